Context: an optimization exercise on an open-source flow, tuned for small area. The choices shown serve that exercise and are no tape-out recipe.
Only simulation tests tie the RTL to the original design; equivalence was not proved.
The runs stand in the order in which they began. Some may have run side by side, so a run need not build on the results above it, and the first need not be the original design.
The series may have gaps, and a smaller design here may also do less where the tests do not look.
Power is estimated from default activity; no workload was simulated.

[design/flow/run.sh]
#!/bin/bash
# synth_recipe.tcl (not shown) runs the flow's synth.tcl, then flattens the netlist and writes it again
# the make line also repeats each setting of config.mk as NAME=value (left out here)
make -C /OpenROAD-flow-scripts/flow DESIGN_CONFIG=/design/flow/config.mk WORK_HOME=/design/flow/orfs CLKGATE_MAP_FILE= SYNTH_SCRIPT=/design/flow/synth_recipe.tcl finish
[design/flow/config.mk]
export PLATFORM = sky130hd
export DESIGN_NAME = hyi_telemetry
export DESIGN_NICKNAME = hyi_telemetry
export VERILOG_FILES = /design/flow/design.v
export SDC_FILE = /design/flow/constraint.sdc
export NUM_CORES = 4
export LEC_CHECK = 0
export CAP_MARGIN = 20
export CORE_MARGIN = 2
export CORE_UTILIZATION = 25
export SLEW_MARGIN = 20
[design/flow/constraint.sdc]
create_clock -name core_clock -period 12.0 [get_ports {clk}]
set_input_delay 2.4000 -clock core_clock [delete_from_list [all_inputs] [get_ports {clk}]]
set_output_delay 2.4000 -clock core_clock [all_outputs]
set_load 0.01 [all_outputs]
[design/flow/design.v]
module hyi_framer #(
    parameter [7:0] HDR = 8'hAB,
    parameter       LEN = 52,
    parameter [7:0] FTR = 8'h56
) (
    input  wire             clk,
    input  wire             rst,
    input  wire             clear,
    input  wire             push,
    input  wire [7:0]       din,
    output wire             frame_ok,
    output wire             frame_bad,
    output wire [8*LEN-1:0] frame
);
    localparam LW = $clog2(LEN);
    reg  [8*(LEN-1)-1:0] sr;     
    reg  [LW-1:0]        len;
    wire full = (len == LEN-1);
    wire [8*LEN-1:0] cand = {din, sr};
    assign frame = cand;
    reg [7:0] sum;
    integer i;
    always @(*) begin
        sum = 8'd0;
        for (i = 0; i <= LEN-3; i = i + 1)
            sum = sum + cand[8*i +: 8];
    end
    wire sum_ok    = (sum == cand[8*(LEN-2) +: 8]);
    wire footer_ok = (din == FTR);
    assign frame_ok  = push && full && footer_ok && sum_ok;
    assign frame_bad = push && full && footer_ok && !sum_ok;
    reg [LW-1:0] k;
    reg          found;
    integer j;
    always @(*) begin
        k = {LW{1'b0}};
        found = 1'b0;
        for (j = LEN-1; j >= 1; j = j - 1)
            if (cand[8*j +: 8] == HDR) begin
                k = j[LW-1:0];
                found = 1'b1;
            end
    end
    always @(posedge clk) begin
        if (push)
            sr <= {din, sr[8*(LEN-1)-1:8]};
    end
    always @(posedge clk) begin
        if (rst || clear) begin
            len <= {LW{1'b0}};
        end else if (push) begin
            if (len == 0) begin
                if (din == HDR) len <= 1;
            end else if (!full) begin
                len <= len + 1'b1;
            end else if (!footer_ok && found) begin
                len <= LEN - k;
            end else begin
                len <= {LW{1'b0}};
            end
        end
    end
endmodule
module hyi_telemetry (
    input  wire        clk,
    input  wire        rst,             
    input  wire        ev_valid,
    input  wire [15:0] ev_word,
    input  wire [4:0]  rd_addr,         
    output reg  [31:0] rd_data,
    output reg  [1:0]  chst_av,
    output reg  [1:0]  chst_pl,
    output reg  [1:0]  chst_jg,
    output reg         tick_running,
    output reg  [7:0]  seq,
    output reg  [7:0]  err_av,
    output reg  [7:0]  err_pl,
    output reg  [7:0]  err_jg,
    output reg  [2:0]  n_connected,     
    output reg  [2:0]  n_disconnected,
    output reg  [2:0]  n_open_error,
    output reg  [2:0]  n_errcnt,
    output reg  [1:0]  n_decoded,       
    output reg         n_sent,
    output reg         n_send_error,
    output wire        tx_valid,
    output wire [7:0]  tx_byte
);
    localparam [7:0] TEAM_ID = 8'h2A;
    localparam [1:0] CLOSED = 2'd0, OPENING = 2'd1, OPEN = 2'd2, FAULTED = 2'd3;
    localparam [1:0] CH_AV = 2'd0, CH_PL = 2'd1, CH_JG = 2'd2;
    localparam [3:0] OP_RXB = 4'h1, OP_TICK = 4'h2, OP_CONN = 4'h3, OP_OPENOK = 4'h4,
                     OP_OPENERR = 4'h5, OP_PCLOSE = 4'h6, OP_DISC = 4'h7, OP_MALF = 4'h8;
    wire [3:0] op   = ev_word[15:12];
    wire [1:0] ch   = ev_word[11:10];
    wire [1:0] rsv  = ev_word[9:8];
    wire [7:0] data = ev_word[7:0];
    reg well_formed;
    always @(*) begin
        well_formed = 1'b0;
        if (rsv == 2'b00 && ch != 2'd3) begin
            case (op)
                OP_RXB:     well_formed = 1'b1;
                OP_TICK:    well_formed = (ch == CH_JG) && (data[7:1] == 7'd0);
                OP_CONN, OP_OPENOK, OP_OPENERR, OP_PCLOSE, OP_DISC:
                            well_formed = (data == 8'd0);
                OP_MALF:    well_formed = (ch == CH_AV) && (data == 8'd0);
                default:    well_formed = 1'b0;
            endcase
        end
    end
    wire ev = ev_valid && well_formed;
    wire is_rxb    = ev && op == OP_RXB;
    wire is_tick   = ev && op == OP_TICK;
    wire is_conn   = ev && op == OP_CONN;
    wire is_openok = ev && op == OP_OPENOK;
    wire is_openerr= ev && op == OP_OPENERR;
    wire is_pclose = ev && op == OP_PCLOSE;
    wire is_disc   = ev && op == OP_DISC;
    wire is_malf   = ev && op == OP_MALF;
    wire clr_av = (ch == CH_AV) && (is_conn || is_disc ||
                  (is_openok && chst_av == OPENING) || (is_pclose && chst_av == OPEN));
    wire clr_pl = (ch == CH_PL) && (is_conn || is_disc ||
                  (is_openok && chst_pl == OPENING) || (is_pclose && chst_pl == OPEN));
    wire push_av = is_rxb && ch == CH_AV && chst_av == OPEN;
    wire push_pl = is_rxb && ch == CH_PL && chst_pl == OPEN;
    wire           av_ok, av_bad, pl_ok, pl_bad;
    wire [52*8-1:0] av_frame;
    wire [27*8-1:0] pl_frame;
    hyi_framer #(.HDR(8'hAB), .LEN(52), .FTR(8'h56)) u_av (
        .clk(clk), .rst(rst), .clear(clr_av), .push(push_av), .din(data),
        .frame_ok(av_ok), .frame_bad(av_bad), .frame(av_frame));
    hyi_framer #(.HDR(8'hAA), .LEN(27), .FTR(8'h55)) u_pl (
        .clk(clk), .rst(rst), .clear(clr_pl), .push(push_pl), .din(data),
        .frame_ok(pl_ok), .frame_bad(pl_bad), .frame(pl_frame));
    reg [31:0] t_reg [0:18];
    integer s;
    always @(posedge clk) begin
        if (rst) begin
            for (s = 0; s <= 18; s = s + 1)
                t_reg[s] <= 32'd0;
        end else begin
            if (av_ok) begin
                for (s = 0; s <= 11; s = s + 1)
                    t_reg[s] <= av_frame[8*(1+4*s) +: 32];
                t_reg[12] <= {24'd0, av_frame[8*49 +: 8]};
            end
            if (pl_ok) begin
                for (s = 0; s <= 5; s = s + 1)
                    t_reg[13+s] <= pl_frame[8*(1+4*s) +: 32];
            end
        end
    end
    always @(*) begin
        if (rd_addr <= 5'd18)
            rd_data = t_reg[rd_addr];
        else
            rd_data = 32'd0;
    end
    reg [78*8-1:0] out_frame;
    reg [7:0]      out_sum;
    integer b;
    always @(*) begin
        out_frame = {78*8{1'b0}};
        out_frame[8*0 +: 8]  = 8'hFF;
        out_frame[8*1 +: 8]  = 8'hFF;
        out_frame[8*2 +: 8]  = 8'h54;
        out_frame[8*3 +: 8]  = 8'h52;
        out_frame[8*4 +: 8]  = TEAM_ID;
        out_frame[8*5 +: 8]  = seq;
        out_frame[8*6  +: 32] = t_reg[4];     
        out_frame[8*10 +: 32] = t_reg[2];     
        out_frame[8*14 +: 32] = t_reg[0];     
        out_frame[8*18 +: 32] = t_reg[1];     
        out_frame[8*22 +: 32] = t_reg[15];    
        out_frame[8*26 +: 32] = t_reg[13];    
        out_frame[8*30 +: 32] = t_reg[14];    
        out_frame[8*34 +: 32] = 32'd0;        
        out_frame[8*38 +: 32] = 32'd0;        
        out_frame[8*42 +: 32] = 32'd0;        
        out_frame[8*46 +: 32] = t_reg[8];     
        out_frame[8*50 +: 32] = t_reg[9];     
        out_frame[8*54 +: 32] = t_reg[10];    
        out_frame[8*58 +: 32] = t_reg[5];     
        out_frame[8*62 +: 32] = t_reg[6];     
        out_frame[8*66 +: 32] = t_reg[7];     
        out_frame[8*70 +: 32] = t_reg[11];    
        out_frame[8*74 +: 8]  = t_reg[12][7:0];
        out_sum = 8'd0;
        for (b = 4; b <= 74; b = b + 1)
            out_sum = out_sum + out_frame[8*b +: 8];
        out_frame[8*75 +: 8] = out_sum;
        out_frame[8*76 +: 8] = 8'h0D;
        out_frame[8*77 +: 8] = 8'h0A;
    end
    reg [78*8-1:0] tx_frame;
    reg [6:0]      tx_idx;
    reg            tx_active;
    wire do_tx = is_tick && tick_running && chst_jg == OPEN;
    always @(posedge clk) begin
        if (rst) begin
            tx_active <= 1'b0;
            tx_idx    <= 7'd0;
        end else if (do_tx) begin
            tx_frame  <= out_frame;
            tx_active <= 1'b1;
            tx_idx    <= 7'd0;
        end else if (tx_active) begin
            if (tx_idx == 7'd77) begin
                tx_active <= 1'b0;
                tx_idx    <= 7'd0;
            end else begin
                tx_idx <= tx_idx + 7'd1;
            end
        end
    end
    assign tx_valid = tx_active;
    assign tx_byte  = tx_active ? tx_frame[8*tx_idx +: 8] : 8'd0;
    function [1:0] next_state;
        input [1:0] st;
        input       conn, openok, openerr, pclose, disc;
        begin
            next_state = st;
            if (conn)
                next_state = OPENING;
            else if (disc)
                next_state = CLOSED;
            else if (openok && st == OPENING)
                next_state = OPEN;
            else if (openerr && st == OPENING)
                next_state = FAULTED;
            else if (pclose && st == OPEN)
                next_state = CLOSED;
        end
    endfunction
    wire sel_av = (ch == CH_AV);
    wire sel_pl = (ch == CH_PL);
    wire sel_jg = (ch == CH_JG);
    wire count_av = av_bad || is_malf;
    wire count_pl = pl_bad;
    wire count_jg = do_tx && !data[0];
    always @(posedge clk) begin
        if (rst) begin
            chst_av        <= CLOSED;
            chst_pl        <= CLOSED;
            chst_jg        <= CLOSED;
            tick_running   <= 1'b0;
            seq            <= 8'd0;
            err_av         <= 8'd0;
            err_pl         <= 8'd0;
            err_jg         <= 8'd0;
            n_connected    <= 3'd0;
            n_disconnected <= 3'd0;
            n_open_error   <= 3'd0;
            n_errcnt       <= 3'd0;
            n_decoded      <= 2'd0;
            n_sent         <= 1'b0;
            n_send_error   <= 1'b0;
        end else begin
            chst_av <= next_state(chst_av, is_conn && sel_av, is_openok && sel_av,
                                  is_openerr && sel_av, is_pclose && sel_av, is_disc && sel_av);
            chst_pl <= next_state(chst_pl, is_conn && sel_pl, is_openok && sel_pl,
                                  is_openerr && sel_pl, is_pclose && sel_pl, is_disc && sel_pl);
            chst_jg <= next_state(chst_jg, is_conn && sel_jg, is_openok && sel_jg,
                                  is_openerr && sel_jg, is_pclose && sel_jg, is_disc && sel_jg);
            if (sel_jg && (is_conn || is_disc || (is_pclose && chst_jg == OPEN)))
                tick_running <= 1'b0;
            else if (sel_jg && is_openok && chst_jg == OPENING)
                tick_running <= 1'b1;
            else if (is_tick && tick_running && chst_jg != OPEN)
                tick_running <= 1'b0;
            if (do_tx)
                seq <= seq + 8'd1;
            if (count_av && err_av != 8'hFF) err_av <= err_av + 8'd1;
            if (count_pl && err_pl != 8'hFF) err_pl <= err_pl + 8'd1;
            if (count_jg && err_jg != 8'hFF) err_jg <= err_jg + 8'd1;
            n_connected[0]    <= is_openok && sel_av && chst_av == OPENING;
            n_connected[1]    <= is_openok && sel_pl && chst_pl == OPENING;
            n_connected[2]    <= is_openok && sel_jg && chst_jg == OPENING;
            n_disconnected[0] <= sel_av && (is_disc || (is_pclose && chst_av == OPEN));
            n_disconnected[1] <= sel_pl && (is_disc || (is_pclose && chst_pl == OPEN));
            n_disconnected[2] <= sel_jg && (is_disc || (is_pclose && chst_jg == OPEN));
            n_open_error[0]   <= is_openerr && sel_av && chst_av == OPENING;
            n_open_error[1]   <= is_openerr && sel_pl && chst_pl == OPENING;
            n_open_error[2]   <= is_openerr && sel_jg && chst_jg == OPENING;
            n_errcnt          <= {count_jg, count_pl, count_av};
            n_decoded         <= {pl_ok, av_ok};
            n_sent            <= do_tx && data[0];
            n_send_error      <= do_tx && !data[0];
        end
    end
endmodule
==> results of run 1 <==
cells in the final DEF, fill, tap and decap left out, types with 25 or more instances in the layout:
| cell type | netlist | layout |
|---|---|---|
| edfxtp_1 | 1088 | 1088 |
| xor2_1 | 46 | 46 |
| xnor2_1 | 253 | 253 |
| a221oi_1 | 72 | 72 |
| dfxtp_1 | 657 | 653 |
| a21oi_1 | 279 | 277 |
| buf_4 | 17 | 101 |
| o21ai_0 | 46 | 45 |
| mux2i_1 | 464 | 464 |
| nor4bb_1 | 88 | 58 |
| clkbuf_8 | 0 | 26 |
| nand3_1 | 51 | 51 |
| mux4_2 | 98 | 98 |
| a22oi_1 | 110 | 110 |
| a222oi_1 | 28 | 28 |
| nand2_1 | 519 | 517 |
| clkinv_2 | 0 | 32 |
| nor4bb_2 | 0 | 30 |
| nor3_1 | 31 | 25 |
| a31oi_1 | 28 | 28 |
| ha_1 | 115 | 115 |
| inv_1 | 801 | 800 |
| fa_1 | 770 | 770 |
| nor2b_1 | 62 | 62 |
| nand4_1 | 82 | 82 |
| a22o_1 | 58 | 58 |
| nor2_1 | 533 | 519 |
| clkdlybuf4s50_1 | 0 | 118 |
| clkbuf_1 | 206 | 56 |
| clkbuf_16 | 0 | 203 |
layout make-up:
class	instances	area (um^2)
Clock buffer	285	5648
Inverter	803	3018
Multi-Input combinational cell	4011	39180
Clock inverter	92	1044
Tap cell	4730	5918
Antenna cell	15	37.54
Sequential cell	1745	45830
Fill cell	35790	250300
Timing Repair Buffer	235	2255
final timing paths:
kind	startpoint	end	slack [ns]	cells past startpoint
worst max-delay path	u_av.sr[171]	t_reg[1][18]	2.10	24
worst min-delay path	t_reg[17][7]	t_reg[17][7]	0.46	2
worst max register to register	u_av.sr[171]	t_reg[1][18]	2.10	24
worst min register to register	t_reg[17][7]	t_reg[17][7]	0.46	2
cell families after synthesis:
| group | count (synthesis) |
|---|---|
| AO/OA/AOI/OAI | 751 |
| XOR/XNOR | 306 |
| adder cells (fa/ha/maj) | 885 |
| buffers and inverters | 1089 |
| flip-flops | 1745 |
| multiplexers | 570 |
| AND/OR/NAND/NOR | 1499 |
metal layers:
metal | wire [um] | vias up | track usage, %
met1 | 147900 | 31180 | 26.85
met2 | 166900 | 3330 | 31.53
met5 | 115 | - | 0
met4 | 20410 | 16 | 9.825
met3 | 40410 | 534 | 5.642
li1 | - | 24040 | -
per-stage QoR:
stage	instances	setup WS, ns	cell area [um^2]	hold slack, ns	util [%]
2_1_floorplan	6845	0.5857	88850	0.4295	-
3_3_place_gp	11520	2.009	96180	0.4454	27.23
3_5_place_dp	11520	2.232	96200	0.4491	27.23
4_1_cts	11900	2.170	102900	0.4581	29.13
5_1_grt	11910	1.891	102900	0.4755	29.13
6_report	11920	2.102	102900	0.4603	29.14
worst reg2reg max path, cell delays in order, from the launching register on:
cell	delay, ns
edfxtp_1	0.49
fa_1	0.57
inv_1	0.05
fa_1	0.55
fa_1	0.62
fa_1	0.46
fa_1	0.60
fa_1	0.73
fa_1	0.53
fa_1	0.49
fa_1	0.50
inv_1	0.06
ha_1	0.27
a21o_1	0.19
a21o_1	0.23
a21o_1	0.20
a21oi_1	0.52
xnor2_1	0.17
xnor3_1	0.50
nand4_1	0.21
nor2_4	0.27
buf_4	0.24
buf_4	0.78
mux2i_1	0.45
nor2_1	0.06
==> qor.csv, run 1 <==
stage;metric;value;unit
worst_setup_path;crit path cell chain;fa_1, inv_1, fa_1, fa_1, fa_1, fa_1, fa_1, fa_1, fa_1, fa_1, inv_1, ha_1, a21o_1, a21o_1, a21o_1, a21oi_1, xnor2_1, xnor3_1, nand4_1, nor2_4, buf_4, buf_4, mux2i_1, nor2_1;
synthesis;largest area contributor in the netlist;edfxtp_1;
sta;final worst path period share;82.48;%
synthesis;largest family of logic cells by synthesized area;adder cells;
placement;number of port buffers;119;
layout;max reg flops;584;
worst_setup_path;delay-heaviest family, CP;adder cells;
worst_setup_path;Crit path top cell by count;fa_1;
synthesis;Cell variety after synth;74;
grt;number of global-route vias before repair;58830;
worst_setup_path;Crit-path slowest cell;buf_4;
synthesis;xor and xnor area share after synthesis;3.125;%
drt;DR DRC count;0;
drt;Avg Vias per Cell;4.960;
cts;postcts setup bufs;0;
worst_setup_path;Crit Path Class;flop to flop;
grt;first-pass GRT wire length;505500;um
sta;Final Hold Fails;0;
grt;total grt overflow;0;
grt;Total GRT Usage;20.59;%
synthesis;post-synthesis compound-gate area fraction;5.728;%
grt;largest net degree at the start of global routing;193;
synthesis;mux cell area share after synthesis;7.814;%
floorplanning;Die Ht;600.1;um
drt;post-DR wirelength/cell;31.53;um
drt;DRT iter0 DRCs;7862;
drt;Post-DRT Antenna Nets;0;
sta;Finish-stage setup viols;0;
synthesis;top-area cell type share of the netlist area;36.78;%
sta;clk_skew;0.05127;ns
worst_setup_path;CP Data Required Time;12.71;ns
floorplanning;Die Wd;600.1;um
synthesis;number of synthesized flops with an enable pin;1088;
synthesis;Gate Count Post-Synth;6845;
layout;Layout area overhead;15.86;%
layout;Nets;7903;
floorplanning;Placeable Area;353200;um^2
outcome;status;no timing/DRC/antenna violations;
placement;hpwl dp;294100;um
cts;CTS Buffer Depth;3;
synthesis;commonest cells in the netlist;edfxtp_1 (1088), inv_1 (801), fa_1 (770), dfxtp_1 (657), nor2_1 (533);
synthesis;#FFs+latches synth;1745;
floorplanning;Ports;120;
sta;fmax;101.0;MHz
min_path;worst hold path type;flop to flop;
grt;initial antenna violation count;31;
worst_setup_path;CP startpoint kind;flop;
synthesis;Adder-Cell Fraction of Synth Area;18.97;%
drt;WL final;375700;um
cts;clock slew at reported path FFs;0.07;ns
synthesis;Avg Cell Area, Syn;12.98;um^2
cts;htree depth;4;
layout;layout cell share with drive strength beyond 1;8.562;%
cts;Post-CTS Hold Buffers;0;
synthesis;dominant synthesized flop cell;edfxtp_1;
cts;Clock Tree Root;clkbuf_16;
placement;gp weighted congestion;1.025;
sta;RSZ-0062 raised after global routing;no;
synthesis;post-synth net total;7754;
sta;setup TNS;0;ns
job;max_cap viols;0;
sta;Slew HR;15.20;%
synthesis;YS warnings;4;
floorplanning;row count;218;
worst_setup_path;Worst Path Arrival;10.61;ns
synthesis;top cells by area, synth;edfxtp_1 (37%), fa_1 (17%), dfxtp_1 (15%), mux2i_1 (5.2%), inv_1 (3.4%);
worst_setup_path;CP Max Fanout;56;
synthesis;Seq/Total Area, Yosys;51.58;%
cts;CTS buffer count;198;
floorplanning;Initial Utilization;25.15;%
worst_setup_path;Setup crit end kind;flop;
drt;routed via count;59100;
worst_setup_path;Worst path max stage delay;0.78;ns
cts;post-CTS resize count;0;
floorplanning;die area;360100;um^2
worst_setup_path;Buf+Inv Stages, Crit Path;4;
synthesis;most frequent cell after synthesis;edfxtp_1;
synthesis;post-synthesis simple-gate area fraction;8.041;%
sta;Final Max Tran Viols;0;
synthesis;Synth async-reset ratio;0;%
cts;CTS tree;done;
sta;Period minus WS final;9.898;ns
cts;CTS sink count;1745;
sta;measured slew at the worst slew-check pin;1.259;ns
drt;1st-pass router iterations;9;
cts;Worst-Skew Late Latency;0.88;ns
synthesis;Syn Std Cell Area;88840;um^2
Power of run 1 is not shown: the default activity estimate is doubtful for this run.
==> inputs of run 2 (changes only) <==
--- a/design/flow/design.v
+++ b/design/flow/design.v
@@ -10,40 +10,44 @@
     input  wire [7:0]       din,
     output wire             frame_ok,
     output wire             frame_bad,
-    output wire [8*LEN-1:0] frame
+    output wire [8*(LEN-2)-1:0] frame    
 );
+    localparam N  = LEN - 2;
     localparam LW = $clog2(LEN);
-    reg  [8*(LEN-1)-1:0] sr;     
-    reg  [LW-1:0]        len;
-    wire full = (len == LEN-1);
-    wire [8*LEN-1:0] cand = {din, sr};
-    assign frame = cand;
-    reg [7:0] sum;
-    integer i;
-    always @(*) begin
-        sum = 8'd0;
-        for (i = 0; i <= LEN-3; i = i + 1)
-            sum = sum + cand[8*i +: 8];
-    end
-    wire sum_ok    = (sum == cand[8*(LEN-2) +: 8]);
+    localparam PW = $clog2(N + 1);
+    reg  [8*N-1:0]  sr;
+    reg  [LW-1:0]   len;
+    reg  [7:0]      sum;
+    reg  [PW-1:0]   pc;
+    assign frame = sr;
+    wire full      = (len == LEN-1);
     wire footer_ok = (din == FTR);
+    wire sum_ok    = (sum + HDR == sr[8*(N-1) +: 8]);
     assign frame_ok  = push && full && footer_ok && sum_ok;
     assign frame_bad = push && full && footer_ok && !sum_ok;
-    reg [LW-1:0] k;
-    reg          found;
+    wire [8*LEN-1:0] cand = {din, sr, HDR};
+    reg [LW-1:0] nlen;
     integer j;
     always @(*) begin
-        k = {LW{1'b0}};
-        found = 1'b0;
+        nlen = {LW{1'b0}};
         for (j = LEN-1; j >= 1; j = j - 1)
-            if (cand[8*j +: 8] == HDR) begin
-                k = j[LW-1:0];
-                found = 1'b1;
-            end
+            if (cand[8*j +: 8] == HDR)
+                nlen = LEN - j;
     end
     always @(posedge clk) begin
         if (push)
-            sr <= {din, sr[8*(LEN-1)-1:8]};
+            sr <= {din, sr[8*N-1:8]};
+    end
+    wire [7:0] add_in  = (pc != 0) ? sr[8*(N-1) +: 8] : 8'd0;
+    wire [7:0] sub_out = (pc == N) ? sr[7:0] : 8'd0;
+    always @(posedge clk) begin
+        if (rst) begin
+            sum <= 8'd0;
+            pc  <= {PW{1'b0}};
+        end else if (push) begin
+            sum <= sum + add_in - sub_out;
+            if (pc != N) pc <= pc + 1'b1;
+        end
     end
     always @(posedge clk) begin
         if (rst || clear) begin
@@ -53,8 +57,8 @@
                 if (din == HDR) len <= 1;
             end else if (!full) begin
                 len <= len + 1'b1;
-            end else if (!footer_ok && found) begin
-                len <= LEN - k;
+            end else if (!footer_ok) begin
+                len <= nlen;
             end else begin
                 len <= {LW{1'b0}};
             end
@@ -125,84 +129,109 @@
     wire push_av = is_rxb && ch == CH_AV && chst_av == OPEN;
     wire push_pl = is_rxb && ch == CH_PL && chst_pl == OPEN;
     wire           av_ok, av_bad, pl_ok, pl_bad;
-    wire [52*8-1:0] av_frame;
-    wire [27*8-1:0] pl_frame;
+    wire [50*8-1:0] av_frame;    
+    wire [25*8-1:0] pl_frame;    
     hyi_framer #(.HDR(8'hAB), .LEN(52), .FTR(8'h56)) u_av (
         .clk(clk), .rst(rst), .clear(clr_av), .push(push_av), .din(data),
         .frame_ok(av_ok), .frame_bad(av_bad), .frame(av_frame));
     hyi_framer #(.HDR(8'hAA), .LEN(27), .FTR(8'h55)) u_pl (
         .clk(clk), .rst(rst), .clear(clr_pl), .push(push_pl), .din(data),
         .frame_ok(pl_ok), .frame_bad(pl_bad), .frame(pl_frame));
-    reg [31:0] t_reg [0:18];
+    reg [12*32-1:0] t_av;
+    reg [7:0]  t12;
+    reg [6*32-1:0]  t_pl;
+    reg        av_vld, pl_vld;
     integer s;
     always @(posedge clk) begin
+        if (av_ok) begin
+            for (s = 0; s <= 11; s = s + 1)
+                t_av[32*s +: 32] <= av_frame[8*(4*s) +: 32];
+            t12 <= av_frame[8*48 +: 8];
+        end
+        if (pl_ok) begin
+            for (s = 0; s <= 5; s = s + 1)
+                t_pl[32*s +: 32] <= pl_frame[8*(4*s) +: 32];
+        end
+    end
+    always @(posedge clk) begin
         if (rst) begin
-            for (s = 0; s <= 18; s = s + 1)
-                t_reg[s] <= 32'd0;
+            av_vld <= 1'b0;
+            pl_vld <= 1'b0;
         end else begin
-            if (av_ok) begin
-                for (s = 0; s <= 11; s = s + 1)
-                    t_reg[s] <= av_frame[8*(1+4*s) +: 32];
-                t_reg[12] <= {24'd0, av_frame[8*49 +: 8]};
-            end
-            if (pl_ok) begin
-                for (s = 0; s <= 5; s = s + 1)
-                    t_reg[13+s] <= pl_frame[8*(1+4*s) +: 32];
-            end
+            if (av_ok) av_vld <= 1'b1;
+            if (pl_ok) pl_vld <= 1'b1;
         end
     end
+    reg [31:0] t_rd;
     always @(*) begin
-        if (rd_addr <= 5'd18)
-            rd_data = t_reg[rd_addr];
+        case (rd_addr)
+            5'd0:  t_rd = t_av[32*0 +: 32];
+            5'd1:  t_rd = t_av[32*1 +: 32];
+            5'd2:  t_rd = t_av[32*2 +: 32];
+            5'd3:  t_rd = t_av[32*3 +: 32];
+            5'd4:  t_rd = t_av[32*4 +: 32];
+            5'd5:  t_rd = t_av[32*5 +: 32];
+            5'd6:  t_rd = t_av[32*6 +: 32];
+            5'd7:  t_rd = t_av[32*7 +: 32];
+            5'd8:  t_rd = t_av[32*8 +: 32];
+            5'd9:  t_rd = t_av[32*9 +: 32];
+            5'd10: t_rd = t_av[32*10 +: 32];
+            5'd11: t_rd = t_av[32*11 +: 32];
+            5'd12: t_rd = {24'd0, t12};
+            5'd13: t_rd = t_pl[32*0 +: 32];
+            5'd14: t_rd = t_pl[32*1 +: 32];
+            5'd15: t_rd = t_pl[32*2 +: 32];
+            5'd16: t_rd = t_pl[32*3 +: 32];
+            5'd17: t_rd = t_pl[32*4 +: 32];
+            5'd18: t_rd = t_pl[32*5 +: 32];
+            default: t_rd = 32'd0;
+        endcase
+        if (rd_addr <= 5'd12)
+            rd_data = av_vld ? t_rd : 32'd0;
         else
-            rd_data = 32'd0;
+            rd_data = pl_vld ? t_rd : 32'd0;
     end
-    reg [78*8-1:0] out_frame;
-    reg [7:0]      out_sum;
+    wire do_tx = is_tick && tick_running && chst_jg == OPEN;
+    reg [75*8-1:0] ld;        
+    reg [74:0]     ld_en;     
     integer b;
     always @(*) begin
-        out_frame = {78*8{1'b0}};
-        out_frame[8*0 +: 8]  = 8'hFF;
-        out_frame[8*1 +: 8]  = 8'hFF;
-        out_frame[8*2 +: 8]  = 8'h54;
-        out_frame[8*3 +: 8]  = 8'h52;
-        out_frame[8*4 +: 8]  = TEAM_ID;
-        out_frame[8*5 +: 8]  = seq;
-        out_frame[8*6  +: 32] = t_reg[4];     
-        out_frame[8*10 +: 32] = t_reg[2];     
-        out_frame[8*14 +: 32] = t_reg[0];     
-        out_frame[8*18 +: 32] = t_reg[1];     
-        out_frame[8*22 +: 32] = t_reg[15];    
-        out_frame[8*26 +: 32] = t_reg[13];    
-        out_frame[8*30 +: 32] = t_reg[14];    
-        out_frame[8*34 +: 32] = 32'd0;        
-        out_frame[8*38 +: 32] = 32'd0;        
-        out_frame[8*42 +: 32] = 32'd0;        
-        out_frame[8*46 +: 32] = t_reg[8];     
-        out_frame[8*50 +: 32] = t_reg[9];     
-        out_frame[8*54 +: 32] = t_reg[10];    
-        out_frame[8*58 +: 32] = t_reg[5];     
-        out_frame[8*62 +: 32] = t_reg[6];     
-        out_frame[8*66 +: 32] = t_reg[7];     
-        out_frame[8*70 +: 32] = t_reg[11];    
-        out_frame[8*74 +: 8]  = t_reg[12][7:0];
-        out_sum = 8'd0;
-        for (b = 4; b <= 74; b = b + 1)
-            out_sum = out_sum + out_frame[8*b +: 8];
-        out_frame[8*75 +: 8] = out_sum;
-        out_frame[8*76 +: 8] = 8'h0D;
-        out_frame[8*77 +: 8] = 8'h0A;
-    end
-    reg [78*8-1:0] tx_frame;
-    reg [6:0]      tx_idx;
-    reg            tx_active;
-    wire do_tx = is_tick && tick_running && chst_jg == OPEN;
+        ld    = {75*8{1'b0}};
+        ld_en = 75'd0;
+        ld[8*5 +: 8]   = seq;
+        ld[8*6  +: 32] = t_av[32*4 +: 32];
+        ld[8*10 +: 32] = t_av[32*2 +: 32];
+        ld[8*14 +: 32] = t_av[32*0 +: 32];
+        ld[8*18 +: 32] = t_av[32*1 +: 32];
+        ld[8*22 +: 32] = t_pl[32*2 +: 32];
+        ld[8*26 +: 32] = t_pl[32*0 +: 32];
+        ld[8*30 +: 32] = t_pl[32*1 +: 32];
+        ld[8*46 +: 32] = t_av[32*8 +: 32];
+        ld[8*50 +: 32] = t_av[32*9 +: 32];
+        ld[8*54 +: 32] = t_av[32*10 +: 32];
+        ld[8*58 +: 32] = t_av[32*5 +: 32];
+        ld[8*62 +: 32] = t_av[32*6 +: 32];
+        ld[8*66 +: 32] = t_av[32*7 +: 32];
+        ld[8*70 +: 32] = t_av[32*11 +: 32];
+        ld[8*74 +: 8]  = t12;
+        for (b = 5; b <= 33; b = b + 1) ld_en[b] = 1'b1;
+        for (b = 46; b <= 74; b = b + 1) ld_en[b] = 1'b1;
+    end
+    reg [75*8-1:0] chain;
+    always @(posedge clk) begin
+        for (b = 0; b <= 73; b = b + 1)
+            chain[8*b +: 8] <= (do_tx && ld_en[b]) ? ld[8*b +: 8] : chain[8*(b+1) +: 8];
+        chain[8*74 +: 8] <= ld[8*74 +: 8];
+    end
+    reg [6:0] tx_idx;
+    reg       tx_active;
+    reg       snap_av, snap_pl;
+    reg [7:0] tx_sum;
     always @(posedge clk) begin
         if (rst) begin
             tx_active <= 1'b0;
             tx_idx    <= 7'd0;
         end else if (do_tx) begin
-            tx_frame  <= out_frame;
             tx_active <= 1'b1;
             tx_idx    <= 7'd0;
         end else if (tx_active) begin
@@ -214,8 +243,34 @@
             end
         end
     end
+    always @(posedge clk) begin
+        if (do_tx) begin
+            snap_av <= av_vld;
+            snap_pl <= pl_vld;
+        end
+    end
+    wire [7:0] head = chain[7:0];
+    reg  [7:0] tx_out;
+    always @(*) begin
+        if (tx_idx <= 7'd1)       tx_out = 8'hFF;
+        else if (tx_idx == 7'd2)  tx_out = 8'h54;
+        else if (tx_idx == 7'd3)  tx_out = 8'h52;
+        else if (tx_idx == 7'd4)  tx_out = TEAM_ID;
+        else if (tx_idx == 7'd5)  tx_out = head;
+        else if (tx_idx <= 7'd21) tx_out = snap_av ? head : 8'd0;
+        else if (tx_idx <= 7'd33) tx_out = snap_pl ? head : 8'd0;
+        else if (tx_idx <= 7'd45) tx_out = 8'd0;
+        else if (tx_idx <= 7'd74) tx_out = snap_av ? head : 8'd0;
+        else if (tx_idx == 7'd75) tx_out = tx_sum;
+        else if (tx_idx == 7'd76) tx_out = 8'h0D;
+        else                      tx_out = 8'h0A;
+    end
+    always @(posedge clk) begin
+        if (do_tx) tx_sum <= 8'h5C;
+        else       tx_sum <= tx_sum + tx_out;
+    end
     assign tx_valid = tx_active;
-    assign tx_byte  = tx_active ? tx_frame[8*tx_idx +: 8] : 8'd0;
+    assign tx_byte  = tx_out;
     function [1:0] next_state;
         input [1:0] st;
         input       conn, openok, openerr, pclose, disc;
==> run 2 against run 1 <==
Still clean on timing, DRC and antenna. Global-route usage decreased by 5.0 points. Routed wire length decreased by 42%. Worst hold slack got worse by 0.15 ns. Die area decreased by 25%. Design area decreased by 24%. Largest cell class unchanged. Highest routed layer unchanged.
==> qor.csv, run 2 <==
stage;metric;value;unit;change
outcome;status;no timing/DRC/antenna violations;;unchanged
cts;Clock Tree Root;clkbuf_16;;unchanged
worst_setup_path;CP Data Required Time;9.60;ns;was 12.71 ns
placement;hpwl dp;158400;um;was 294100 um
synthesis;post-synth net total;5078;;was 7754
synthesis;Synth async-reset ratio;0;%;unchanged
sta;RSZ-0062 raised after global routing;no;;unchanged
synthesis;Cell variety after synth;85;;was 74
drt;post-DR wirelength/cell;24.62;um;was 31.53 um
worst_setup_path;CP Max Fanout;23;;was 56
synthesis;Gate Count Post-Synth;4995;;was 6845
floorplanning;Placeable Area;264600;um^2;was 353200 um^2
synthesis;#FFs+latches synth;1896;;was 1745
sta;fmax;113.1;MHz;was 101.0 MHz
grt;GRT met3 Usage;3.298;%;was 5.642%
floorplanning;Die Ht;519.3;um;was 600.1 um
worst_setup_path;Crit Path Class;input port to output port;;was flop to flop
worst_setup_path;crit path cell chain;clkdlybuf4s50_1, or3_1, nor2_4, buf_4, a22oi_1, nand4_1, nor2_1, a21oi_1, clkdlybuf4s50_1;;was fa_1, inv_1, fa_1, fa_1, fa_1, fa_1, fa_1, fa_1, fa_1, fa_1, inv_1, ha_1, a21o_1, a21o_1, a21o_1, a21oi_1, xnor2_1, xnor3_1, nand4_1, nor2_4, buf_4, buf_4, mux2i_1, nor2_1
sta;final worst path period share;73.66;%;was 82.48%
sta;final worst setup slack;3.161;ns;was 2.102 ns
sta;Final Max Tran Viols;0;;unchanged
power;power per standard cell area;164.7;nW/um^2;
cts;CTS sink count;1896;;was 1745
worst_setup_path;Worst Path Arrival;6.44;ns;was 10.61 ns
worst_setup_path;Crit path top cell by count;clkdlybuf4s50_1;;was fa_1
floorplanning;Ports;120;;unchanged
layout;most frequent cells in the layout;nand2_1 (1504), edfxtp_1 (1186), dfxtp_1 (710);;was edfxtp_1 (1088), inv_1 (800), fa_1 (770)
worst_setup_path;Setup crit end kind;output port;;was flop
grt;GR Layer Usage met1;21.01;%;was 26.85%
grt;Total GRT Usage;15.62;%;was 20.59%
cts;Post-CTS Hold Buffers;0;;unchanged
grt;number of global-route vias before repair;38940;;was 58830
floorplanning;die area;269700;um^2;was 360100 um^2
cts;postcts setup bufs;0;;unchanged
synthesis;dominant synthesized flop cell;edfxtp_1;;unchanged
synthesis;Syn Std Cell Area;66390;um^2;was 88840 um^2
cts;post-CTS resize count;0;;unchanged
placement;number of port buffers;119;;unchanged
synthesis;YS warnings;3;;was 4
placement;gp weighted congestion;0.9447;;was 1.025
sta;Final Hold Fails;0;;unchanged
layout;max reg flops;600;;was 584
synthesis;most frequent cell after synthesis;nand2_1;;was edfxtp_1
drt;routed via count;41330;;was 59100
synthesis;number of synthesized flops with an enable pin;1186;;was 1088
grt;first-pass GRT wire length;300500;um;was 505500 um
placement;area post-placement;71910;um^2;was 96200 um^2
synthesis;top cells by area, synth;edfxtp_1 (54%), dfxtp_1 (21%), nand2_1 (8.5%), a221oi_1 (1.3%), a22o_1 (1.3%);;was edfxtp_1 (37%), fa_1 (17%), dfxtp_1 (15%), mux2i_1 (5.2%), inv_1 (3.4%)
drt;1st-pass router iterations;6;;was 9
cts;CTS Buffer Depth;3;;unchanged
cts;CTS buffer count;180;;was 198
synthesis;top-area cell type share of the netlist area;53.64;%;was 36.78%
grt;total grt overflow;0;;unchanged
drt;WL final;217800;um;was 375700 um
job;max_cap viols;0;;unchanged
sta;measured slew at the worst slew-check pin;1.232;ns;was 1.259 ns
synthesis;largest area contributor in the netlist;edfxtp_1;;unchanged
layout;commonest non-fill, non-tap cell in the layout;nand2_1;;was edfxtp_1
cts;CTS tree;done;;unchanged
worst_setup_path;Crit-path slowest cell;a21oi_1;;was buf_4
worst_setup_path;Buf+Inv Stages, Crit Path;3;;was 4
cts;Worst-Skew Late Latency;0.84;ns;was 0.88 ns
power;Leak;0.02744;uW;
placement;Setup WS pre-CTS;3.220;ns;was 2.232 ns
min_path;worst hold path type;flop to flop;;unchanged
drt;Avg Vias per Cell;4.672;;was 4.960
drt;Post-DRT Antenna Nets;0;;unchanged
layout;Final Instance Area;77990;um^2;was 102900 um^2
layout;Layout area overhead;17.47;%;was 15.86%
grt;initial antenna violation count;10;;was 31
sta;Period minus WS final;8.839;ns;was 9.898 ns
floorplanning;Die Wd;519.3;um;was 600.1 um
sta;setup TNS;0;ns;unchanged
synthesis;Seq/Total Area, Yosys;75.05;%;was 51.58%
sta;Finish-stage setup viols;0;;unchanged
drt;DR DRC count;0;;unchanged
drt;DRT iter0 DRCs;5549;;was 7862
cts;clock slew at reported path FFs;0.06;ns;was 0.07 ns
synthesis;Avg Cell Area, Syn;13.29;um^2;was 12.98 um^2
worst_setup_path;Worst path max stage delay;0.84;ns;was 0.78 ns
grt;global route hottest layer;met2;;unchanged
worst_setup_path;delay-heaviest family, CP;buffers and inverters;;was adder cells
layout;Nets;5236;;was 7903
floorplanning;row count;189;;was 218
floorplanning;Initial Utilization;25.09;%;was 25.15%
sta;clk_skew;0.02445;ns;was 0.05127 ns
synthesis;commonest cells in the netlist;nand2_1 (1504), edfxtp_1 (1186), dfxtp_1 (710), nor2_1 (160), clkbuf_1 (128);;was edfxtp_1 (1088), inv_1 (801), fa_1 (770), dfxtp_1 (657), nor2_1 (533)
grt;GRT met2 Usage;24.56;%;was 31.53%
worst_setup_path;CP startpoint kind;input port;;was flop
layout;layout cell share with drive strength beyond 1;7.458;%;was 8.562%
grt;largest net degree at the start of global routing;174;;was 193
sta;Slew HR;16.99;%;was 15.20%
cts;htree depth;4;;unchanged
power;Max VDD drop;159.7;uV;
## run 2: changes by cell type in the layout (fill, tap and decap cells not counted), sizes merged, moves of 204 or more
cell / delta
mux2i: -452
a21oi: -204
fa: -755
xnor2: -210
nand2: +985
nor2: -372
inv: -741
## run 2: final timing paths
| kind | startpoint | end | slack [ns] | cells after the start |
|---|---|---|---|---|
| hold reg to reg | chain[290] | chain[282] | 0.31 | 0 |
| setup / recovery | rd_addr[1] | rd_data[6] | 3.16 | 9 |
| setup reg to reg | tx_idx[0] | tx_sum[7] | 7.27 | 18 |
| hold / removal | chain[290] | chain[282] | 0.31 | 0 |
## run 2: worst register-to-register path, delay by kind of cell (launching register included)
family	cells	cell delay [ns]
buf+inv	1	0.11
xor+xnor	2	0.34
fa+ha+maj	2	0.60
compound gates	9	2.88
flops	1	0.38
simple gates	4	0.34
## run 2: routing by layer
layer | up-vias | share of wire [%]
met5 | - | 0.024
met3 | 302 | 8.3
met4 | 10 | 3.9
li1 | 18210 | -
met1 | 21020 | 42
met2 | 1791 | 46
## run 2: kinds of logic (layout without fill, tap and decap cells)
| logic type | after synthesis | after routing | synth area share, % |
|---|---|---|---|
| other | 0 | 4 | 0 |
| xor gates and xnor gates | 78 | 78 | 1.029 |
| buffers and inverters | 269 | 584 | 1.666 |
| DFF | 1896 | 1896 | 75.05 |
| muxes | 16 | 16 | 0.2488 |
| and+or+nand+nor | 2126 | 2126 | 14.53 |
| AOI/OAI and AO/OA | 551 | 551 | 6.194 |
| adders and majority gates | 59 | 59 | 1.281 |
## run 2: power breakdown
| group | switching [uW] | total (uW) | internal [uW] | leakage (uW) |
|---|---|---|---|---|
| combinational | 99.2 | 173 | 74.1 | 0.00801 |
| sequential | 9.51 | 6870 | 6860 | 0.0165 |
| clock | 2560 | 5800 | 3240 | 0.00291 |
| total | 2670 | 12800 | 10200 | 0.0274 |
## run 2: through the flow
stage	util, %	instances	power [uW]	hold slack (ns)
2_1_floorplan	-	4995	7124	0.3096
3_3_place_gp	27.17	8502	7174	0.3112
3_5_place_dp	27.18	8503	7179	0.3121
4_1_cts	29.46	8842	12930	0.3087
5_1_grt	29.47	8845	13190	0.3141
6_report	29.47	8847	12840	0.3055
## run 2: final cells by class
type,count,area [um^2]
fillers,26450,186600
flip-flops and latches,1896,49830
multi-input cells,2830,15690
clock buffers,252,5064
well taps,3533,4420
repair buffers,176,1737
clock inverters,87,969.7
inverters,69,274.0
diodes,4,10.01
==> inputs of run 3 (changes only) <==
--- a/design/flow/design.v
+++ b/design/flow/design.v
@@ -192,36 +192,17 @@
             rd_data = pl_vld ? t_rd : 32'd0;
     end
     wire do_tx = is_tick && tick_running && chst_jg == OPEN;
-    reg [75*8-1:0] ld;        
-    reg [74:0]     ld_en;     
-    integer b;
-    always @(*) begin
-        ld    = {75*8{1'b0}};
-        ld_en = 75'd0;
-        ld[8*5 +: 8]   = seq;
-        ld[8*6  +: 32] = t_av[32*4 +: 32];
-        ld[8*10 +: 32] = t_av[32*2 +: 32];
-        ld[8*14 +: 32] = t_av[32*0 +: 32];
-        ld[8*18 +: 32] = t_av[32*1 +: 32];
-        ld[8*22 +: 32] = t_pl[32*2 +: 32];
-        ld[8*26 +: 32] = t_pl[32*0 +: 32];
-        ld[8*30 +: 32] = t_pl[32*1 +: 32];
-        ld[8*46 +: 32] = t_av[32*8 +: 32];
-        ld[8*50 +: 32] = t_av[32*9 +: 32];
-        ld[8*54 +: 32] = t_av[32*10 +: 32];
-        ld[8*58 +: 32] = t_av[32*5 +: 32];
-        ld[8*62 +: 32] = t_av[32*6 +: 32];
-        ld[8*66 +: 32] = t_av[32*7 +: 32];
-        ld[8*70 +: 32] = t_av[32*11 +: 32];
-        ld[8*74 +: 8]  = t12;
-        for (b = 5; b <= 33; b = b + 1) ld_en[b] = 1'b1;
-        for (b = 46; b <= 74; b = b + 1) ld_en[b] = 1'b1;
-    end
-    reg [75*8-1:0] chain;
+    reg [32*7-1:0] snap_a;    
+    reg [32*7-1:0] snap_b;    
+    reg [7:0]      snap_c;    
     always @(posedge clk) begin
-        for (b = 0; b <= 73; b = b + 1)
-            chain[8*b +: 8] <= (do_tx && ld_en[b]) ? ld[8*b +: 8] : chain[8*(b+1) +: 8];
-        chain[8*74 +: 8] <= ld[8*74 +: 8];
+        if (do_tx) begin
+            snap_a <= {t_pl[32*1 +: 32], t_pl[32*0 +: 32], t_pl[32*2 +: 32],
+                       t_av[32*1 +: 32], t_av[32*0 +: 32], t_av[32*2 +: 32], t_av[32*4 +: 32]};
+            snap_b <= {t_av[32*11 +: 32], t_av[32*7 +: 32], t_av[32*6 +: 32], t_av[32*5 +: 32],
+                       t_av[32*10 +: 32], t_av[32*9 +: 32], t_av[32*8 +: 32]};
+            snap_c <= t12;
+        end
     end
     reg [6:0] tx_idx;
     reg       tx_active;
@@ -249,18 +230,19 @@
             snap_pl <= pl_vld;
         end
     end
-    wire [7:0] head = chain[7:0];
+    wire [6:0] widx = tx_idx - 7'd6;
     reg  [7:0] tx_out;
     always @(*) begin
         if (tx_idx <= 7'd1)       tx_out = 8'hFF;
         else if (tx_idx == 7'd2)  tx_out = 8'h54;
         else if (tx_idx == 7'd3)  tx_out = 8'h52;
         else if (tx_idx == 7'd4)  tx_out = TEAM_ID;
-        else if (tx_idx == 7'd5)  tx_out = head;
-        else if (tx_idx <= 7'd21) tx_out = snap_av ? head : 8'd0;
-        else if (tx_idx <= 7'd33) tx_out = snap_pl ? head : 8'd0;
+        else if (tx_idx == 7'd5)  tx_out = seq - 8'd1;
+        else if (tx_idx <= 7'd21) tx_out = snap_av ? snap_a[8*widx[4:0] +: 8] : 8'd0;
+        else if (tx_idx <= 7'd33) tx_out = snap_pl ? snap_a[8*widx[4:0] +: 8] : 8'd0;
         else if (tx_idx <= 7'd45) tx_out = 8'd0;
-        else if (tx_idx <= 7'd74) tx_out = snap_av ? head : 8'd0;
+        else if (tx_idx <= 7'd73) tx_out = snap_av ? snap_b[8*(widx - 7'd40) +: 8] : 8'd0;
+        else if (tx_idx == 7'd74) tx_out = snap_av ? snap_c : 8'd0;
         else if (tx_idx == 7'd75) tx_out = tx_sum;
         else if (tx_idx == 7'd76) tx_out = 8'h0D;
         else                      tx_out = 8'h0A;
==> design/flow/flow/run.sh (new file) <==
#!/bin/bash
# Own layout flow:
#  1. the standard synthesis (standard.sh synth), unchanged;
#  2. the gates between the flip-flops re-mapped for area by Yosys/ABC
#     (flow/remap.tcl): every flip-flop keeps its name and cell type;
#  3. the standard layout from that netlist (standard.sh), with the
#     clock tree built from clkbuf_8 leaf buffers in larger clusters and
#     without dummy loads, and the port buffers made with buf_1.
# Each tool's output goes to a log file of its own in the work folder.
set -euo pipefail
W=$(pwd)
R=$W/orfs/results/$FLOW_PLATFORM/hyi_telemetry/base
PDK=$FLOW_HOME/platforms/$FLOW_PLATFORM

bash standard.sh synth > $W/log_1_synth.txt 2>&1

DONT_USE=$(sed -n '/^export DONT_USE_CELLS/,/^#/p' $PDK/config.mk | grep -o 'sky130_fd_sc_hd__[a-z0-9_]*' | tr '\n' ' ')
cp $R/1_2_yosys.v $W/netlist_standard.v
REMAP_LIB=$PDK/lib/sky130_fd_sc_hd__tt_025C_1v80.lib \
REMAP_FLOPS=$W/flow/flops.v \
REMAP_ABC=$W/flow/area.abc \
REMAP_IN=$W/netlist_standard.v \
REMAP_OUT=$W/netlist_remapped.v \
REMAP_TOP=$FLOW_TOP \
REMAP_LOGDIR=$W \
REMAP_DONT_USE="$DONT_USE" \
  yosys -c $W/flow/remap.tcl > $W/log_2_remap.txt 2>&1
cp $W/netlist_remapped.v $R/1_2_yosys.v
rm -f $R/1_synth.odb $R/1_synth.sdc

CTS="-sink_clustering_enable -repair_clock_nets -dont_use_dummy_load -buf_list sky130_fd_sc_hd__clkbuf_8 -sink_clustering_size 16 -sink_clustering_max_diameter 70"
bash standard.sh finish "CTS_ARGS=$CTS" "BUFFER_PORTS_ARGS=-buffer_cell sky130_fd_sc_hd__buf_1" > $W/log_3_layout.txt 2>&1
==> design/flow/flow/area.abc (new file) <==
strash
&get -n
&fraig -x
&put
dc2
strash
&get -n
&dch -f
&nf -R 1000
&put
==> design/flow/flow/flops.v (new file) <==
(* techmap_celltype = "sky130_fd_sc_hd__edfxtp_1" *)
module _map_edfxtp (input CLK, input D, input DE, output Q);
  \$_DFFE_PP_ _TECHMAP_REPLACE_ (.C(CLK), .D(D), .E(DE), .Q(Q));
endmodule
(* techmap_celltype = "sky130_fd_sc_hd__dfxtp_1" *)
module _map_dfxtp (input CLK, input D, output Q);
  \$_DFF_P_ _TECHMAP_REPLACE_ (.C(CLK), .D(D), .Q(Q));
endmodule
==> design/flow/flow/remap.tcl (new file) <==
# Re-map the combinational logic of the standard synthesis netlist for area.
# The flip-flops keep their instance names and cell types: they are turned back
# into Yosys flip-flops for the re-mapping and mapped again by dfflibmap.
yosys -import
set lib $::env(REMAP_LIB)
set dont_use {}
foreach c $::env(REMAP_DONT_USE) { lappend dont_use -dont_use $c }
read_liberty -ignore_miss_func $lib
read_verilog $::env(REMAP_IN)
hierarchy -check -top $::env(REMAP_TOP)
tee -o $::env(REMAP_LOGDIR)/remap_before.txt stat -liberty $lib
techmap -map $::env(REMAP_FLOPS)
flatten
opt_clean -purge
tee -o $::env(REMAP_LOGDIR)/remap_mid.txt stat
abc -liberty $lib -script $::env(REMAP_ABC) {*}$dont_use
read_liberty -lib -overwrite $lib
dfflibmap -liberty $lib {*}$dont_use
opt_clean -purge
hilomap -singleton -hicell sky130_fd_sc_hd__conb_1 HI -locell sky130_fd_sc_hd__conb_1 LO
splitnets
opt_clean -purge
insbuf -buf sky130_fd_sc_hd__buf_4 A X
tee -o $::env(REMAP_LOGDIR)/remap_check.txt check -assert -mapped
tee -o $::env(REMAP_LOGDIR)/remap_after.txt stat -liberty $lib
write_verilog -noattr -nohex -nodec $::env(REMAP_OUT)
==> design/flow/standard.sh (new file) <==
#!/bin/bash
# synth_recipe.tcl (not shown) runs the flow's synth.tcl, then flattens the netlist and writes it again
# the make line also repeats each setting of config.mk as NAME=value (left out here)
make -C /OpenROAD-flow-scripts/flow DESIGN_CONFIG=/design/flow/config.mk WORK_HOME=/design/flow/orfs CLKGATE_MAP_FILE= SYNTH_SCRIPT=/design/flow/synth_recipe.tcl "${@:-finish}"
--- a/design/flow/config.mk
+++ b/design/flow/config.mk
@@ -7,5 +7,5 @@
 export LEC_CHECK = 0
 export CAP_MARGIN = 20
 export CORE_MARGIN = 2
-export CORE_UTILIZATION = 25
+export CORE_UTILIZATION = 60
 export SLEW_MARGIN = 20
removed: design/flow/run.sh
==> run 3 against run 2 <==
Count of clock-buffer cells in the layout decreased by 131. Clock power decreased by 53%. Setup slack improved by 0.32 ns. Sequential power decreased by 4.1%. Synthesized cell count decreased by 24%. First-iteration DRC count increased by 57%. Flip-flop and latch count decreased by 144. Register-to-register slack got worse by 1.9 ns. Die area decreased by 59%. Critical path type is now flop to output port. Largest cell class unchanged.
==> qor.csv, run 3 <==
stage;metric;value;unit;change
outcome;status;no timing/DRC/antenna violations;;unchanged
layout;storage element area;51510;um^2;was 49830 um^2
drt;routed via count;39920;;was 41330
worst_setup_path;Worst path max stage delay;1.03;ns;was 0.84 ns
cts;CTS tree;done;;unchanged
grt;first-pass GRT wire length;298700;um;was 300500 um
worst_setup_path;flop-to-flop setup slack;5.39;ns;was 7.27 ns
sta;Period minus WS final;8.517;ns;was 8.839 ns
sta;Final Hold Fails;0;;unchanged
worst_setup_path;Worst setup startpoint;tx_idx[1];;was rd_addr[1]
placement;hpwl dp;159500;um;was 158400 um
placement;area post-placement;66680;um^2;was 71910 um^2
layout;Final Instance Area;68360;um^2;was 77990 um^2
grt;Total GRT Usage;40.89;%;was 15.62%
synthesis;Syn Std Cell Area;64220;um^2;was 66390 um^2
power;Tot Pwr;9425;uW;was 12840 uW
cts;post-CTS resize count;0;;unchanged
drt;DR DRC count;0;;unchanged
sta;fmax;117.4;MHz;was 113.1 MHz
worst_setup_path;Setup crit end kind;output port;;unchanged
worst_setup_path;CP Max Fanout;39;;was 23
layout;Multi-input gate area;12240;um^2;was 15690 um^2
grt;total grt overflow;0;;unchanged
cts;Clock Tree Root;clkbuf_8;;was clkbuf_16
layout;commonest non-fill, non-tap cell in the layout;edfxtp_1;;was nand2_1
sta;RSZ-0062 raised after global routing;no;;unchanged
floorplanning;die area;109700;um^2;was 269700 um^2
placement;dpl cells;5295;;was 8503
worst_setup_path;CP Data Required Time;9.60;ns;about the same
placement;Setup WS pre-CTS;3.723;ns;was 3.220 ns
synthesis;YS warnings;3;;unchanged
worst_setup_path;Worst Path Arrival;6.12;ns;was 6.44 ns
layout;most frequent cells in the layout;edfxtp_1 (1642), nand2_1 (262), a21oi_1 (217);;was nand2_1 (1504), edfxtp_1 (1186), dfxtp_1 (710)
synthesis;Avg Cell Area, Syn;16.96;um^2;was 13.29 um^2
synthesis;post-synth net total;3811;;was 5078
min_path;HP Start;t_av[14];;was chain[290]
power;power per standard cell area;137.9;nW/um^2;was 164.7 nW/um^2
sta;Final Max Tran Viols;0;;unchanged
sta;Slew HR;16.19;%;was 16.99%
sta;measured slew at the worst slew-check pin;1.257;ns;was 1.232 ns
cts;CTS buffer count;121;;was 180
power;Leak;0.02056;uW;was 0.02744 uW
layout;final non-filler cell total;5423;;was 8847
floorplanning;row count;120;;was 189
sta;Finish-stage setup viols;0;;unchanged
floorplanning;Placeable Area;106600;um^2;was 264600 um^2
power;Max VDD drop;111.0;uV;was 159.7 uV
cts;CTS Buffer Depth;3;;unchanged
cts;clock slew at reported path FFs;0.11;ns;was 0.06 ns
job;max_cap viols;0;;unchanged
worst_setup_path;Crit Path Class;flop to output port;;was input port to output port
sta;clk_skew;0.1130;ns;was 0.02445 ns
synthesis;Gate Count Post-Synth;3787;;was 4995
drt;WL final;225200;um;was 217800 um
layout;filler instances;7520;;was 26450
worst_setup_path;Crit-path slowest cell;dfxtp_1;;was a21oi_1
cts;htree depth;3;;was 4
drt;Post-DRT Antenna Nets;0;;unchanged
drt;1st-pass router iterations;10;;was 6
drt;Avg Vias per Cell;7.360;;was 4.672
cts;Post-CTS Hold Buffers;0;;unchanged
placement;number of port buffers;119;;unchanged
worst_setup_path;Crit path top cell by count;o21ai_0;;was clkdlybuf4s50_1
grt;number of global-route vias before repair;36240;;was 38940
drt;DRT iter0 DRCs;8722;;was 5549
worst_setup_path;crit path cell chain;and2_4, buf_4, buf_4, a222oi_1, a21oi_1, nand2_1, nand2_1, o21ai_0, o21ai_0, o21ai_0, o31ai_1, buf_1;;was clkdlybuf4s50_1, or3_1, nor2_4, buf_4, a22oi_1, nand4_1, nor2_1, a21oi_1, clkdlybuf4s50_1
floorplanning;Die Wd;331.2;um;was 519.3 um
floorplanning;Initial Utilization;60.24;%;was 25.09%
layout;post-route core utilization;64.13;%;was 29.47%
layout;Layout area overhead;6.455;%;was 17.47%
placement;gp weighted congestion;1.055;;was 0.9447
cts;Worst-Skew Late Latency;0.87;ns;was 0.84 ns
sta;final worst setup slack;3.483;ns;was 3.161 ns
worst_setup_path;delay-heaviest family, CP;compound AO/OA/AOI/OAI gates;;was buffers and inverters
worst_setup_path;Buf+Inv Stages, Crit Path;3;;unchanged
layout;Nets;4039;;was 5236
grt;initial antenna violation count;25;;was 10
drt;post-DR wirelength/cell;41.53;um;was 24.62 um
sta;final worst path period share;70.97;%;was 73.66%
floorplanning;Die Ht;331.2;um;was 519.3 um
cts;postcts setup bufs;0;;unchanged
floorplanning;Ports;120;;unchanged
min_path;worst hold path type;flop to flop;;unchanged
worst_setup_path;R2R Path Start;tx_idx[1];;was tx_idx[0]
worst_setup_path;CP startpoint kind;flop;;was input port
layout;layout cell share with drive strength beyond 1;5.632;%;was 7.458%
grt;largest net degree at the start of global routing;182;;was 174
cts;CTS sink count;1752;;was 1896
layout;max reg flops;400;;was 600
run 3: per-stage QoR:
| step | setup TNS (ns) | hold WS [ns] |
|---|---|---|
| CTS | 0 | 0.4275 |
| detailed placement | 0 | 0.4374 |
| global placement | 0 | 0.4305 |
| finish | 0 | 0.4209 |
| global route | 0 | 0.4318 |
| floorplan | -6337.78 | 0.4168 |
run 3: final cells by class:
type | count | area share [%]
well taps | 1403 | 2.568
repair buffers | 184 | 1.497
inverters | 29 | 0.2196
multi-input cells | 1927 | 17.91
clock buffers | 121 | 2.436
flip-flops and latches | 1752 | 75.35
diodes | 7 | 0.02562
run 3: layer usage:
metal	global-route usage [%]	wire length, um	up-vias	share of wire [%]
met3	16.47	37320	471	17
met1	56.17	78980	20050	35
met2	58.02	96500	3467	43
met5	0	70	-	0.031
li1	-	-	15910	-
met4	18.15	12370	10	5.5
run 3: final timing paths:
| path | endpoint | cells past startpoint |
|---|---|---|
| worst min-delay path | snap_a[78] | 0 |
| worst max register to register | tx_sum[7] | 19 |
| worst max-delay path | tx_byte[2] | 12 |
| worst min register to register | snap_a[78] | 0 |
run 3: power breakdown:
group,switching (uW),leakage (uW),internal (uW)
Combinational,78.7,0.00405,39.9
Clock,1810,0.000870,898
Sequential,14.6,0.0156,6580
==> inputs of run 4 (changes only) <==
--- a/design/flow/design.v
+++ b/design/flow/design.v
@@ -17,12 +17,13 @@
     localparam PW = $clog2(N + 1);
     reg  [8*N-1:0]  sr;
     reg  [LW-1:0]   len;
-    reg  [7:0]      sum;
+    reg  [7:0]      acc;
     reg  [PW-1:0]   pc;
     assign frame = sr;
+    wire [7:0] ck      = sr[8*(N-1) +: 8];
     wire full      = (len == LEN-1);
     wire footer_ok = (din == FTR);
-    wire sum_ok    = (sum + HDR == sr[8*(N-1) +: 8]);
+    wire sum_ok    = (acc == {ck[6:0], 1'b0});
     assign frame_ok  = push && full && footer_ok && sum_ok;
     assign frame_bad = push && full && footer_ok && !sum_ok;
     wire [8*LEN-1:0] cand = {din, sr, HDR};
@@ -38,14 +39,13 @@
         if (push)
             sr <= {din, sr[8*N-1:8]};
     end
-    wire [7:0] add_in  = (pc != 0) ? sr[8*(N-1) +: 8] : 8'd0;
     wire [7:0] sub_out = (pc == N) ? sr[7:0] : 8'd0;
     always @(posedge clk) begin
         if (rst) begin
-            sum <= 8'd0;
+            acc <= HDR;
             pc  <= {PW{1'b0}};
         end else if (push) begin
-            sum <= sum + add_in - sub_out;
+            acc <= acc + din - sub_out;
             if (pc != N) pc <= pc + 1'b1;
         end
     end
@@ -162,34 +162,15 @@
             if (pl_ok) pl_vld <= 1'b1;
         end
     end
-    reg [31:0] t_rd;
+    wire [32*19-1:0] t_all = {t_pl, 24'd0, t12, t_av};
+    reg  [18:0] rd_sel;
+    integer r;
     always @(*) begin
-        case (rd_addr)
-            5'd0:  t_rd = t_av[32*0 +: 32];
-            5'd1:  t_rd = t_av[32*1 +: 32];
-            5'd2:  t_rd = t_av[32*2 +: 32];
-            5'd3:  t_rd = t_av[32*3 +: 32];
-            5'd4:  t_rd = t_av[32*4 +: 32];
-            5'd5:  t_rd = t_av[32*5 +: 32];
-            5'd6:  t_rd = t_av[32*6 +: 32];
-            5'd7:  t_rd = t_av[32*7 +: 32];
-            5'd8:  t_rd = t_av[32*8 +: 32];
-            5'd9:  t_rd = t_av[32*9 +: 32];
-            5'd10: t_rd = t_av[32*10 +: 32];
-            5'd11: t_rd = t_av[32*11 +: 32];
-            5'd12: t_rd = {24'd0, t12};
-            5'd13: t_rd = t_pl[32*0 +: 32];
-            5'd14: t_rd = t_pl[32*1 +: 32];
-            5'd15: t_rd = t_pl[32*2 +: 32];
-            5'd16: t_rd = t_pl[32*3 +: 32];
-            5'd17: t_rd = t_pl[32*4 +: 32];
-            5'd18: t_rd = t_pl[32*5 +: 32];
-            default: t_rd = 32'd0;
-        endcase
-        if (rd_addr <= 5'd12)
-            rd_data = av_vld ? t_rd : 32'd0;
-        else
-            rd_data = pl_vld ? t_rd : 32'd0;
+        for (r = 0; r <= 18; r = r + 1)
+            rd_sel[r] = (rd_addr == r) && ((r <= 12) ? av_vld : pl_vld);
+        rd_data = 32'd0;
+        for (r = 0; r <= 18; r = r + 1)
+            rd_data = rd_data | (t_all[32*r +: 32] & {32{rd_sel[r]}});
     end
     wire do_tx = is_tick && tick_running && chst_jg == OPEN;
     reg [32*7-1:0] snap_a;    
@@ -230,22 +211,32 @@
             snap_pl <= pl_vld;
         end
     end
-    wire [6:0] widx = tx_idx - 7'd6;
+    wire [8*57-1:0] snap_all = {snap_c, snap_b, snap_a};
+    reg  [56:0] tx_sel;
+    reg  [7:0]  snap_byte;
+    integer q;
+    always @(*) begin
+        for (q = 0; q <= 27; q = q + 1)
+            tx_sel[q] = (tx_idx == q + 6) && ((q <= 15) ? snap_av : snap_pl);
+        for (q = 28; q <= 56; q = q + 1)
+            tx_sel[q] = (tx_idx == q + 18) && snap_av;
+        snap_byte = 8'd0;
+        for (q = 0; q <= 56; q = q + 1)
+            snap_byte = snap_byte | (snap_all[8*q +: 8] & {8{tx_sel[q]}});
+    end
     reg  [7:0] tx_out;
     always @(*) begin
-        if (tx_idx <= 7'd1)       tx_out = 8'hFF;
-        else if (tx_idx == 7'd2)  tx_out = 8'h54;
-        else if (tx_idx == 7'd3)  tx_out = 8'h52;
-        else if (tx_idx == 7'd4)  tx_out = TEAM_ID;
-        else if (tx_idx == 7'd5)  tx_out = seq - 8'd1;
-        else if (tx_idx <= 7'd21) tx_out = snap_av ? snap_a[8*widx[4:0] +: 8] : 8'd0;
-        else if (tx_idx <= 7'd33) tx_out = snap_pl ? snap_a[8*widx[4:0] +: 8] : 8'd0;
-        else if (tx_idx <= 7'd45) tx_out = 8'd0;
-        else if (tx_idx <= 7'd73) tx_out = snap_av ? snap_b[8*(widx - 7'd40) +: 8] : 8'd0;
-        else if (tx_idx == 7'd74) tx_out = snap_av ? snap_c : 8'd0;
-        else if (tx_idx == 7'd75) tx_out = tx_sum;
-        else if (tx_idx == 7'd76) tx_out = 8'h0D;
-        else                      tx_out = 8'h0A;
+        case (tx_idx)
+            7'd0, 7'd1: tx_out = 8'hFF;
+            7'd2:       tx_out = 8'h54;
+            7'd3:       tx_out = 8'h52;
+            7'd4:       tx_out = TEAM_ID;
+            7'd5:       tx_out = seq - 8'd1;
+            7'd75:      tx_out = tx_sum;
+            7'd76:      tx_out = 8'h0D;
+            7'd77:      tx_out = 8'h0A;
+            default:    tx_out = snap_byte;
+        endcase
     end
     always @(posedge clk) begin
         if (do_tx) tx_sum <= 8'h5C;
==> design/flow/flow/run.sh (replaced) <==
#!/bin/bash
# Own layout flow:
#  2. candidate netlists for the same design:
#     - the same ORFS synthesis with an area-oriented ABC script in place of
#       ORFS's delay-oriented one (flow/nf4.abc, flow/nf2.abc, flow/area.abc),
#     - the standard netlist with the gates between its flip-flops re-mapped
#       for area (flow/remap.tcl);
#     the smallest candidate whose flip-flops (instance names and cell types)
#     are exactly the standard synthesis's is kept;
#  3. the standard layout from that netlist (standard.sh), with the
#     clock tree built from clkbuf_8 leaf buffers in larger clusters and
#     without dummy loads, and the port buffers made with buf_1.
# Each tool's output goes to a log file of its own in the work folder.
set -euo pipefail
W=$(pwd)
R=$W/orfs/results/$FLOW_PLATFORM/hyi_telemetry/base
PDK=$FLOW_HOME/platforms/$FLOW_PLATFORM
LIB=$PDK/lib/sky130_fd_sc_hd__tt_025C_1v80.lib

bash standard.sh synth > $W/log_1_synth.txt 2>&1
cp $R/1_2_yosys.v $W/cand_standard.v

# ORFS synthesis with another ABC script
sed 's#log_cmd abc {\*}$abc_args#log_cmd abc -script $::env(ALT_ABC_SCRIPT) {*}[lrange $abc_args 2 end]#' \
  $FLOW_HOME/scripts/synth.tcl > $W/synth_alt.tcl
sed "s#source \$::env(SCRIPTS_DIR)/synth.tcl#source $W/synth_alt.tcl#" $W/synth_recipe.tcl > $W/synth_recipe_alt.tcl
pids=""
for s in nf4 nf2 area; do
  ( ALT_ABC_SCRIPT=$W/flow/$s.abc bash standard.sh synth WORK_HOME=$W/orfs_$s SYNTH_SCRIPT=$W/synth_recipe_alt.tcl \
      > $W/log_1_synth_$s.txt 2>&1 \
    && cp $W/orfs_$s/results/$FLOW_PLATFORM/hyi_telemetry/base/1_2_yosys.v $W/cand_$s.v ) || true &
  pids="$pids $!"
done

DONT_USE=$(sed -n '/^export DONT_USE_CELLS/,/^#/p' $PDK/config.mk | grep -o 'sky130_fd_sc_hd__[a-z0-9_]*' | tr '\n' ' ')
( REMAP_LIB=$LIB REMAP_FLOPS=$W/flow/flops.v REMAP_ABC=$W/flow/area.abc \
  REMAP_IN=$W/cand_standard.v REMAP_OUT=$W/cand_remap.v REMAP_TOP=$FLOW_TOP \
  REMAP_LOGDIR=$W REMAP_DONT_USE="$DONT_USE" \
  yosys -c $W/flow/remap.tcl > $W/log_2_remap.txt 2>&1 ) || rm -f $W/cand_remap.v
wait $pids || true

flops() { grep -E '^ *sky130_fd_sc_hd__(edfxtp|dfxtp|dfrtp|dfstp|dfxbp|edfxbp|dfrbp|dfsbp|dfbbp|dfbbn|dfrtn|dlx|dlr|sdf|sedf)[a-z0-9_]* ' $1 | awk '{print $1, $2}' | sort; }
flops $W/cand_standard.v > $W/flops_standard.txt
best=standard; best_area=""
for c in standard remap nf4 nf2 area; do
  f=$W/cand_$c.v
  [ -f $f ] || continue
  flops $f > $W/flops_$c.txt
  if ! cmp -s $W/flops_$c.txt $W/flops_standard.txt; then echo "$c: flip-flops differ" >> $W/log_3_choice.txt; continue; fi
  STAT_LIB=$LIB STAT_IN=$f STAT_TOP=$FLOW_TOP STAT_OUT=$W/cand_$c yosys -c $W/flow/stat.tcl > $W/log_3_stat_$c.txt 2>&1 || continue
  a=$(grep 'Chip area for module' $W/cand_$c.stat | awk '{print $NF}')
  echo "$c: $a" >> $W/log_3_choice.txt
  if [ -z "$best_area" ] || python3 -c "import sys; sys.exit(0 if $a < $best_area else 1)"; then best=$c; best_area=$a; fi
done
echo "chosen: $best $best_area" >> $W/log_3_choice.txt
cp $W/cand_$best.v $R/1_2_yosys.v
rm -f $R/1_synth.odb $R/1_synth.sdc

CTS="-sink_clustering_enable -repair_clock_nets -dont_use_dummy_load -buf_list sky130_fd_sc_hd__clkbuf_8 -sink_clustering_size 16 -sink_clustering_max_diameter 70"
bash standard.sh finish "CTS_ARGS=$CTS" "BUFFER_PORTS_ARGS=-buffer_cell sky130_fd_sc_hd__buf_1" > $W/log_4_layout.txt 2>&1
==> design/flow/flow/nf2.abc (new file) <==
strash
&get -n
&fraig -x
&put
dc2
strash
&get -n
&dch -f
&nf -R 1000
&put
strash
&get -n
&dch -f
&nf -R 1000
&put
==> design/flow/flow/nf4.abc (new file) <==
strash
&get -n
&fraig -x
&put
dc2
strash
&get -n
&dch -f
&nf -R 1000
&put
strash
&get -n
&dch -f
&nf -R 1000
&put
strash
&get -n
&dch -f
&nf -R 1000
&put
strash
&get -n
&dch -f
&nf -R 1000
&put
==> design/flow/flow/stat.tcl (new file) <==
# Print the standard-cell area of a netlist and write its flip-flop list.
yosys -import
read_liberty -lib $::env(STAT_LIB)
read_verilog $::env(STAT_IN)
hierarchy -check -top $::env(STAT_TOP)
tee -o $::env(STAT_OUT).stat stat -liberty $::env(STAT_LIB)
==> run 4 against run 3 <==
Still clean on timing, DRC and antenna. Combinational power increased by 12%. Routed wire length rose by 7.4%. First-iteration DRC count increased by 15%. Non-clock buffer count rose by 39. Clock skew decreased by 0.032 ns. Global-route usage grew 4.2 points. Sequential share of layout area is 0.56 points higher. Sequential power about the same. Maximum frequency grew 6.8%. Critical path type is now input port to output port.
==> qor.csv, run 4 <==
stage;metric;value;unit;change
floorplanning;die area;107200;um^2;was 109700 um^2
power;Max VDD drop;109.1;uV;was 111.0 uV
grt;total grt overflow;0;;unchanged
synthesis;Avg Cell Area, Syn;17.80;um^2;was 16.96 um^2
worst_setup_path;Crit path top cell by count;buf_1;;was o21ai_0
drt;post-DR wirelength/cell;45.92;um;was 41.53 um
cts;Clock Tree Root;clkbuf_8;;unchanged
sta;Final Hold Fails;0;;unchanged
cts;clock slew at reported path FFs;0.09;ns;was 0.11 ns
drt;Post-DRT Antenna Nets;0;;unchanged
grt;GRT met2 Usage;60.47;%;was 58.02%
floorplanning;row count;118;;was 120
worst_setup_path;CP Data Required Time;9.60;ns;about the same
synthesis;Syn Std Cell Area;62780;um^2;was 64220 um^2
sta;Hold Slack;0.4314;ns;was 0.4209 ns
min_path;worst hold path type;flop to flop;;unchanged
layout;filler instances;7063;;was 7520
sta;Slew HR;14.27;%;was 16.19%
grt;GR Layer Usage met1;60.78;%;was 56.17%
floorplanning;Ports;120;;unchanged
sta;Finish-stage setup viols;0;;unchanged
floorplanning;Die Ht;327.5;um;was 331.2 um
layout;most frequent cells in the layout;edfxtp_1 (1642), a222oi_1 (248), nand2_1 (211);;was edfxtp_1 (1642), nand2_1 (262), a21oi_1 (217)
synthesis;Gate Count Post-Synth;3526;;was 3787
cts;Worst-Skew Late Latency;0.89;ns;was 0.87 ns
layout;post-route core utilization;65.48;%;was 64.13%
placement;number of port buffers;119;;unchanged
worst_setup_path;crit path cell chain;buf_1, nor2_1, nand3_1, nor3_2, buf_4, a222oi_1, nand4_1, a221o_1, buf_1;;was and2_4, buf_4, buf_4, a222oi_1, a21oi_1, nand2_1, nand2_1, o21ai_0, o21ai_0, o21ai_0, o31ai_1, buf_1
layout;max reg flops;400;;unchanged
drt;DR DRC count;0;;unchanged
cts;postcts setup bufs;0;;unchanged
cts;post-CTS resize count;0;;unchanged
job;max_cap viols;0;;unchanged
layout;Layout area overhead;8.093;%;was 6.455%
floorplanning;Initial Utilization;60.57;%;was 60.24%
drt;routed via count;40310;;was 39920
worst_setup_path;CP startpoint kind;input port;;was flop
drt;WL final;241900;um;was 225200 um
grt;first-pass GRT wire length;317600;um;was 298700 um
sta;RSZ-0062 raised after global routing;no;;unchanged
drt;1st-pass router iterations;13;;was 10
worst_setup_path;flop-to-flop setup slack;5.57;ns;was 5.39 ns
grt;number of global-route vias before repair;36590;;was 36240
worst_setup_path;Setup crit end kind;output port;;unchanged
grt;GRT met3 Usage;22.57;%;was 16.47%
sta;final worst path period share;66.44;%;was 70.97%
sta;measured slew at the worst slew-check pin;1.272;ns;was 1.257 ns
power;Tot Pwr;9525;uW;was 9425 uW
worst_setup_path;Buf+Inv Stages, Crit Path;3;;unchanged
drt;DRT iter0 DRCs;10030;;was 8722
grt;initial antenna violation count;18;;was 25
grt;largest net degree at the start of global routing;158;;was 182
sta;clk_skew;0.08060;ns;was 0.1130 ns
power;power per standard cell area;140.4;nW/um^2;was 137.9 nW/um^2
cts;CTS sink count;1752;;unchanged
placement;hpwl dp;175600;um;was 159500 um
grt;Total GRT Usage;45.13;%;was 40.89%
worst_setup_path;delay-heaviest family, CP;compound AO/OA/AOI/OAI gates;;unchanged
worst_setup_path;CP Max Fanout;32;;was 39
sta;Period minus WS final;7.973;ns;was 8.517 ns
layout;Nets;3961;;was 4039
cts;CTS buffer count;130;;was 121
worst_setup_path;Crit-path slowest cell;a222oi_1;;was dfxtp_1
outcome;status;no timing/DRC/antenna violations;;unchanged
cts;Post-CTS Hold Buffers;0;;unchanged
synthesis;YS warnings;3;;unchanged
cts;CTS tree;done;;unchanged
floorplanning;Placeable Area;103600;um^2;was 106600 um^2
synthesis;post-synth net total;3607;;was 3811
floorplanning;Die Wd;327.5;um;was 331.2 um
layout;commonest non-fill, non-tap cell in the layout;edfxtp_1;;unchanged
placement;gp weighted congestion;1.062;;was 1.055
drt;Avg Vias per Cell;7.651;;was 7.360
worst_setup_path;Worst path max stage delay;0.84;ns;was 1.03 ns
sta;fmax;125.4;MHz;was 117.4 MHz
layout;layout cell share with drive strength beyond 1;7.530;%;was 5.632%
worst_setup_path;Crit Path Class;input port to output port;;was flop to output port
worst_setup_path;Worst Path Arrival;5.57;ns;was 6.12 ns
cts;CTS Buffer Depth;3;;unchanged
grt;global route hottest layer;met1;;was met2
sta;Final Max Tran Viols;0;;unchanged
cts;htree depth;4;;was 3
power;Leak;0.02080;uW;was 0.02056 uW
run 4: where the power goes:
part           internal (uW)  switching [uW]
combinational           56.5            76.8
clock                    976            1820
sequential              6580            11.3
run 4: final cells by class:
class	instances	area [um^2]	area share, %
sequential	1752	51510	75.90
multi-input combinational	1695	11200	16.51
clock buffer	130	1789	2.637
tap	1380	1727	2.544
timing repair buffer	223	1282	1.890
inverter	78	324.1	0.4775
antenna	10	25.02	0.03688
run 4: routing by layer:
metal / part of all wire [%] / wire length [um] / vias to the layer above
li1: - / - / 15230
met1: 33 / 80410 / 20200
met2: 41 / 98400 / 4226
met3: 20 / 47390 / 653
met4: 6.5 / 15650 / 4
met5: 0.011 / 26 / -
run 4: metrics by stage:
step | worst slack, ns | instance area [um^2] | TNS, ns | std cells
after floorplan | -3.277 | 62820 | -1607.68 | 3526
after global placement | 3.999 | 66040 | 0 | 5127
after detailed placement | 4.031 | 66040 | 0 | 5127
after CTS | 4.220 | 67830 | 0 | 5257
after global routing | 4.137 | 67840 | 0 | 5259
final | 4.027 | 67860 | 0 | 5268
run 4: path summary, 6_finish.rpt:
check	start	endpoint	cells past startpoint
min	t_pl[29]	snap_a[189]	0
max reg2reg	u_av.sr[396]	u_av.len[0]	39
min reg2reg	t_pl[29]	snap_a[189]	0
max	rd_addr[3]	rd_data[6]	9
run 4: worst reg2reg max path, delay by kind of cell, from the launching register on:
family           cells  cell delay, ns
AO/OA/AOI/OAI       22            3.15
flip-flops           1            0.45
AND/OR/NAND/NOR     17            2.78
==> inputs of run 5 (changes only) <==
--- a/design/flow/config.mk
+++ b/design/flow/config.mk
@@ -5,7 +5,7 @@
 export SDC_FILE = /design/flow/constraint.sdc
 export NUM_CORES = 4
 export LEC_CHECK = 0
-export CAP_MARGIN = 20
+export CAP_MARGIN = 10
 export CORE_MARGIN = 2
 export CORE_UTILIZATION = 60
-export SLEW_MARGIN = 20
+export SLEW_MARGIN = 10
==> run 5 against run 4 <==
Synthesized area stayed put. Critical endpoint is now tx_byte[3]. Die area is the same. Critical path type is now flop to output port. Register-to-register slack worse by 0.06 ns. Clock power barely moved. Critical path depth rose by 4. Sequential share of layout area barely moved.
==> qor.csv, run 5 <==
stage;metric;value;unit;change
outcome;status;no timing/DRC/antenna violations;;unchanged
drt;DR DRC count;0;;unchanged
drt;routed via count;40530;;was 40310
min_path;worst hold path type;flop to flop;;unchanged
sta;Slew HR;8.194;%;was 14.27%
cts;Clock Tree Root;clkbuf_8;;unchanged
worst_setup_path;CP startpoint kind;flop;;was input port
cts;CTS Buffer Depth;3;;unchanged
sta;clk_skew;0.07559;ns;was 0.08060 ns
sta;Finish-stage setup viols;0;;unchanged
cts;Post-CTS Hold Buffers;0;;unchanged
power;Cell Int Power;7615;uW;unchanged
grt;total grt overflow;0;;unchanged
drt;DRT iter0 DRCs;10200;;was 10030
grt;number of global-route vias before repair;36590;;unchanged
drt;WL final;241900;um;about the same
power;Comb power frac;1.4;%;about the same
drt;post-DR wirelength/cell;45.90;um;was 45.92 um
floorplanning;Ports;120;;unchanged
cts;clock slew at reported path FFs;0.10;ns;was 0.09 ns
synthesis;Syn Std Cell Area;62780;um^2;unchanged
placement;hpwl dp;175600;um;unchanged
sta;setup TNS;0;ns;unchanged
floorplanning;Placeable Area;103600;um^2;unchanged
placement;area post-placement;66040;um^2;unchanged
layout;final non-filler cell total;5270;;was 5268
grt;initial antenna violation count;18;;unchanged
sta;Hold Slack;0.4371;ns;was 0.4314 ns
floorplanning;die area;107200;um^2;unchanged
power;sequential share of power;69.2;%;about the same
layout;Nets;3960;;was 3961
sta;final worst path period share;68.13;%;was 66.44%
cts;htree depth;4;;unchanged
worst_setup_path;CP Data Required Time;9.60;ns;about the same
floorplanning;row count;118;;unchanged
floorplanning;Initial Utilization;60.57;%;unchanged
placement;dpl cells;5127;;unchanged
cts;CTS buffer count;130;;unchanged
sta;Final Max Tran Viols;0;;unchanged
synthesis;post-synth net total;3607;;unchanged
layout;commonest non-fill, non-tap cell in the layout;edfxtp_1;;unchanged
worst_setup_path;Crit Path Class;flop to output port;;was input port to output port
synthesis;Avg Cell Area, Syn;17.80;um^2;unchanged
cts;postcts setup bufs;0;;unchanged
grt;first-pass GRT wire length;317600;um;unchanged
sta;RSZ-0062 raised after global routing;no;;unchanged
sta;Final Hold Fails;0;;unchanged
power;Clock power frac;29.4;%;about the same
sta;Period minus WS final;8.176;ns;was 7.973 ns
worst_setup_path;CP Max Fanout;8;;was 32
power;Max VDD drop;108.2;uV;was 109.1 uV
power;Leak;0.02079;uW;was 0.02080 uW
worst_setup_path;Setup crit end kind;output port;;unchanged
power;sw frac;20.10;%;was 20.05%
power;power per standard cell area;140.5;nW/um^2;was 140.4 nW/um^2
layout;most frequent cells in the layout;edfxtp_1 (1642), a222oi_1 (248), nand2_1 (211);;unchanged
synthesis;Gate Count Post-Synth;3526;;unchanged
cts;Worst-Skew Late Latency;0.88;ns;was 0.89 ns
drt;Avg Vias per Cell;7.690;;was 7.651
grt;Total GRT Usage;45.13;%;unchanged
layout;max reg flops;400;;unchanged
sta;measured slew at the worst slew-check pin;1.377;ns;was 1.272 ns
synthesis;YS warnings;3;;unchanged
drt;Post-DRT Antenna Nets;0;;unchanged
layout;Final Instance Area;67860;um^2;about the same
power;net load switching power;1916;uW;was 1910 uW
job;max_cap viols;0;;unchanged
cts;CTS tree;done;;unchanged
worst_setup_path;Worst Path Arrival;5.78;ns;was 5.57 ns
cts;CTS sink count;1752;;unchanged
floorplanning;Die Ht;327.5;um;unchanged
placement;gp weighted congestion;1.062;;unchanged
layout;Layout area overhead;8.088;%;was 8.093%
drt;1st-pass router iterations;13;;unchanged
cts;post-CTS resize count;0;;unchanged
sta;fmax;122.3;MHz;was 125.4 MHz
layout;layout cell share with drive strength beyond 1;7.506;%;was 7.530%
placement;number of port buffers;119;;unchanged
grt;largest net degree at the start of global routing;158;;unchanged
floorplanning;Die Wd;327.5;um;unchanged
-- run 5: layout make-up --
type / instances / area, um^2
Sequential cell: 1752 / 51510
Antenna cell: 13 / 32.53
Fill cell: 7063 / 35790
Tap cell: 1380 / 1727
Clock buffer: 130 / 1789
Multi-Input combinational cell: 1695 / 11200
Timing Repair Buffer: 222 / 1271
Inverter: 78 / 324.1
-- run 5: stage by stage --
stage	total power, uW	setup slack, ns	utilization (%)
after floorplan	6823	-3.277	-
after global placement	6851	3.999	63.71
after detailed placement	6864	4.031	63.71
after CTS	9504	4.220	65.44
after global routing	9720	3.855	65.44
final	9531	3.824	65.47
-- run 5: final timing paths --
| check | from | cells after the start | slack (ns) | endpoint |
|---|---|---|---|---|
| min reg2reg | t_pl[29] | 0 | 0.44 | snap_a[189] |
| max | tx_idx[0] | 13 | 3.82 | tx_byte[3] |
| min | t_pl[29] | 0 | 0.44 | snap_a[189] |
| max reg2reg | u_av.sr[396] | 39 | 5.51 | u_av.len[0] |
-- run 5: per-layer routing --
metal,global-route usage (%),wire length (um)
met3,22.57,47030
met1,60.78,80610
met2,60.47,98690
met4,23.45,15490
met5,0,68
-- run 5: worst max-delay path: stages, from the launching register on --
cell and delay, ns:
dfxtp_1 0.44, clkinv_1 0.13, ha_1 0.29, nand3_1 0.26, nor2_2 0.05, buf_4 0.26
a222oi_1 0.80, nand2_1 0.24, a221oi_1 1.12, nand4_1 0.18, a221oi_1 0.35, and3_1 0.50
a21oi_1 0.12, buf_1 0.17
-- run 5: power by group through the flow --
stage	clock network (uW)	logic, uW	registers (uW)
after global placement	0	119	6730
final	2800	133	6590
after detailed placement	0	130	6730
after floorplan	0	92.9	6730
after global routing	2980	148	6600
after CTS	2780	131	6590
==> inputs of run 6 (changes only) <==
--- a/design/flow/flow/run.sh
+++ b/design/flow/flow/run.sh
@@ -56,5 +56,5 @@
 cp $W/cand_$best.v $R/1_2_yosys.v
 rm -f $R/1_synth.odb $R/1_synth.sdc
 
-CTS="-sink_clustering_enable -repair_clock_nets -dont_use_dummy_load -buf_list sky130_fd_sc_hd__clkbuf_8 -sink_clustering_size 16 -sink_clustering_max_diameter 70"
+CTS="-sink_clustering_enable -repair_clock_nets -dont_use_dummy_load -buf_list sky130_fd_sc_hd__clkbuf_8 -sink_clustering_size 16 -sink_clustering_max_diameter 65"
 bash standard.sh finish "CTS_ARGS=$CTS" "BUFFER_PORTS_ARGS=-buffer_cell sky130_fd_sc_hd__buf_1" > $W/log_4_layout.txt 2>&1
==> design/flow/config.mk (replaced) <==
export PLATFORM = sky130hd
export DESIGN_NAME = hyi_telemetry
export DESIGN_NICKNAME = hyi_telemetry
export VERILOG_FILES = /design/flow/design.v
export SDC_FILE = /design/flow/constraint.sdc
export NUM_CORES = 4
export LEC_CHECK = 0
export CAP_MARGIN = 15
export CORE_MARGIN = 2
export CORE_UTILIZATION = 65
export SLEW_MARGIN = 15
==> run 6 against run 5 <==
Largest power group unchanged. Via count up 0.51%. First-iteration DRC count increased by 9.7%. Still clean on timing, DRC and antenna. Worst hold slack improved by 0.019 ns. Power about the same. Register-to-register slack better by 0.06 ns. Synthesized cell count stayed put.
==> qor.csv, run 6 <==
stage;metric;value;unit;change
worst_setup_path;CP startpoint kind;flop;;unchanged
sta;fmax;129.4;MHz;was 122.3 MHz
drt;Post-DRT Antenna Nets;0;;unchanged
layout;Nets;3956;;was 3960
power;Leak;0.02078;uW;was 0.02079 uW
placement;dpl cells;5006;;was 5127
layout;post-route core utilization;71.05;%;was 65.47%
grt;Total GRT Usage;47.63;%;was 45.13%
layout;commonest non-fill, non-tap cell in the layout;edfxtp_1;;unchanged
synthesis;Syn Std Cell Area;62780;um^2;unchanged
sta;Finish-stage setup viols;0;;unchanged
drt;DRT iter0 DRCs;11200;;was 10200
floorplanning;Die Ht;314.8;um;was 327.5 um
sta;RSZ-0062 raised after global routing;no;;unchanged
min_path;worst hold path type;flop to flop;;unchanged
cts;Post-CTS Hold Buffers;0;;unchanged
cts;CTS tree;done;;unchanged
drt;1st-pass router iterations;13;;unchanged
drt;post-DR wirelength/cell;45.81;um;was 45.90 um
cts;clock slew at reported path FFs;0.11;ns;was 0.10 ns
worst_setup_path;Setup crit end kind;output port;;unchanged
drt;WL final;235900;um;was 241900 um
floorplanning;row count;113;;was 118
placement;Setup WS pre-CTS;4.111;ns;was 4.031 ns
cts;Clock Tree Root;clkbuf_8;;unchanged
floorplanning;Ports;120;;unchanged
layout;Layout area overhead;7.842;%;was 8.088%
layout;most frequent cells in the layout;edfxtp_1 (1642), a222oi_1 (248), nand2_1 (211);;unchanged
drt;DR DRC count;0;;unchanged
grt;total grt overflow;0;;unchanged
sta;Slew HR;9.959;%;was 8.194%
sta;Final Hold Fails;0;;unchanged
cts;htree depth;4;;unchanged
worst_setup_path;Crit Path Class;flop to output port;;unchanged
sta;clk_skew;0.05471;ns;was 0.07559 ns
sta;final worst setup slack;4.273;ns;was 3.824 ns
sta;final worst path period share;64.39;%;was 68.13%
floorplanning;Placeable Area;95290;um^2;was 103600 um^2
synthesis;Gate Count Post-Synth;3526;;unchanged
grt;first-pass GRT wire length;310400;um;was 317600 um
floorplanning;Initial Utilization;65.88;%;was 60.57%
placement;gp weighted congestion;1.069;;was 1.062
synthesis;YS warnings;3;;unchanged
placement;number of port buffers;119;;unchanged
floorplanning;Die Wd;314.8;um;was 327.5 um
sta;Final Max Tran Viols;0;;unchanged
cts;CTS buffer count;131;;was 130
grt;initial antenna violation count;15;;was 18
sta;measured slew at the worst slew-check pin;1.351;ns;was 1.377 ns
synthesis;Avg Cell Area, Syn;17.80;um^2;unchanged
layout;max reg flops;400;;unchanged
worst_setup_path;CP Max Fanout;10;;was 8
placement;hpwl dp;169300;um;was 175600 um
worst_setup_path;CP Data Required Time;9.60;ns;about the same
layout;final non-filler cell total;5150;;was 5270
layout;layout cell share with drive strength beyond 1;7.333;%;was 7.506%
floorplanning;die area;99090;um^2;was 107200 um^2
worst_setup_path;Worst Path Arrival;5.33;ns;was 5.78 ns
power;Max VDD drop;116.2;uV;was 108.2 uV
drt;routed via count;40740;;was 40530
outcome;status;no timing/DRC/antenna violations;;unchanged
grt;number of global-route vias before repair;37140;;was 36590
cts;Worst-Skew Late Latency;0.87;ns;was 0.88 ns
power;power per standard cell area;140.8;nW/um^2;was 140.5 nW/um^2
power;Tot Pwr;9532;uW;was 9531 uW
synthesis;post-synth net total;3607;;unchanged
grt;largest net degree at the start of global routing;163;;was 158
job;max_cap viols;0;;unchanged
cts;CTS sink count;1752;;unchanged
cts;postcts setup bufs;0;;unchanged
cts;CTS Buffer Depth;3;;unchanged
cts;post-CTS resize count;0;;unchanged
drt;Avg Vias per Cell;7.910;;was 7.690
sta;Period minus WS final;7.727;ns;was 8.176 ns
-- run 6: routing by layer --
layer	vias to the layer above	wire length [um]	track usage [%]	part of all wire [%]
li1	15220	-	-	-
met1	20000	75970	63.43	32
met2	4697	94540	62.94	40
met3	800	48770	25.62	21
met4	18	16340	25.78	6.9
met5	-	302	0.5319	0.13
-- run 6: worst paths after layout --
path | startpoint | to | slack [ns] | cells past startpoint
worst max-delay path | tx_idx[5] | tx_byte[0] | 4.27 | 12
worst min register to register | t_av[151] | snap_a[23] | 0.46 | 0
worst min-delay path | t_av[151] | snap_a[23] | 0.46 | 0
worst max register to register | u_av.sr[396] | u_av.len[0] | 5.57 | 39
-- run 6: layout make-up --
| type | count | area, um^2 |
|---|---|---|
| Sequential cell | 1752 | 51510 |
| Tap cell | 1265 | 1583 |
| Multi-Input combinational cell | 1695 | 11190 |
| Inverter | 78 | 324.1 |
| Timing Repair Buffer | 217 | 1266 |
| Fill cell | 5743 | 27590 |
| Antenna cell | 12 | 30.03 |
| Clock buffer | 131 | 1803 |
-- run 6: worst max-delay path, stage by stage (launching register included) --
cell and delay [ns]:
dfxtp_1 0.49, nor3_1 0.14, nand2_1 0.41, nor2_2 0.08, buf_4 0.26, a222oi_1 0.90
nand4_1 0.21, a221o_1 0.32, nor3_1 0.22, nand4_1 0.12, nor3_1 0.93, a21oi_1 0.18
buf_1 0.19
-- run 6: metrics by stage --
stage / hold slack [ns] / TNS, ns / cell area, um^2
final: 0.4560 / 0 / 67700
after global routing: 0.4648 / 0 / 67680
after CTS: 0.4528 / 0 / 67640
after detailed placement: 0.4347 / 0 / 65840
after global placement: 0.4298 / 0 / 65840
after floorplan: 0.4211 / -1607.68 / 62820
-- run 6: where the power goes --
| group | switching (uW) | internal (uW) |
|---|---|---|
| clock | 1820 | 983 |
| sequential | 11.4 | 6580 |
| combinational | 80.4 | 56.7 |

-- what the ideal ports hide --
The results above use ideal ports. As a check the final layouts listed here were re-extracted and re-timed, cells and wires unchanged.
Step 1 (the two cells are an assumption about what drives the block):
set clk [get_ports {clk}]
set_driving_cell -lib_cell sky130_fd_sc_hd__clkbuf_16 $clk
set_driving_cell -lib_cell sky130_fd_sc_hd__buf_2 [delete_from_list [all_inputs] $clk]
Step 2 moves the port delays by t, midway between the first and last clock arrival at a register: inputs arrive t later, outputs are due t later. That takes back most of the time a late clock gives input paths.
Three values: ideal ports, drivers, drivers and shift; two values: the first two.
run | shift t [ns] | setup WS [ns] | worst hold slack (ns) | worst data-port slew with drivers (ns)
run 1 | 0.932 | 2.102 / 2.102 / 2.102 | 0.460 / 0.460 / 0.460 | 0.07
run 2 | 0.908 | 3.161 / 3.114 / 3.114 | 0.306 / 0.306 / 0.306 | 0.09
run 3 | 0.894 | 3.483 / 3.415 / 3.467 | 0.421 / 0.421 / 0.421 | 0.06
run 4 | 0.919 | 4.027 / 3.974 / 3.692 | 0.431 / 0.431 / 0.431 | 0.05
run 5 | 0.920 | 3.824 / 3.757 / 3.632 | 0.437 / 0.437 / 0.437 | 0.05
run 6 | 0.918 | 4.273 / 4.195 / 3.475 | 0.456 / 0.456 / 0.456 | 0.04
After both steps setup and hold are still met in every run listed. The setup slack of run 6, which loses most, moves by -0.078 ns with the drivers and by -0.798 ns with both steps.
